This is an optimization exercise on Yosys and OpenROAD, whose aim is small area, not a production implementation. In this exercise RTL edits were held to simulation tests only and were not proved equivalent to the original. The runs stand in the order in which they began. Some may have run side by side, so a run need not build on the results above it, and the first need not be the original design. Some runs may be left out. An edit can pass the tests and still lose a function that they never use.

File: config.mk
export PLATFORM = sky130hd
export DESIGN_NAME = pisb_sense
export DESIGN_NICKNAME = pisb_sense
export VERILOG_FILES = /design/flow/design.v
export SDC_FILE = /design/flow/constraint.sdc
export NUM_CORES = 4
export LEC_CHECK = 0
export CAP_MARGIN = 20
export CORE_MARGIN = 2
export CORE_UTILIZATION = 35
export SLEW_MARGIN = 20
File: constraint.sdc
create_clock -name core_clock -period 25.0 [get_ports {clk}]
set_input_delay 5.0000 -clock core_clock [delete_from_list [all_inputs] [get_ports {clk}]]
set_output_delay 5.0000 -clock core_clock [all_outputs]
set_load 0.01 [all_outputs]
File: design.v
module pisb_fp_round (
    input  wire        sign,
    input  wire signed [11:0] exp,
    input  wire [25:0] m,
    output reg  [31:0] y
);
    reg  [11:0] shift;
    reg  [25:0] ms;
    reg  [25:0] lost;
    reg         sticky;
    reg  [7:0]  efield;
    reg  [30:0] pk;
    reg         inc;
    always @* begin
        if (exp <= 0) begin
            shift = 12'd1 - exp;
            if (shift > 12'd26) begin
                ms   = 26'd0;
                lost = m;
            end else begin
                ms   = m >> shift;
                lost = m & ((26'd1 << shift) - 26'd1);
            end
            efield = 8'd0;
        end else begin
            shift  = 12'd0;
            ms     = m;
            lost   = 26'd0;
            efield = exp[7:0];
        end
        sticky = ms[0] | (|lost);
        inc    = ms[1] & (sticky | ms[2]);
        pk = {efield, ms[24:2]} + {30'd0, inc};
        if (exp >= 12'sd255)
            y = {sign, 8'hFF, 23'd0};
        else
            y = {sign, pk};
    end
endmodule
module pisb_fp_add (
    input  wire [31:0] a,
    input  wire [31:0] b,
    input  wire        sub,
    output reg  [31:0] y
);
    wire        sa = a[31];
    wire        sb = b[31] ^ sub;
    wire [7:0]  ea = a[30:23];
    wire [7:0]  eb = b[30:23];
    wire [22:0] fa = a[22:0];
    wire [22:0] fb = b[22:0];
    wire a_nan = (ea == 8'hFF) && (fa != 0);
    wire b_nan = (eb == 8'hFF) && (fb != 0);
    wire a_inf = (ea == 8'hFF) && (fa == 0);
    wire b_inf = (eb == 8'hFF) && (fb == 0);
    wire [23:0] ma = {(ea != 0), fa};
    wire [23:0] mb = {(eb != 0), fb};
    wire [7:0]  xa = (ea == 0) ? 8'd1 : ea;
    wire [7:0]  xb = (eb == 0) ? 8'd1 : eb;
    wire        swap   = (b[30:0] > a[30:0]);
    wire        s_big  = swap ? sb : sa;
    wire        s_sml  = swap ? sa : sb;
    wire [7:0]  x_big  = swap ? xb : xa;
    wire [7:0]  x_sml  = swap ? xa : xb;
    wire [23:0] m_big  = swap ? mb : ma;
    wire [23:0] m_sml  = swap ? ma : mb;
    wire        eff_sub = s_big ^ s_sml;
    reg  [7:0]  d;
    reg  [26:0] al;           
    reg  [26:0] lost;
    reg  [27:0] sum;
    reg  [4:0]  lz;
    reg  [26:0] n;
    reg  signed [11:0] e;
    reg  [25:0] m;
    reg         zero;
    integer     i;
    wire [31:0] r_y;
    pisb_fp_round u_round (.sign(s_big), .exp(e), .m(m), .y(r_y));
    always @* begin
        d = x_big - x_sml;
        if (d > 8'd26) begin
            al   = 27'd0;
            lost = {m_sml, 3'b000};
        end else begin
            al   = {m_sml, 3'b000} >> d;
            lost = {m_sml, 3'b000} & ((27'd1 << d) - 27'd1);
        end
        al[0] = al[0] | (|lost);
        if (eff_sub)
            sum = {1'b0, m_big, 3'b000} - {1'b0, al};
        else
            sum = {1'b0, m_big, 3'b000} + {1'b0, al};
        zero = (sum == 28'd0);
        lz   = 5'd0;
        n    = 27'd0;
        e    = 12'sd0;
        if (sum[27]) begin
            n = sum[27:1];
            n[0] = sum[1] | sum[0];
            e = $signed({4'd0, x_big}) + 12'sd1;
        end else begin
            lz = 5'd27;
            for (i = 0; i < 27; i = i + 1)
                if (sum[i]) lz = 5'd26 - i[4:0];
            n = sum[26:0] << lz;
            e = $signed({4'd0, x_big}) - $signed({7'd0, lz});
        end
        m = {n[26:3], n[2], n[1] | n[0]};
        if (a_nan || b_nan || (a_inf && b_inf && (sa != sb)))
            y = 32'h7FC00000;
        else if (a_inf)
            y = {sa, 8'hFF, 23'd0};
        else if (b_inf)
            y = {sb, 8'hFF, 23'd0};
        else if (zero)
            y = {(sa & sb), 31'd0};
        else
            y = r_y;
    end
endmodule
module pisb_fp_mul (
    input  wire [31:0] a,
    input  wire [31:0] b,
    output reg  [31:0] y
);
    wire        s  = a[31] ^ b[31];
    wire [7:0]  ea = a[30:23];
    wire [7:0]  eb = b[30:23];
    wire [22:0] fa = a[22:0];
    wire [22:0] fb = b[22:0];
    wire a_nan  = (ea == 8'hFF) && (fa != 0);
    wire b_nan  = (eb == 8'hFF) && (fb != 0);
    wire a_inf  = (ea == 8'hFF) && (fa == 0);
    wire b_inf  = (eb == 8'hFF) && (fb == 0);
    wire a_zero = (a[30:0] == 0);
    wire b_zero = (b[30:0] == 0);
    wire [23:0] ma = {(ea != 0), fa};
    wire [23:0] mb = {(eb != 0), fb};
    wire [7:0]  xa = (ea == 0) ? 8'd1 : ea;
    wire [7:0]  xb = (eb == 0) ? 8'd1 : eb;
    wire [47:0] p = ma * mb;
    reg  [5:0]  lz;
    reg  [47:0] n;
    reg  signed [11:0] e;
    reg  [25:0] m;
    integer     i;
    wire [31:0] r_y;
    pisb_fp_round u_round (.sign(s), .exp(e), .m(m), .y(r_y));
    always @* begin
        lz = 6'd48;
        for (i = 0; i < 48; i = i + 1)
            if (p[i]) lz = 6'd47 - i[5:0];
        n = p << lz;
        e = $signed({4'd0, xa}) + $signed({4'd0, xb}) - 12'sd126 - $signed({6'd0, lz});
        m = {n[47:24], n[23], |n[22:0]};
        if (a_nan || b_nan || (a_inf && b_zero) || (b_inf && a_zero))
            y = 32'h7FC00000;
        else if (a_inf || b_inf)
            y = {s, 8'hFF, 23'd0};
        else if (a_zero || b_zero)
            y = {s, 31'd0};
        else
            y = r_y;
    end
endmodule
module pisb_fp_div (
    input  wire        clk,
    input  wire        rst,
    input  wire        start,
    input  wire [31:0] a,
    input  wire [31:0] b,
    output reg         done,
    output reg  [31:0] y
);
    localparam QBITS = 27;
    wire        s  = a[31] ^ b[31];
    wire [7:0]  ea = a[30:23];
    wire [7:0]  eb = b[30:23];
    wire [22:0] fa = a[22:0];
    wire [22:0] fb = b[22:0];
    wire a_nan  = (ea == 8'hFF) && (fa != 0);
    wire b_nan  = (eb == 8'hFF) && (fb != 0);
    wire a_inf  = (ea == 8'hFF) && (fa == 0);
    wire b_inf  = (eb == 8'hFF) && (fb == 0);
    wire a_zero = (a[30:0] == 0);
    wire b_zero = (b[30:0] == 0);
    wire [23:0] ma = {(ea != 0), fa};
    wire [23:0] mb = {(eb != 0), fb};
    wire [7:0]  xa = (ea == 0) ? 8'd1 : ea;
    wire [7:0]  xb = (eb == 0) ? 8'd1 : eb;
    reg [4:0]  lza, lzb;
    reg [23:0] na, nb;
    integer    i;
    always @* begin
        lza = 5'd0;
        lzb = 5'd0;
        for (i = 0; i < 24; i = i + 1) begin
            if (ma[i]) lza = 5'd23 - i[4:0];
            if (mb[i]) lzb = 5'd23 - i[4:0];
        end
        na = ma << lza;
        nb = mb << lzb;
    end
    reg               busy;
    reg  [4:0]        cnt;
    reg  [24:0]       rem;
    reg  [23:0]       dvs;
    reg  [QBITS-1:0]  q;
    reg               sgn;
    reg  signed [11:0] ex;
    reg               special;
    reg  [31:0]       special_y;
    reg               finish;
    wire [25:0] diff = {1'b0, rem} - {2'b00, dvs};
    wire        qbit = ~diff[25];
    reg  [25:0]        m;
    reg  signed [11:0] e;
    wire [31:0]        r_y;
    pisb_fp_round u_round (.sign(sgn), .exp(e), .m(m), .y(r_y));
    always @* begin
        if (q[QBITS-1]) begin
            m = {q[26:3], q[2], (|q[1:0]) | (rem != 0)};
            e = ex;
        end else begin
            m = {q[25:2], q[1], q[0] | (rem != 0)};
            e = ex - 12'sd1;
        end
    end
    always @(posedge clk) begin
        if (rst) begin
            busy   <= 1'b0;
            finish <= 1'b0;
            done   <= 1'b0;
            cnt    <= 5'd0;
        end else begin
            done   <= 1'b0;
            finish <= 1'b0;
            if (start) begin
                sgn     <= s;
                ex      <= $signed({4'd0, xa}) - $signed({7'd0, lza})
                         - $signed({4'd0, xb}) + $signed({7'd0, lzb}) + 12'sd127;
                rem     <= {1'b0, na};
                dvs     <= nb;
                q       <= {QBITS{1'b0}};
                cnt     <= 5'd0;
                special <= 1'b1;
                if (a_nan || b_nan || (a_inf && b_inf) || (a_zero && b_zero))
                    special_y <= 32'h7FC00000;
                else if (a_inf || b_zero)
                    special_y <= {s, 8'hFF, 23'd0};
                else if (a_zero || b_inf)
                    special_y <= {s, 31'd0};
                else
                    special <= 1'b0;
                busy    <= 1'b1;
            end else if (busy) begin
                q   <= {q[QBITS-2:0], qbit};
                rem <= qbit ? {diff[23:0], 1'b0} : {rem[23:0], 1'b0};
                cnt <= cnt + 5'd1;
                if (cnt == QBITS - 1) begin
                    busy   <= 1'b0;
                    finish <= 1'b1;
                end
            end
            if (finish) begin
                y    <= special ? special_y : r_y;
                done <= 1'b1;
            end
        end
    end
endmodule
module pisb_sense (
    input  wire        clk,
    input  wire        rst,
    input  wire        start,
    input  wire [11:0] raw,
    output wire        ready,
    output reg         done,
    output reg  [31:0] v,
    output reg  [31:0] rawc,
    output reg  [31:0] filtc,
    output reg  [31:0] filtf,
    output reg         led,
    output reg  [5:0]  cursor,
    output reg         filled
);
    localparam [5:0]  N         = 6'd40;
    localparam [31:0] V_REF32   = 32'h40533333;    
    localparam [31:0] INV_4096  = 32'h39800000;    
    localparam [31:0] V0        = 32'h3F205BC0;    
    localparam [31:0] NEG_S     = 32'hBB09A027;    
    localparam [31:0] F_9       = 32'h41100000;
    localparam [31:0] F_5       = 32'h40A00000;
    localparam [31:0] F_32      = 32'h42000000;
    localparam [31:0] T_THRESH  = 32'h42200000;    
    localparam [3:0] S_IDLE  = 4'd0,
                     S_MUL1  = 4'd1,
                     S_MUL2  = 4'd2,
                     S_SUB   = 4'd3,
                     S_DIV1  = 4'd4,
                     S_PUSH  = 4'd5,
                     S_SUM   = 4'd6,
                     S_DIV2  = 4'd7,
                     S_MUL3  = 4'd8,
                     S_DIV3  = 4'd9,
                     S_ADD   = 4'd10,
                     S_DONE  = 4'd11;
    reg [3:0]  state;
    reg [11:0] raw_q;
    reg [31:0] t;           
    reg [31:0] acc;         
    reg [5:0]  idx;
    reg        div_wait;
    reg [31:0] hist [0:39];
    assign ready = (state == S_IDLE);
    reg  [3:0]  raw_lz;
    reg  [11:0] raw_n;
    reg  [31:0] raw_f;
    integer     i;
    always @* begin
        raw_lz = 4'd0;
        for (i = 0; i < 12; i = i + 1)
            if (raw_q[i]) raw_lz = 4'd11 - i[3:0];
        raw_n = raw_q << raw_lz;
        if (raw_q == 12'd0)
            raw_f = 32'd0;
        else
            raw_f = {1'b0, 8'd138 - {4'd0, raw_lz}, raw_n[10:0], 12'd0};
    end
    wire [5:0]  cnt = filled ? N : cursor;
    reg  [2:0]  cnt_lz;
    reg  [5:0]  cnt_n;
    reg  [31:0] cnt_f;
    always @* begin
        cnt_lz = 3'd0;
        for (i = 0; i < 6; i = i + 1)
            if (cnt[i]) cnt_lz = 3'd5 - i[2:0];
        cnt_n = cnt << cnt_lz;
        cnt_f = {1'b0, 8'd132 - {5'd0, cnt_lz}, cnt_n[4:0], 18'd0};
    end
    reg  [31:0] mul_a, mul_b;
    wire [31:0] mul_y;
    reg  [31:0] add_a, add_b;
    reg         add_sub;
    wire [31:0] add_y;
    reg  [31:0] div_a, div_b;
    reg         div_start;
    wire        div_done;
    wire [31:0] div_y;
    pisb_fp_mul u_mul (.a(mul_a), .b(mul_b), .y(mul_y));
    pisb_fp_add u_add (.a(add_a), .b(add_b), .sub(add_sub), .y(add_y));
    pisb_fp_div u_div (.clk(clk), .rst(rst), .start(div_start),
                       .a(div_a), .b(div_b), .done(div_done), .y(div_y));
    wire f_nan  = (filtc[30:23] == 8'hFF) && (filtc[22:0] != 0);
    reg  lt40;
    always @* begin
        if (f_nan)
            lt40 = 1'b0;
        else if (filtc[31])
            lt40 = 1'b1;
        else
            lt40 = (filtc[30:0] < T_THRESH[30:0]);
    end
    always @* begin
        mul_a     = raw_f;
        mul_b     = V_REF32;
        add_a     = v;
        add_b     = V0;
        add_sub   = 1'b1;
        div_a     = t;
        div_b     = NEG_S;
        div_start = 1'b0;
        case (state)
            S_MUL1: begin mul_a = raw_f; mul_b = V_REF32;  end
            S_MUL2: begin mul_a = t;     mul_b = INV_4096; end
            S_SUB:  begin add_a = v;     add_b = V0; add_sub = 1'b1; end
            S_DIV1: begin div_a = t; div_b = NEG_S; div_start = ~div_wait; end
            S_SUM:  begin add_a = acc; add_b = hist[idx]; add_sub = 1'b0; end
            S_DIV2: begin div_a = acc; div_b = cnt_f; div_start = ~div_wait; end
            S_MUL3: begin mul_a = filtc; mul_b = F_9; end
            S_DIV3: begin div_a = t; div_b = F_5; div_start = ~div_wait; end
            S_ADD:  begin add_a = t; add_b = F_32; add_sub = 1'b0; end
            default: ;
        endcase
    end
    always @(posedge clk) begin
        if (state == S_PUSH)
            hist[cursor] <= rawc;
    end
    always @(posedge clk) begin
        if (rst) begin
            state    <= S_IDLE;
            done     <= 1'b0;
            div_wait <= 1'b0;
            v        <= 32'd0;
            rawc     <= 32'd0;
            filtc    <= 32'd0;
            filtf    <= F_32;
            led      <= 1'b0;
            cursor   <= 6'd0;
            filled   <= 1'b0;
        end else begin
            done <= 1'b0;
            case (state)
                S_IDLE: begin
                    if (start) begin
                        raw_q <= raw;
                        state <= S_MUL1;
                    end
                end
                S_MUL1: begin
                    t     <= mul_y;
                    state <= S_MUL2;
                end
                S_MUL2: begin
                    v     <= mul_y;
                    state <= S_SUB;
                end
                S_SUB: begin
                    t     <= add_y;
                    state <= S_DIV1;
                end
                S_DIV1: begin
                    div_wait <= 1'b1;
                    if (div_done) begin
                        div_wait <= 1'b0;
                        rawc     <= div_y;
                        state    <= S_PUSH;
                    end
                end
                S_PUSH: begin
                    if (cursor == N - 6'd1) begin
                        cursor <= 6'd0;
                        filled <= 1'b1;
                    end else begin
                        cursor <= cursor + 6'd1;
                    end
                    acc   <= 32'd0;
                    idx   <= 6'd0;
                    state <= S_SUM;
                end
                S_SUM: begin
                    acc <= add_y;
                    idx <= idx + 6'd1;
                    if (idx == cnt - 6'd1)
                        state <= S_DIV2;
                end
                S_DIV2: begin
                    div_wait <= 1'b1;
                    if (div_done) begin
                        div_wait <= 1'b0;
                        filtc    <= div_y;
                        state    <= S_MUL3;
                    end
                end
                S_MUL3: begin
                    t     <= mul_y;
                    led   <= lt40;
                    state <= S_DIV3;
                end
                S_DIV3: begin
                    div_wait <= 1'b1;
                    if (div_done) begin
                        div_wait <= 1'b0;
                        t        <= div_y;
                        state    <= S_ADD;
                    end
                end
                S_ADD: begin
                    filtf <= add_y;
                    state <= S_DONE;
                end
                S_DONE: begin
                    done  <= 1'b1;
                    state <= S_IDLE;
                end
                default: state <= S_IDLE;
            endcase
        end
    end
endmodule
File: run.sh
#!/bin/bash
# synth_recipe.tcl (not shown) runs the flow's synth.tcl, then flattens the netlist and writes it again
# the make line also repeats each setting of config.mk as NAME=value (left out here)
make -C /OpenROAD-flow-scripts/flow DESIGN_CONFIG=/design/flow/config.mk WORK_HOME=/design/flow/orfs CLKGATE_MAP_FILE= SYNTH_SCRIPT=/design/flow/synth_recipe.tcl finish
==> impl_metrics.toml, run 1 <==
[timing]
setup_violations = 0
max_slew_margin = 0.0685
worst_slew_pin_slew_ns = 1.39
finClkSkew_ns = 0.119
max_freq_mhz = 45.4
min_period_ns = 22.01
rsz0062_at_grt = "false"
setup_tns_ns = 0
slew_viol_final = 0
period_share = 0.880
hold_violations = 0

[cts]
cts_hold_buf = 0
clockRootBuffer = "clkbuf_16"
postCtsSetupBuffers = 0
cts_buffer_depth = 4
clk_latency_ns = 0.90
cts_tree = "built"
cts-resized-gates = 0
path_clk_slew_ns = 0.06
cts_sinks = 1642
cts_buffers = 179
htreeDepth = 4

[critical_path]
start_kind = "flip-flop"
slowest_delay_ns = 0.82
reg2reg_depth = 78
cp_max_fo = 49
cp-end-kind = "flip-flop"
required_ns = 25.56
crit_type = "flip-flop to flip-flop"
slowest_stage = "dfxtp_4"
worstReg2RegEnd = "t[30]"
worstPathArrival_ns = 22.57
r2r_setup_slack_ns = 2.99

[routing]
wire_per_inst_um = 29.2
vias = 88100
vias_per_cell = 6.12
final_antenna_net_count = 0
drc_errors = 0
route.met3.wl_um = 40300
firstDrtPassIters = 7
wirelength_met1_um = 174000
top_layer_used = "met5"
drt_iter0_markers = 12400
drt-total-wl_um = 421000
wl_met2_um = 187000

[synth]
synth_top_area_share = 0.420
netlist_instances = 10100
ys_warn_count = 5
synthTopCellsByArea = "edfxtp_1, mux2i_1, ha_1"
synth.avg_cell_area_um2 = 10.5
synth-seq-area-share = 0.450
postSynth.asyncResetShare = 0
synth_cell_types = 132
synth_edf_count = 1486
yosys.area.top_type = "edfxtp_1"
synth-seq-cells = 1642
ys.flop_type = "edfxtp_1"
synthesis.area_um2 = 106000

[status]
status = "no timing/DRC/antenna violations"

[final_layout]
regArea_um2 = 47800
synthToLayoutAreaGrowth_pct = 12.5
multiInputGateArea_um2 = 54600
final_cells = 14400
fin_nets = 10900
n_fill_cell = 29200
fin_area_um2 = 119000
layout-drive-gt1-share = 0.0999

[die]
core.rowCount = 202
start_util = 0.351
dieArea_um2 = 308000
coreArea_um2 = 302000
die_h_um = 555
ios = 153
die_w_um = 555

[hold_path]
hold_class = "flip-flop to flip-flop"
worstHoldPathCells = 2
hold_start = "rawc[16]"
hold_path_end = "rawc[16]"

[grt]
grt_max_degree = 102
grt_pass1_wl_um = 604000
grt_pass1_vias = 83900
grt_antenna_before_repair = 14
grt-ovfl-total = 0
grt_usage = 0.265

[placed_design]
placed_cell_area_um2 = 113000
hpwl_um = 298000
port_buffers = 152
gp_congestion = 0.999
dp.cells = 14000

[flow_run]
cap_viol_max_count = 0
==> cell type report <==
class | count | area share
antenna | 16 | 0.000335
clock buffer | 206 | 0.0395
clock inverter | 122 | 0.0112
inverter | 556 | 0.0175
multi-input combinational | 7404 | 0.457
sequential | 1642 | 0.400
tap | 3978 | 0.0417
timing repair buffer | 468 | 0.0330
==> logic make-up (layout without fill, tap and decap cells) <==
kind of cell | Yosys count | after routing | synth area share
XOR/XNOR | 238 | 238 | 0.0196
other | 2 | 137 | 0.0000708
AND/OR/NAND/NOR | 2903 | 2903 | 0.129
flip-flops | 1642 | 1642 | 0.450
multiplexers | 831 | 831 | 0.0966
adder cells (fa/ha/maj) | 603 | 603 | 0.0855
AO/OA/AOI/OAI | 2708 | 2708 | 0.173
buffers and inverters | 1142 | 1352 | 0.0460
==> metrics by stage <==
| step | utilization | hold slack (ns) | setup slack, ns |
|---|---|---|---|
| final | 0.395 | 0.456 | 2.99 |
| after global routing | 0.395 | 0.480 | 1.54 |
| after CTS | 0.395 | 0.455 | 3.21 |
| after detailed placement | 0.375 | 0.447 | 3.27 |
| after global placement | 0.375 | 0.439 | 3.53 |
| after floorplan | - | 0.430 | 5.97 |
==> flip-flops by register name, indices dropped and copies added, names as in the netlist, 3 cells and up, named ones only <==
| signal | cells |
|---|---|
| rawc | 32 |
| u_div.special_y | 3 |
| t | 32 |
| idx | 6 |
| filtc | 32 |
| u_div.cnt | 5 |
| u_div.rem | 25 |
| state | 4 |
| u_div.y | 32 |
| u_div.q | 27 |
| raw_q | 12 |
| v | 32 |
| u_div.dvs | 23 |
| filtf | 32 |
| hist | 1280 |
| cursor | 6 |
| acc | 32 |
| u_div.ex | 12 |
==> routing by layer <==
layer / GRT usage / vias to the layer above
met1: 0.365 / 44100
met4: 0.107 / 8
met3: 0.0476 / 793
li1: - / 38500
met5: 0 / -
met2: 0.409 / 4780
==> critical path, delay by kind of cell, from the launching register on <==
| family | cells | cell delay, ns |
|---|---|---|
| compound gates | 36 | 10.74 |
| simple gates | 22 | 4.28 |
| buf+inv | 11 | 2.84 |
| fa+ha+maj | 7 | 2.13 |
| flops | 1 | 0.82 |
| mux | 1 | 0.71 |
| xor+xnor | 1 | 0.10 |
==> layout by cell type, fill, tap and decap left out, types with 76 or more instances in the layout <==
| cell | count |
|---|---|
| a21o_1 | 101 |
| mux4_2 | 148 |
| buf_4 | 311 |
| a211oi_1 | 157 |
| inv_1 | 544 |
| clkbuf_16 | 183 |
| o211ai_1 | 96 |
| nor2_1 | 757 |
| edfxtp_1 | 1486 |
| dfxtp_1 | 151 |
| and2_1 | 101 |
| nor4_1 | 86 |
| xor2_1 | 95 |
| a31oi_1 | 87 |
| a22oi_1 | 256 |
| fa_1 | 205 |
| a21oi_1 | 681 |
| o21ai_0 | 415 |
| xnor2_1 | 135 |
| nand2_1 | 896 |
| o22ai_1 | 109 |
| ha_1 | 396 |
| conb_1 | 121 |
| nor3_1 | 230 |
| nand3_1 | 232 |
| mux2i_1 | 622 |
| clkdlybuf4s50_1 | 151 |
| or3_1 | 76 |
==> cells in the mapped netlist (all sizes together) (105+ instances only) <==
library cell  number
dfxtp            156
fa               205
a22oi            257
nor2             811
nand2            899
ha               396
mux4             148
and2             105
clkbuf           378
a21oi            689
o22ai            109
a211oi           167
nor3             243
xnor2            140
inv              552
buf              208
edfxtp          1486
nand3            235
o21ai            465
mux2i            624
==> worst max path at each step <==
stage	end	slack (ns)	cells past startpoint
after detailed placement	t[30]	3.27	79
after CTS	t[30]	3.21	79
final	t[30]	2.99	78
after global routing	t[30]	1.54	80
after global placement	t[26]	3.53	77
after floorplan	t[25]	5.97	89
Power of run 1 is left out: the tool's default activity adds up to more than one toggle a clock period on the data nets, which glitch-free logic cannot reach.
==> run 2, diff against run 1 <==
==> design.v (replaced) <==
module pisb_sense (
    input  wire        clk,
    input  wire        rst,
    input  wire        start,
    input  wire [11:0] raw,
    output wire        ready,
    output reg         done,
    output reg  [31:0] v,
    output reg  [31:0] rawc,
    output reg  [31:0] filtc,
    output wire [31:0] filtf,
    output wire        led,
    output reg  [5:0]  cursor,
    output reg         filled
);
    localparam [27:0] Y_C    = 28'h0D33333 << 3;   
    localparam [27:0] Y_V0   = 28'h0A05BC0 << 3;   
    localparam [27:0] Y_V01  = 28'h0502DE0 << 3;   
    localparam [27:0] Y_V02  = 28'h02816F0 << 3;   
    localparam [27:0] Y_S    = 28'h089A027 << 3;   
    localparam [27:0] Y_5    = 28'h0A00000 << 3;   
    localparam [4:0] S_IDLE  = 5'd0,
                     S_WAITQ = 5'd1,
                     S_MUL0  = 5'd2,
                     S_MUL   = 5'd3,
                     S_NR    = 5'd4,
                     S_OVF   = 5'd5,
                     S_ALV   = 5'd6,
                     S_NEG   = 5'd7,
                     S_DIV   = 5'd8,
                     S_QLD   = 5'd9,
                     S_ADD0  = 5'd10,
                     S_ALN   = 5'd11,
                     S_STORE = 5'd12,
                     S_FC0   = 5'd13,
                     S_FC1   = 5'd14,
                     S_FCST  = 5'd15,
                     S_X90   = 5'd16,
                     S_DONE  = 5'd17;
    localparam [2:0] G_V   = 3'd0,    
                     G_D   = 3'd1,    
                     G_Q   = 3'd2,    
                     G_S   = 3'd3,    
                     G_FC  = 3'd4,    
                     G_X9  = 3'd5,    
                     G_F5  = 3'd6,    
                     G_F32 = 3'd7;    
    localparam [3:0] Y_ZERO = 4'd0,
                     Y_MULS = 4'd1,
                     Y_V0S  = 4'd2,
                     Y_DVS  = 4'd3,
                     Y_B    = 4'd4,
                     Y_RND  = 4'd5;
    reg [4:0]  state;
    reg [2:0]  stage;
    reg [5:0]  ph;
    reg [479:0] ring;
    reg [11:0] rq;
    reg        rqv;
    reg [5:0]  idx;
    reg        loopph, is_new, is_last, vfirst;
    reg [27:0] A;
    reg [26:0] B;
    reg [7:0]  E;
    reg        sA;
    reg        F;
    reg [6:0]  K;
    assign ready = (state == S_IDLE) && (ph == cursor);
    wire accept = start && ready && !rst;
    always @(posedge clk)
        ring <= {ring[467:0], accept ? raw : ring[479:468]};
    wire [11:0] head = ring[479:468];
    always @(posedge clk) begin
        if (rst) ph <= 6'd0;
        else     ph <= (ph == 6'd39) ? 6'd0 : ph + 6'd1;
    end
    wire [5:0] cnt      = filled ? 6'd40 : cursor;
    wire [5:0] idx_inc  = idx + 6'd1;
    wire [5:0] cur_cmp  = (cursor == 6'd0) ? 6'd40 : cursor;
    wire       fetch    = loopph && !rqv && (ph == idx) && (state != S_MUL);
    wire       valid    = filled || (cursor != 6'd0);
    reg  [5:0] cnt_n;
    reg  [2:0] cnt_bl;
    always @* begin
        if (cnt[5])      begin cnt_n = cnt;               cnt_bl = 3'd6; end
        else if (cnt[4]) begin cnt_n = {cnt[4:0], 1'b0};  cnt_bl = 3'd5; end
        else if (cnt[3]) begin cnt_n = {cnt[3:0], 2'b0};  cnt_bl = 3'd4; end
        else if (cnt[2]) begin cnt_n = {cnt[2:0], 3'b0};  cnt_bl = 3'd3; end
        else if (cnt[1]) begin cnt_n = {cnt[1:0], 4'b0};  cnt_bl = 3'd2; end
        else             begin cnt_n = {cnt[0],   5'b0};  cnt_bl = 3'd1; end
    end
    wire       sel32 = (stage == G_F32);
    wire [7:0] ea    = sel32 ? 8'd132 : filtc[30:23];
    wire       sB    = sel32 ? 1'b0 : filtc[31];
    wire       accnz = (filtc[30:23] != 8'd0);
    wire [26:0] bload = sel32 ? {1'b1, 26'd0} : {accnz, filtc[22:0], 3'b000};
    wire       Az    = (A == 28'd0);
    wire [31:0] pack = A[26] ? {sA, E, A[25:3]} : 32'd0;
    assign filtf = valid ? pack : 32'h42000000;
    wire   lt40  = filtc[31] || (filtc[30:23] < 8'd132) ||
                   ((filtc[30:23] == 8'd132) && (filtc[22:21] == 2'b00));
    assign led   = valid && lt40;
    reg        enA, invA, invY;
    reg [3:0]  ysel;
    reg [1:0]  amode;       
    reg        qdiv;        
    reg        aclr;        
    reg [1:0]  bmode;       
    reg [1:0]  ebase;       
    reg [7:0]  xe;
    reg        ecin;
    reg        eload, kload;
    reg [1:0]  kmode;       
    reg [4:0]  nstate;
    reg [2:0]  nstage;
    reg        sA_n, F_n;
    wire       inc = A[2] & (A[3] | A[1] | A[0] | F);
    reg  [27:0] yv;
    always @* begin
        case (ysel)
            Y_MULS: yv = rq[0] ? (loopph ? Y_C : {1'b0, B}) : 28'd0;
            Y_V0S:  yv = (E == 8'd126) ? Y_V0 : (E == 8'd127) ? Y_V01 : Y_V02;
            Y_DVS:  yv = (stage == G_Q)  ? Y_S :
                         (stage == G_FC) ? {1'b0, cnt_n, 21'd0} : Y_5;
            Y_B:    yv = {1'b0, B};
            Y_RND:  yv = {24'd0, inc, 3'd0};
            default: yv = 28'd0;
        endcase
    end
    wire [27:0] xa  = (enA ? A : 28'd0) ^ {28{invA}};
    wire [27:0] yx  = yv ^ {28{invY}};
    wire [28:0] sum = {1'b0, xa} + {1'b0, yx} + {28'd0, invA | invY};
    wire        cout = sum[28];
    reg  [27:0] An;
    always @* begin
        case (amode)
            2'd1:    An = {sum[28], sum[27:2], sum[1] | sum[0]};
            2'd2:    An = {(qdiv && cout) ? sum[26:0] : A[26:0], 1'b0};
            default: An = sum[27:0];
        endcase
        if (aclr) An[2:0] = 3'd0;
    end
    wire [7:0] ebv  = (ebase == 2'd1) ? ea : (ebase == 2'd2) ? 8'd0 : E;
    wire [7:0] eadd = ebv + xe + {7'd0, ecin};
    wire       effsub = sA ^ sB;
    wire       lz     = K[2];            
    task after_round;
        begin
            case (stage)
                G_V:  nstate = S_ALV;
                G_D:  begin nstate = S_DIV;  nstage = G_Q; kmode = 2'd1; end
                G_Q:  begin nstate = S_ADD0; nstage = G_S; end
                G_S:  nstate = S_STORE;
                G_FC: nstate = S_FCST;
                G_X9: begin nstate = S_DIV;  nstage = G_F5; kmode = 2'd1; end
                G_F5: begin nstate = S_ADD0; nstage = G_F32; end
                default: nstate = S_DONE;
            endcase
        end
    endtask
    task norm_round;
        begin
            if (A[27]) begin
                amode = 2'd1; xe = 8'd1;
            end else if (A[26] || Az) begin
                ysel = Y_RND; aclr = 1'b1; F_n = 1'b0;
                if (Az) sA_n = 1'b0;
                if (sum[27]) nstate = S_OVF;
                else after_round;
            end else begin
                amode = 2'd2; xe = 8'hFF;
            end
        end
    endtask
    always @* begin
        enA = 1'b1; invA = 1'b0; invY = 1'b0; ysel = Y_ZERO;
        amode = 2'd0; qdiv = 1'b0; aclr = 1'b0; bmode = 2'd0;
        ebase = 2'd0; xe = 8'd0; ecin = 1'b0; eload = 1'b1; kload = 1'b0;
        kmode = 2'd0; nstate = state; nstage = stage; sA_n = sA; F_n = F;
        case (state)
            S_IDLE: begin
                if (accept) begin
                    ebase = 2'd2; xe = 8'd116;
                    nstate = S_WAITQ; nstage = G_V;
                end
            end
            S_WAITQ: begin
                ebase = 2'd2; xe = 8'd116;
                if (rqv) nstate = S_MUL0;
            end
            S_MUL0: begin
                enA = 1'b0; ysel = Y_MULS; amode = 2'd1; xe = 8'd1;
                F_n = 1'b0;
                if (loopph) sA_n = 1'b0;
                nstate = S_MUL;
            end
            S_MUL: begin
                if (rq != 12'd0) begin
                    ysel = Y_MULS; amode = 2'd1; xe = 8'd1;
                end else
                    norm_round;
            end
            S_NR:  norm_round;
            S_OVF: begin
                amode = 2'd1; xe = 8'd1;
                after_round;
            end
            S_ALV: begin
                if (E < 8'd126) begin
                    amode = 2'd1; xe = 8'd1;
                end else begin
                    ysel = Y_V0S; invY = 1'b1; sA_n = 1'b0; nstage = G_D;
                    nstate = cout ? S_NR : S_NEG;
                end
            end
            S_NEG: begin
                invA = 1'b1; sA_n = ~sA; nstate = S_NR;
            end
            S_DIV: begin
                ysel = Y_DVS; invY = 1'b1; amode = 2'd2; qdiv = 1'b1;
                bmode = 2'd2; kmode = 2'd2;
                if (K >= 7'd26 && B[25]) nstate = S_QLD;
            end
            S_QLD: begin
                F_n = !Az; enA = 1'b0; ysel = Y_B;
                case (stage)
                    G_Q:     begin xe = lz ? 8'd8 : 8'd9; sA_n = ~sA; end
                    G_FC:    xe = lz ? 8'hFF : 8'd0;
                    default: xe = lz ? 8'hFD : 8'hFE;
                endcase
                nstate = S_NR;
            end
            S_ADD0: begin
                bmode = 2'd1;
                if (Az) begin
                    ebase = 2'd1; kmode = 2'd1;
                end else begin
                    xe = ~ea; ecin = 1'b1; eload = 1'b0; kload = 1'b1;
                end
                if (!sel32 && !accnz) nstate = S_STORE;
                else nstate = S_ALN;
            end
            S_ALN: begin
                if (!K[6] && K != 7'd0 && B[26:1] != 26'd0) begin
                    bmode = 2'd3; kmode = 2'd3;
                end else if (K[6]) begin
                    amode = 2'd1; xe = 8'd1; kmode = 2'd2;
                end else begin
                    ysel = Y_B; invY = effsub;
                    nstate = (effsub && !cout) ? S_NEG : S_NR;
                end
            end
            S_STORE: begin
                ebase = 2'd2; xe = 8'd116; nstage = G_V;
                if (is_last) nstate = S_FC0;
                else if (rqv) nstate = S_MUL0;
                else nstate = S_WAITQ;
            end
            S_FC0: begin
                bmode = 2'd1; sA_n = sB;
                ebase = 2'd1; xe = 8'd1 - {5'd0, cnt_bl};
                if (!accnz) begin
                    enA = 1'b0; sA_n = 1'b0; nstage = G_F32; nstate = S_ADD0;
                end else
                    nstate = S_FC1;
            end
            S_FC1: begin
                enA = 1'b0; ysel = Y_B; kmode = 2'd1; nstage = G_FC;
                nstate = S_DIV;
            end
            S_FCST: nstate = S_X90;
            S_X90: begin
                bmode = 2'd1; ebase = 2'd1; nstage = G_X9; nstate = S_MUL0;
            end
            S_DONE: nstate = S_IDLE;
            default: nstate = S_IDLE;
        endcase
    end
    always @(posedge clk) begin
        A  <= An;
        sA <= sA_n;
        F  <= F_n;
        if (eload) E <= eadd;
        if (kload) K <= eadd[6:0];
        else case (kmode)
            2'd1: K <= 7'd0;
            2'd2: K <= K + 7'd1;
            2'd3: K <= K - 7'd1;
            default: ;
        endcase
        case (bmode)
            2'd1: B <= bload;
            2'd2: B <= {B[25:0], cout};
            2'd3: B <= {1'b0, B[26:2], B[1] | B[0]};
            default: ;
        endcase
        stage <= nstage;
        if (fetch)
            rq <= head;
        else if (state == S_X90)
            rq <= 12'd9;
        else if (state == S_MUL0 || (state == S_MUL && rq != 12'd0))
            rq <= {1'b0, rq[11:1]};
        if (accept) begin
            idx    <= 6'd0;
            loopph <= 1'b1;
            rqv    <= 1'b0;
        end else begin
            if (fetch)
                rqv <= 1'b1;
            if (state == S_MUL0 && loopph) begin
                rqv     <= 1'b0;
                idx     <= idx_inc;
                is_new  <= (idx_inc == cur_cmp);
                is_last <= (idx_inc == cnt);
            end
            if (state == S_STORE && is_last)
                loopph <= 1'b0;
        end
        vfirst <= (nstate == S_ALV) && (state != S_ALV);
    end
    always @(posedge clk) begin
        if (rst) begin
            state  <= S_IDLE;
            done   <= 1'b0;
            v      <= 32'd0;
            rawc   <= 32'd0;
            filtc  <= 32'd0;
            cursor <= 6'd0;
            filled <= 1'b0;
        end else begin
            state <= nstate;
            done  <= (state == S_DONE);
            if (accept) begin
                if (cursor == 6'd39) begin
                    cursor <= 6'd0;
                    filled <= 1'b1;
                end else
                    cursor <= cursor + 6'd1;
                filtc  <= 32'd0;
            end
            if (state == S_ALV && vfirst && is_new)
                v <= {1'b0, pack[30:0]};
            if (state == S_ADD0 && stage == G_S && is_new)
                rawc <= pack;
            if (state == S_STORE || state == S_FCST)
                filtc <= pack;
        end
    end
endmodule
==> impl_metrics.toml, run 2 <==
[synth]
synth-seq-area-share = 0.608
yosysMostFrequentCell = "dfxtp_1"
ys_top_cells_by_count = "dfxtp_1, nand2_1, a21oi_1"
ys.flop_type = "dfxtp_1"
yosys.area.top_type = "dfxtp_1"
synthesis.area_um2 = 23800
synthTopCellsByArea = "dfxtp_1, edfxtp_1, a21oi_1"
synth_edf_count = 61
synth.avg_cell_area_um2 = 10.3
synth_top_area_share = 0.531
ys_warn_count = 1
postSynth.asyncResetShare = 0
synth-seq-cells = 692
netlist_instances = 2313
synth_cell_types = 83

[final_layout]
largest_reg_flops = 480
largestRegisters = "ring (480), filtc (32), rawc (32)"
final_util = 0.425
fin_nets = 2492
final_cells = 3352
n_fill_cell = 6263
final_cell_mix = "dfxtp_1, nand2_1, a21oi_1"
final_common_cell = "dfxtp_1"
diodes = 0
synthToLayoutAreaGrowth_pct = 20.1
regMostFlops = "ring"
layout-drive-gt1-share = 0.0766

[critical_path]
crit_path_start = "state[0]"
critical-path-top-delay-family = "compound AO/OA/AOI/OAI gates"
cp-end-kind = "flip-flop"
required_ns = 25.35
setup.worst_path.end = "K[6]"
slowest_stage = "dfxtp_1"
worst-path-stages = 28
start_kind = "flip-flop"
critPathBufInv = 2
reg2reg_depth = 28
cp_max_fo = 23
r2r_start = "state[0]"
slowest_delay_ns = 0.82
worstReg2RegEnd = "K[6]"
worstPathArrival_ns = 9.16
crit_type = "flip-flop to flip-flop"
r2r_setup_slack_ns = 16.19

[placed_design]
port_buffers = 151
hpwl_um = 44600
gp_congestion = 0.932
dp.cells = 3224

[cts]
htreeDepth = 3
cts-resized-gates = 0
cts_tree = "built"
cts_buffer_depth = 3
cts_sinks = 692
cts_buffers = 71
path_clk_slew_ns = 0.06
clockRootBuffer = "clkbuf_16"
postCtsSetupBuffers = 0
cts_hold_buf = 0
clk_latency_ns = 0.63

[timing]
worst_slew_pin_slew_ns = 1.06
min_period_ns = 8.81
hold_violations = 0
slew_viol_final = 0
rsz0062_at_grt = "false"
period_share = 0.353
setup_violations = 0
setup_tns_ns = 0
max_freq_mhz = 113
max_slew_margin = 0.286
finClkSkew_ns = 0.0532

[die]
ios = 153
die_w_um = 265
coreArea_um2 = 67200
dieArea_um2 = 70000
die_h_um = 265
core.rowCount = 95
start_util = 0.354

[grt]
grt_max_degree = 102
grt_antenna_before_repair = 0
grt-ovfl-total = 0
grt_usage = 0.183
grt_pass1_vias = 16900
grt_pass1_wl_um = 101000

[status]
status = "no timing/DRC/antenna violations"

[routing]
drt-total-wl_um = 64800
firstDrtPassIters = 8
final_antenna_net_count = 0
drc_errors = 0
wire_per_inst_um = 19.3
vias = 17500
drt_iter0_markers = 1932
vias_per_cell = 5.21

[flow_run]
cap_viol_max_count = 0

[hold_path]
hold_class = "flip-flop to flip-flop"
## run 2: cell types whose count changed in the layout (fill, tap and decap cells not counted), moves of 148 or more
cell	delta
nand2_1	-654
mux4_2	-148
nor2_1	-618
buf_4	-282
mux2i_1	-612
a22oi_1	-252
dfxtp_1	+479
a21oi_1	-494
ha_1	-348
o21ai_0	-319
edfxtp_1	-1425
fa_1	-200
inv_1	-470
nor3_1	-203
## run 2: logic make-up after synthesis
logic type | Yosys count | share of synthesized area
buffers and inverters | 219 | 0.0365
other | 1 | 0.000158
AO/OA/AOI/OAI | 478 | 0.128
adder cells (fa/ha/maj) | 53 | 0.0295
flip-flops | 692 | 0.608
multiplexers | 22 | 0.00989
AND/OR/NAND/NOR | 731 | 0.144
XOR/XNOR | 117 | 0.0431
## run 2: worst min path at each step
stage                     depth (start not counted)  slack, ns       from   endpoint
after floorplan                                   0       0.31   ring[88]  ring[100]
after global placement                            0       0.31   ring[96]  ring[108]
after detailed placement                          0       0.31  ring[122]  ring[134]
after CTS                                         0       0.28   ring[24]   ring[36]
after global routing                              0       0.29   ring[24]   ring[36]
final                                             0       0.28   ring[24]   ring[36]
## run 2: layout make-up
| class | count | area, um^2 | share of cell area |
|---|---|---|---|
| sequential | 692 | 14500 | 0.507 |
| tap | 873 | 1090 | 0.0382 |
| clock inverter | 28 | 448 | 0.0157 |
| clock buffer | 100 | 2070 | 0.0724 |
| multi-input combinational | 1402 | 8470 | 0.297 |
| timing repair buffer | 179 | 1720 | 0.0602 |
| inverter | 78 | 294 | 0.0103 |
## run 2: metrics by stage
stage          cell area [um^2]  worst slack, ns  hold WS, ns
2_1_floorplan             23800            16.95        0.310
3_3_place_gp              26000            16.04        0.311
3_5_place_dp              26000            16.00        0.312
4_1_cts                   28600            16.28        0.275
5_1_grt                   28600            15.54        0.289
6_report                  28600            16.19        0.284
## run 2: layer usage
metal  vias up  GRT usage  wire length [um]
met1      8345      0.253             29300
met3       135     0.0330              4450
li1       8287          -                 -
met4         0     0.0697              2090
met2       708      0.287             29000
met5         -          0                 0
Power of run 2 is not shown: the default activity estimate is doubtful for this run.
==> run 3, diff against run 2 <==
--- a/design.v
+++ b/design.v
@@ -4,8 +4,8 @@
     input  wire        start,
     input  wire [11:0] raw,
     output wire        ready,
-    output reg         done,
-    output reg  [31:0] v,
+    output wire        done,
+    output wire [31:0] v,
     output reg  [31:0] rawc,
     output reg  [31:0] filtc,
     output wire [31:0] filtf,
@@ -36,7 +36,9 @@
                      S_FC1   = 5'd14,
                      S_FCST  = 5'd15,
                      S_X90   = 5'd16,
-                     S_DONE  = 5'd17;
+                     S_DONE  = 5'd17,
+                     S_PARK  = 5'd18,
+                     S_VW    = 5'd19;
     localparam [2:0] G_V   = 3'd0,    
                      G_D   = 3'd1,    
                      G_Q   = 3'd2,    
@@ -58,14 +60,16 @@
     reg [11:0] rq;
     reg        rqv;
     reg [5:0]  idx;
-    reg        loopph, is_new, is_last, vfirst;
+    reg        loopph, fen;
+    reg        sF;
     reg [27:0] A;
     reg [26:0] B;
     reg [7:0]  E;
     reg        sA;
     reg        F;
-    reg [6:0]  K;
+    reg [7:0]  K;
     assign ready = (state == S_IDLE) && (ph == cursor);
+    assign done  = (state == S_DONE);
     wire accept = start && ready && !rst;
     always @(posedge clk)
         ring <= {ring[467:0], accept ? raw : ring[479:468]};
@@ -77,7 +81,10 @@
     wire [5:0] cnt      = filled ? 6'd40 : cursor;
     wire [5:0] idx_inc  = idx + 6'd1;
     wire [5:0] cur_cmp  = (cursor == 6'd0) ? 6'd40 : cursor;
-    wire       fetch    = loopph && !rqv && (ph == idx) && (state != S_MUL);
+    wire       is_new   = (idx == cur_cmp);
+    wire       is_last  = (idx == cnt);
+    wire [5:0] cur_m1   = (cursor == 6'd0) ? 6'd39 : cursor - 6'd1;
+    wire       fetch    = fen && !rqv && (ph == idx) && (state != S_MUL);
     wire       valid    = filled || (cursor != 6'd0);
     reg  [5:0] cnt_n;
     reg  [2:0] cnt_bl;
@@ -95,8 +102,9 @@
     wire       accnz = (filtc[30:23] != 8'd0);
     wire [26:0] bload = sel32 ? {1'b1, 26'd0} : {accnz, filtc[22:0], 3'b000};
     wire       Az    = (A == 28'd0);
-    wire [31:0] pack = A[26] ? {sA, E, A[25:3]} : 32'd0;
-    assign filtf = valid ? pack : 32'h42000000;
+    wire [31:0] pack = {sA, E, A[25:3]};
+    assign v     = valid ? {1'b0, E, A[25:3]} : 32'd0;
+    assign filtf = valid ? {sF, K, B[25:3]} : 32'h42000000;
     wire   lt40  = filtc[31] || (filtc[30:23] < 8'd132) ||
                    ((filtc[30:23] == 8'd132) && (filtc[22:21] == 2'b00));
     assign led   = valid && lt40;
@@ -105,7 +113,7 @@
     reg [1:0]  amode;       
     reg        qdiv;        
     reg        aclr;        
-    reg [1:0]  bmode;       
+    reg [2:0]  bmode;       
     reg [1:0]  ebase;       
     reg [7:0]  xe;
     reg        ecin;
@@ -118,17 +126,17 @@
     reg  [27:0] yv;
     always @* begin
         case (ysel)
-            Y_MULS: yv = rq[0] ? (loopph ? Y_C : {1'b0, B}) : 28'd0;
-            Y_V0S:  yv = (E == 8'd126) ? Y_V0 : (E == 8'd127) ? Y_V01 : Y_V02;
-            Y_DVS:  yv = (stage == G_Q)  ? Y_S :
-                         (stage == G_FC) ? {1'b0, cnt_n, 21'd0} : Y_5;
-            Y_B:    yv = {1'b0, B};
+            Y_MULS: yv = rq[0] ? ((stage == G_X9) ? {1'b0, B} : Y_C) : 28'd0;
+            Y_V0S:  yv = (E == 8'd126) ? ~Y_V0 : (E == 8'd127) ? ~Y_V01 : ~Y_V02;
+            Y_DVS:  yv = (stage == G_Q)  ? ~Y_S :
+                         (stage == G_FC) ? {1'b1, ~cnt_n, {21{1'b1}}} : ~Y_5;
+            Y_B:    yv = {invY, B ^ {27{invY}}};
             Y_RND:  yv = {24'd0, inc, 3'd0};
             default: yv = 28'd0;
         endcase
     end
     wire [27:0] xa  = (enA ? A : 28'd0) ^ {28{invA}};
-    wire [27:0] yx  = yv ^ {28{invY}};
+    wire [27:0] yx  = yv;
     wire [28:0] sum = {1'b0, xa} + {1'b0, yx} + {28'd0, invA | invY};
     wire        cout = sum[28];
     reg  [27:0] An;
@@ -147,14 +155,14 @@
     task after_round;
         begin
             case (stage)
-                G_V:  nstate = S_ALV;
+                G_V:  nstate = loopph ? S_ALV : S_DONE;
                 G_D:  begin nstate = S_DIV;  nstage = G_Q; kmode = 2'd1; end
                 G_Q:  begin nstate = S_ADD0; nstage = G_S; end
                 G_S:  nstate = S_STORE;
                 G_FC: nstate = S_FCST;
                 G_X9: begin nstate = S_DIV;  nstage = G_F5; kmode = 2'd1; end
                 G_F5: begin nstate = S_ADD0; nstage = G_F32; end
-                default: nstate = S_DONE;
+                default: nstate = S_PARK;
             endcase
         end
     endtask
@@ -164,7 +172,7 @@
                 amode = 2'd1; xe = 8'd1;
             end else if (A[26] || Az) begin
                 ysel = Y_RND; aclr = 1'b1; F_n = 1'b0;
-                if (Az) sA_n = 1'b0;
+                if (Az) begin sA_n = 1'b0; ebase = 2'd2; end
                 if (sum[27]) nstate = S_OVF;
                 else after_round;
             end else begin
@@ -174,7 +182,7 @@
     endtask
     always @* begin
         enA = 1'b1; invA = 1'b0; invY = 1'b0; ysel = Y_ZERO;
-        amode = 2'd0; qdiv = 1'b0; aclr = 1'b0; bmode = 2'd0;
+        amode = 2'd0; qdiv = 1'b0; aclr = 1'b0; bmode = 3'd0;
         ebase = 2'd0; xe = 8'd0; ecin = 1'b0; eload = 1'b1; kload = 1'b0;
         kmode = 2'd0; nstate = state; nstage = stage; sA_n = sA; F_n = F;
         case (state)
@@ -191,7 +199,7 @@
             S_MUL0: begin
                 enA = 1'b0; ysel = Y_MULS; amode = 2'd1; xe = 8'd1;
                 F_n = 1'b0;
-                if (loopph) sA_n = 1'b0;
+                if (stage != G_X9) sA_n = 1'b0;
                 nstate = S_MUL;
             end
             S_MUL: begin
@@ -207,7 +215,11 @@
             end
             S_ALV: begin
                 if (E < 8'd126) begin
-                    amode = 2'd1; xe = 8'd1;
+                    if (Az) begin
+                        ebase = 2'd2; xe = 8'd126;
+                    end else begin
+                        amode = 2'd1; xe = 8'd1;
+                    end
                 end else begin
                     ysel = Y_V0S; invY = 1'b1; sA_n = 1'b0; nstage = G_D;
                     nstate = cout ? S_NR : S_NEG;
@@ -218,8 +230,8 @@
             end
             S_DIV: begin
                 ysel = Y_DVS; invY = 1'b1; amode = 2'd2; qdiv = 1'b1;
-                bmode = 2'd2; kmode = 2'd2;
-                if (K >= 7'd26 && B[25]) nstate = S_QLD;
+                bmode = 3'd2; kmode = 2'd2;
+                if (K >= 8'd26 && B[25]) nstate = S_QLD;
             end
             S_QLD: begin
                 F_n = !Az; enA = 1'b0; ysel = Y_B;
@@ -231,7 +243,7 @@
                 nstate = S_NR;
             end
             S_ADD0: begin
-                bmode = 2'd1;
+                bmode = 3'd1;
                 if (Az) begin
                     ebase = 2'd1; kmode = 2'd1;
                 end else begin
@@ -241,9 +253,9 @@
                 else nstate = S_ALN;
             end
             S_ALN: begin
-                if (!K[6] && K != 7'd0 && B[26:1] != 26'd0) begin
-                    bmode = 2'd3; kmode = 2'd3;
-                end else if (K[6]) begin
+                if (!K[7] && K != 8'd0 && B[26:1] != 26'd0) begin
+                    bmode = 3'd3; kmode = 2'd3;
+                end else if (K[7]) begin
                     amode = 2'd1; xe = 8'd1; kmode = 2'd2;
                 end else begin
                     ysel = Y_B; invY = effsub;
@@ -257,7 +269,7 @@
                 else nstate = S_WAITQ;
             end
             S_FC0: begin
-                bmode = 2'd1; sA_n = sB;
+                bmode = 3'd1; sA_n = sB;
                 ebase = 2'd1; xe = 8'd1 - {5'd0, cnt_bl};
                 if (!accnz) begin
                     enA = 1'b0; sA_n = 1'b0; nstage = G_F32; nstate = S_ADD0;
@@ -270,7 +282,15 @@
             end
             S_FCST: nstate = S_X90;
             S_X90: begin
-                bmode = 2'd1; ebase = 2'd1; nstage = G_X9; nstate = S_MUL0;
+                bmode = 3'd1; ebase = 2'd1; nstage = G_X9; nstate = S_MUL0;
+            end
+            S_PARK: begin
+                bmode = 3'd4; eload = 1'b0; kload = 1'b1; nstate = S_VW;
+                nstage = G_V;
+            end
+            S_VW: begin
+                ebase = 2'd2; xe = 8'd116;
+                if (rqv) nstate = S_MUL0;
             end
             S_DONE: nstate = S_IDLE;
             default: nstate = S_IDLE;
@@ -281,19 +301,21 @@
         sA <= sA_n;
         F  <= F_n;
         if (eload) E <= eadd;
-        if (kload) K <= eadd[6:0];
+        if (kload) K <= eadd;
         else case (kmode)
-            2'd1: K <= 7'd0;
-            2'd2: K <= K + 7'd1;
-            2'd3: K <= K - 7'd1;
+            2'd1: K <= 8'd0;
+            2'd2: K <= K + 8'd1;
+            2'd3: K <= K - 8'd1;
             default: ;
         endcase
         case (bmode)
-            2'd1: B <= bload;
-            2'd2: B <= {B[25:0], cout};
-            2'd3: B <= {1'b0, B[26:2], B[1] | B[0]};
+            3'd1: B <= bload;
+            3'd2: B <= {B[25:0], cout};
+            3'd3: B <= {1'b0, B[26:2], B[1] | B[0]};
+            3'd4: B <= A[26:0];
             default: ;
         endcase
+        if (state == S_PARK) sF <= sA;
         stage <= nstage;
         if (fetch)
             rq <= head;
@@ -304,33 +326,35 @@
         if (accept) begin
             idx    <= 6'd0;
             loopph <= 1'b1;
+            fen    <= 1'b1;
             rqv    <= 1'b0;
         end else begin
             if (fetch)
                 rqv <= 1'b1;
-            if (state == S_MUL0 && loopph) begin
-                rqv     <= 1'b0;
-                idx     <= idx_inc;
-                is_new  <= (idx_inc == cur_cmp);
-                is_last <= (idx_inc == cnt);
+            if (state == S_MUL0) begin
+                rqv <= 1'b0;
+                idx <= idx_inc;
             end
-            if (state == S_STORE && is_last)
+            if (state == S_STORE && is_last) begin
                 loopph <= 1'b0;
+                fen    <= 1'b0;
+            end
+            if ((stage == G_X9 && nstage == G_F5) || (state == S_FC0 && !accnz)) begin
+                fen <= 1'b1;
+                rqv <= 1'b0;
+                idx <= cur_m1;
+            end
         end
-        vfirst <= (nstate == S_ALV) && (state != S_ALV);
     end
     always @(posedge clk) begin
         if (rst) begin
             state  <= S_IDLE;
-            done   <= 1'b0;
-            v      <= 32'd0;
             rawc   <= 32'd0;
             filtc  <= 32'd0;
             cursor <= 6'd0;
             filled <= 1'b0;
         end else begin
             state <= nstate;
-            done  <= (state == S_DONE);
             if (accept) begin
                 if (cursor == 6'd39) begin
                     cursor <= 6'd0;
@@ -339,8 +363,6 @@
                     cursor <= cursor + 6'd1;
                 filtc  <= 32'd0;
             end
-            if (state == S_ALV && vfirst && is_new)
-                v <= {1'b0, pack[30:0]};
             if (state == S_ADD0 && stage == G_S && is_new)
                 rawc <= pack;
             if (state == S_STORE || state == S_FCST)
--- a/config.mk
+++ b/config.mk
@@ -7,5 +7,7 @@
 export LEC_CHECK = 0
 export CAP_MARGIN = 20
 export CORE_MARGIN = 2
-export CORE_UTILIZATION = 35
+export CORE_UTILIZATION = 70
+export CTS_CLUSTER_DIAMETER = 100
+export CTS_CLUSTER_SIZE = 25
 export SLEW_MARGIN = 20
==> impl_metrics.toml, run 3 <==
[synth]
synth-seq-area-share = 0.599
ys.flop_type = "dfxtp_1"
synth_cell_types = 81
synthTopCellsByArea = "dfxtp_1, edfxtp_1, nand2_1"
yosysMostFrequentCell = "dfxtp_1"
synth-seq-cells = 660
postSynth.asyncResetShare = 0
synth_edf_count = 58
yosys.area.top_type = "dfxtp_1"
synthesis.area_um2 = 23000
synth_top_area_share = 0.523
ys_warn_count = 1
ys_top_cells_by_count = "dfxtp_1, nand2_1, nor2_1"
netlist_instances = 2173
synth.avg_cell_area_um2 = 10.6

[status]
status = "no timing/DRC/antenna violations"

[critical_path]
worstPathArrival_ns = 9.47
start_kind = "flip-flop"
critPathBufInv = 2
required_ns = 25.38
slowest_stage = "dfxtp_1"
crit_type = "flip-flop to flip-flop"
cp_max_fo = 28
slowest_delay_ns = 0.84
cp-end-kind = "flip-flop"
critical-path-top-delay-family = "compound AO/OA/AOI/OAI gates"

[cts]
path_clk_slew_ns = 0.10
clk_latency_ns = 0.63
clockRootBuffer = "clkbuf_16"
cts_tree = "built"
cts_buffer_depth = 3
cts-resized-gates = 0
cts_buffers = 30
postCtsSetupBuffers = 0
htreeDepth = 1
cts_sinks = 660
cts_hold_buf = 0

[grt]
grt_antenna_before_repair = 0
grt_usage = 0.382
grt_pass1_wl_um = 100000
grt-ovfl-total = 0
grt_max_degree = 76
grt_pass1_vias = 17300

[timing]
finClkSkew_ns = 0.0262
rsz0062_at_grt = "false"
period_share = 0.364
setup_violations = 0
hold_violations = 0
worst_slew_pin_slew_ns = 1.13
slew_viol_final = 0
max_freq_mhz = 110
max_slew_margin = 0.246
setup_tns_ns = 0
min_period_ns = 9.10

[die]
die_w_um = 185
start_util = 0.710
core.rowCount = 66
dieArea_um2 = 34400
ios = 153
coreArea_um2 = 32500
die_h_um = 185

[routing]
wire_per_inst_um = 24.5
drt_iter0_markers = 2814
vias_per_cell = 6.55
firstDrtPassIters = 10
drt-total-wl_um = 66600
vias = 17800
final_antenna_net_count = 0
drc_errors = 0

[final_layout]
fin_nets = 2344
synthToLayoutAreaGrowth_pct = 11.8
largestRegisters = "ring (480), filtc (32), rawc (32)"
largest_reg_flops = 480
final_cell_mix = "dfxtp_1, nand2_1, nor2_1"
layout-drive-gt1-share = 0.0579
final_common_cell = "dfxtp_1"
diodes = 0
regMostFlops = "ring"

[placed_design]
gp_congestion = 1.04
port_buffers = 151
hpwl_um = 45600

[hold_path]
hold_class = "flip-flop to flip-flop"

[flow_run]
cap_viol_max_count = 0
==> run 3: kinds of logic after synthesis <==
logic type	Yosys count	synth area share
multiplexers	82	0.0386
flip-flops	660	0.599
AND/OR/NAND/NOR	693	0.142
XOR/XNOR	93	0.0353
other	1	0.000163
adder cells (fa/ha/maj)	60	0.0342
AO/OA/AOI/OAI	423	0.125
buffers and inverters	161	0.0268
==> run 3: layout make-up <==
cell class              instances  area, um^2
inverters                      52         195
clock inverters                 2        46.3
flip-flops and latches        660       13800
clock buffers                  39         795
well taps                     442         553
repair buffers                173        1690
multi-input cells            1352        8690
fillers                      1865        6690
==> run 3: final timing paths <==
kind,start,to,slack [ns],depth (start not counted)
worst min-delay path,ring[292],ring[304],0.32,0
worst max-delay path,state[0],K[7],15.90,29
worst max register to register,state[0],K[7],15.90,29
worst min register to register,ring[292],ring[304],0.32,0
==> run 3: routing by layer <==
layer | up-vias | GRT usage | part of all wire
li1 | 7781 | - | -
met1 | 8360 | 0.481 | 0.36
met5 | - | 0 | 0
met4 | 0 | 0.187 | 0.059
met3 | 307 | 0.0665 | 0.11
met2 | 1377 | 0.639 | 0.47
==> run 3: stage by stage <==
stage / util / area [um^2] / hold slack, ns / setup slack (ns) / cells
6_report: 0.794 / 25800 / 0.322 / 15.90 / 2720
3_3_place_gp: 0.767 / 24900 / 0.310 / 15.87 / 2678
5_1_grt: 0.794 / 25800 / 0.322 / 15.48 / 2720
2_1_floorplan: - / 23000 / 0.310 / 16.97 / 2173
4_1_cts: 0.793 / 25700 / 0.314 / 16.20 / 2719
3_5_place_dp: 0.767 / 24900 / 0.312 / 15.82 / 2678
==> run 3: worst reg2reg max path, delay by kind of cell (launching register included) <==
| family | cells | cell delay (ns) |
|---|---|---|
| xor gates and xnor gates | 2 | 0.53 |
| adders and majority gates | 3 | 1.03 |
| DFF | 1 | 0.84 |
| muxes | 2 | 0.60 |
| AOI/OAI and AO/OA | 14 | 2.99 |
| buffers and inverters | 2 | 0.70 |
| and+or+nand+nor | 6 | 2.17 |
Power of run 3 is not shown: the default activity estimate is doubtful for this run.
==> run 4, diff against run 3 <==
--- a/design.v
+++ b/design.v
@@ -116,7 +116,6 @@
     reg [2:0]  bmode;       
     reg [1:0]  ebase;       
     reg [7:0]  xe;
-    reg        ecin;
     reg        eload, kload;
     reg [1:0]  kmode;       
     reg [4:0]  nstate;
@@ -149,7 +148,7 @@
         if (aclr) An[2:0] = 3'd0;
     end
     wire [7:0] ebv  = (ebase == 2'd1) ? ea : (ebase == 2'd2) ? 8'd0 : E;
-    wire [7:0] eadd = ebv + xe + {7'd0, ecin};
+    wire [7:0] eadd = ebv + xe;
     wire       effsub = sA ^ sB;
     wire       lz     = K[2];            
     task after_round;
@@ -183,7 +182,7 @@
     always @* begin
         enA = 1'b1; invA = 1'b0; invY = 1'b0; ysel = Y_ZERO;
         amode = 2'd0; qdiv = 1'b0; aclr = 1'b0; bmode = 3'd0;
-        ebase = 2'd0; xe = 8'd0; ecin = 1'b0; eload = 1'b1; kload = 1'b0;
+        ebase = 2'd0; xe = 8'd0; eload = 1'b1; kload = 1'b0;
         kmode = 2'd0; nstate = state; nstage = stage; sA_n = sA; F_n = F;
         case (state)
             S_IDLE: begin
@@ -244,18 +243,14 @@
             end
             S_ADD0: begin
                 bmode = 3'd1;
-                if (Az) begin
-                    ebase = 2'd1; kmode = 2'd1;
-                end else begin
-                    xe = ~ea; ecin = 1'b1; eload = 1'b0; kload = 1'b1;
-                end
+                xe = ~ea; eload = 1'b0; kload = 1'b1;
                 if (!sel32 && !accnz) nstate = S_STORE;
                 else nstate = S_ALN;
             end
             S_ALN: begin
-                if (!K[7] && K != 8'd0 && B[26:1] != 26'd0) begin
+                if (!K[7] && B[26:1] != 26'd0) begin
                     bmode = 3'd3; kmode = 2'd3;
-                end else if (K[7]) begin
+                end else if (K[7] && K != 8'hFF) begin
                     amode = 2'd1; xe = 8'd1; kmode = 2'd2;
                 end else begin
                     ysel = Y_B; invY = effsub;
@@ -272,6 +267,7 @@
                 bmode = 3'd1; sA_n = sB;
                 ebase = 2'd1; xe = 8'd1 - {5'd0, cnt_bl};
                 if (!accnz) begin
+                    ebase = 2'd2; xe = 8'd132;
                     enA = 1'b0; sA_n = 1'b0; nstage = G_F32; nstate = S_ADD0;
                 end else
                     nstate = S_FC1;
@@ -349,7 +345,7 @@
     always @(posedge clk) begin
         if (rst) begin
             state  <= S_IDLE;
-            rawc   <= 32'd0;
+            rawc <= 32'd0;
             filtc  <= 32'd0;
             cursor <= 6'd0;
             filled <= 1'b0;
==> flow/run.sh (new file) <==
#!/bin/bash
# Layout flow: the standard ORFS flow (standard.sh) unchanged, except that
# the input and output ports are buffered with the smallest buffer cell
# (sky130_fd_sc_hd__buf_1) instead of the cell buffer_ports picks by default.
# The make output goes to standard_flow.log; each ORFS step keeps its own
# log under orfs/logs/.
set -euo pipefail
cd "$(dirname "$0")/.."
export BUFFER_PORTS_ARGS="-buffer_cell sky130_fd_sc_hd__buf_1"
bash standard.sh finish > standard_flow.log 2>&1
==> standard.sh (new file) <==
#!/bin/bash
# synth_recipe.tcl (not shown) runs the flow's synth.tcl, then flattens the netlist and writes it again
# the make line also repeats each setting of config.mk as NAME=value (left out here)
make -C /OpenROAD-flow-scripts/flow DESIGN_CONFIG=/design/flow/config.mk WORK_HOME=/design/flow/orfs CLKGATE_MAP_FILE= SYNTH_SCRIPT=/design/flow/synth_recipe.tcl "${@:-finish}"
--- a/config.mk
+++ b/config.mk
@@ -8,6 +8,6 @@
 export CAP_MARGIN = 20
 export CORE_MARGIN = 2
 export CORE_UTILIZATION = 70
-export CTS_CLUSTER_DIAMETER = 100
-export CTS_CLUSTER_SIZE = 25
+export CTS_CLUSTER_DIAMETER = 80
+export CTS_CLUSTER_SIZE = 22
 export SLEW_MARGIN = 20
removed: run.sh
==> impl_metrics.toml, run 4 <==
[status]
status = "no timing/DRC/antenna violations"

[timing]
worst_slew_pin_slew_ns = 1.13
rsz0062_at_grt = "false"
period_share = 0.338
setup_tns_ns = 0
min_period_ns = 8.46
hold_violations = 0
slew_viol_final = 0
max_freq_mhz = 118
finClkSkew_ns = 0.0244
setup_violations = 0
max_slew_margin = 0.248

[synth]
synth.avg_cell_area_um2 = 10.6
ys_warn_count = 1
yosysMostFrequentCell = "dfxtp_1"
synth-seq-cells = 660
synth_cell_types = 89
netlist_instances = 2169
ys.flop_type = "dfxtp_1"
synth_top_area_share = 0.526
postSynth.asyncResetShare = 0
synthTopCellsByArea = "dfxtp_1, edfxtp_1, nand2_1"
synthesis.area_um2 = 22900
ys_top_cells_by_count = "dfxtp_1, nand2_1, nor2_1"
synth_edf_count = 58
synth-seq-area-share = 0.602
yosys.area.top_type = "dfxtp_1"

[final_layout]
fin_nets = 2350
largestRegisters = "ring (480), filtc (32), rawc (32)"
final_common_cell = "dfxtp_1"
final_cell_mix = "dfxtp_1, nand2_1, nor2_1"
largest_reg_flops = 480
regMostFlops = "ring"
synthToLayoutAreaGrowth_pct = 8.90
layout-drive-gt1-share = 0.0580

[grt]
grt_max_degree = 81
grt_antenna_before_repair = 2
grt_usage = 0.386
grt-ovfl-total = 0
grt_pass1_vias = 16900
grt_pass1_wl_um = 100000

[routing]
drt-total-wl_um = 65800
vias = 17400
vias_per_cell = 6.34
final_antenna_net_count = 0
drc_errors = 0
firstDrtPassIters = 11
drt_iter0_markers = 2466
wire_per_inst_um = 24.0

[cts]
cts_buffer_depth = 3
cts_tree = "built"
cts_hold_buf = 0
cts_sinks = 660
clockRootBuffer = "clkbuf_16"
clk_latency_ns = 0.57
htreeDepth = 2
postCtsSetupBuffers = 0
path_clk_slew_ns = 0.09
cts-resized-gates = 0
cts_buffers = 37

[critical_path]
critPathBufInv = 3
slowest_stage = "dfxtp_1"
crit_type = "flip-flop to flip-flop"
start_kind = "flip-flop"
required_ns = 25.32
cp_max_fo = 28
cpMostUsedCell = "a21oi_1"
worstPathArrival_ns = 8.78
cp-end-kind = "flip-flop"
critical-path-top-delay-family = "simple AND/OR/NAND/NOR gates"
slowest_delay_ns = 0.78

[placed_design]
port_buffers = 151
hpwl_um = 42600
gp_congestion = 0.957

[flow_run]
cap_viol_max_count = 0

[die]
core.rowCount = 66
dieArea_um2 = 34200
coreArea_um2 = 32400
die_h_um = 185
ios = 153
start_util = 0.708
die_w_um = 185

[hold_path]
hold_class = "flip-flop to flip-flop"
run 4: cell count changes after synthesis, moves of 7 or more:
cell       delta
clkbuf_1     -12
nor2_1       +21
buf_2         +7
o2111ai_1     +8
a21oi_1      -11
nand2_1      +13
xnor2_1      -23
a21o_1       +13
nor2b_1       -7
xor2_1       +30
mux2_2       -18
run 4: worst register-to-register path: cells and delay by family, from the launching register on:
| family | cells | cell delay (ns) |
|---|---|---|
| AOI/OAI and AO/OA | 13 | 2.46 |
| xor gates and xnor gates | 1 | 0.24 |
| and+or+nand+nor | 14 | 2.75 |
| buffers and inverters | 3 | 0.74 |
| DFF | 1 | 0.78 |
| adders and majority gates | 3 | 1.24 |
run 4: through the flow:
stage               area, um^2  hold WS, ns  setup WS, ns  cells  utilization
finish                   25000        0.320         16.54   2739        0.771
CTS                      24900        0.320         16.61   2736        0.770
global placement         23800        0.310         16.79   2679        0.735
detailed placement       23800        0.312         16.67   2679        0.735
floorplan                22900        0.310         17.17   2169            -
global route             24900        0.319         16.01   2737        0.771
run 4: final timing paths:
kind	from	cells after the start	slack [ns]	to
max	state[1]	34	16.54	K[7]
max reg2reg	state[1]	34	16.54	K[7]
min	ring[144]	0	0.32	ring[156]
min reg2reg	ring[144]	0	0.32	ring[156]
run 4: cell families after synthesis:
family                     synth area share
and+or+nand+nor                       0.145
DFF                                   0.602
AOI/OAI and AO/OA                     0.122
buffers and inverters                0.0290
xor gates and xnor gates             0.0382
muxes                                0.0304
adders and majority gates            0.0330
other                              0.000164
run 4: metal layers:
metal  share of wire  wire length, um  track usage  vias to the layer above
li1                -                -            -                     7757
met1            0.38            24800        0.489                     8250
met2            0.48            31500        0.637                     1098
met3           0.095             6230       0.0838                      256
met4           0.050             3260        0.174                        4
met5         0.00035               23            0                        -
run 4: layout make-up:
type | count | area [um^2]
diodes | 2 | 5.00
clock buffers | 50 | 1030
clock inverters | 7 | 108
fillers | 2039 | 7420
inverters | 58 | 218
multi-input cells | 1346 | 8500
flip-flops and latches | 660 | 13800
well taps | 442 | 553
repair buffers | 174 | 744
Power of run 4 is not shown: the default activity estimate is doubtful for this run.
==> run 5, diff against run 4 <==
==> flow/run.sh (replaced) <==
#!/bin/bash
# Layout flow: the standard ORFS flow (standard.sh) with two changes.
#  1. Synthesis maps the logic with an area-oriented ABC script
#     (flow/abc_area.script).  ORFS's scripts folder is copied and only its
#     abc_speed.script is replaced; the yosys passes, the registers, the
#     flattening and renaming of synth_recipe.tcl stay as they are, and all
#     later steps run the same ORFS scripts.
#  2. Input and output ports are buffered with the smallest buffer cell
#     (sky130_fd_sc_hd__buf_1).
# The make output goes to layout.log; each ORFS step keeps its own log
# under orfs/logs/.
set -euo pipefail
cd "$(dirname "$0")/.."
WORK="$PWD"
rm -rf "$WORK/scripts_area"
cp -r "$FLOW_HOME/scripts" "$WORK/scripts_area"
cp "$WORK/flow/abc_area.script" "$WORK/scripts_area/abc_speed.script"
export BUFFER_PORTS_ARGS="-buffer_cell sky130_fd_sc_hd__buf_1"
bash standard.sh SCRIPTS_DIR="$WORK/scripts_area" "${1:-finish}" > layout.log 2>&1
==> flow/abc_area.script (new file) <==
&get -n
&st
&dch
&nf -a -R 1000
&st
&syn2
&if -g -K 6
&synch2
&nf -a -R 1000
&st
&dch -f
&nf -a -R 1000
&st
&syn2
&dch -f
&nf -a -R 1000
&st
&dch -f
&nf -a -R 1000
&st
&syn4
&dch -f
&nf -a -R 1000
&st
&syn4
&dch -f
&nf -a -R 1000
&st
&syn4
&dch -f
&nf -a -R 1000
&put
==> impl_metrics.toml, run 5 <==
[final_layout]
final_cell_mix = "dfxtp_1, nand2_1, buf_1"
largest_reg_flops = 480
synthToLayoutAreaGrowth_pct = 11.2
final_util = 0.788
fin_area_um2 = 23200
fin_nets = 2064
largestRegisters = "ring (480), filtc (32), rawc (32)"
layout-drive-gt1-share = 0.0359
diodes = 0
regMostFlops = "ring"
n_fill_cell = 1595
final_common_cell = "dfxtp_1"

[critical_path]
start_kind = "flip-flop"
cp_max_fo = 12
crit_path_start = "B[1]"
required_ns = 25.28
cp-end-kind = "flip-flop"
reg2reg_depth = 44
cpMostUsedCell = "a21oi_1"
r2r_start = "B[1]"
slowest_stage = "a211oi_1"
slowest_delay_ns = 0.58
worstPathArrival_ns = 11.90
worstReg2RegEnd = "K[7]"
crit_type = "flip-flop to flip-flop"
r2r_setup_slack_ns = 13.38
setup.worst_path.end = "K[7]"

[flow_run]
cap_viol_max_count = 0

[cts]
cts-resized-gates = 0
htreeDepth = 2
postCtsSetupBuffers = 0
cts_buffer_depth = 3
cts_tree = "built"
cts_hold_buf = 0
clockRootBuffer = "clkbuf_16"
cts_buffers = 37
path_clk_slew_ns = 0.10
cts_sinks = 660
clk_latency_ns = 0.58

[synth]
synth_cell_types = 57
ys.flop_type = "dfxtp_1"
synth-seq-area-share = 0.660
synth_edf_count = 58
yosysMostFrequentCell = "dfxtp_1"
synth.avg_cell_area_um2 = 11.7
synth-seq-cells = 660
synth_top_area_share = 0.577
netlist_instances = 1784
yosys.area.top_type = "dfxtp_1"
ys_top_cells_by_count = "dfxtp_1, nand2_1, nor2_1"
synthTopCellsByArea = "dfxtp_1, edfxtp_1, a22o_1"
synthesis.area_um2 = 20900
ys_warn_count = 1
postSynth.asyncResetShare = 0

[grt]
grt_max_degree = 59
grt_pass1_vias = 15500
grt_antenna_before_repair = 2
grt_usage = 0.401
grt_pass1_wl_um = 94600
grt-ovfl-total = 0

[timing]
finClkSkew_ns = 0.0280
max_slew_margin = 0.248
worst_slew_pin_slew_ns = 1.12
period_share = 0.465
slew_viol_final = 0
timing.hold.ws_ns = 0.314
setup_violations = 0
max_freq_mhz = 86.1
min_period_ns = 11.62
rsz0062_at_grt = "false"
hold_violations = 0
setup_tns_ns = 0

[die]
die_h_um = 177
coreArea_um2 = 29500
die_w_um = 177
core.rowCount = 63
ios = 153
dieArea_um2 = 31200
start_util = 0.709

[placed_design]
placed_cell_area_um2 = 22100
hpwl_um = 39400
gp_congestion = 0.957
port_buffers = 151

[routing]
drt-total-wl_um = 63300
vias = 16200
vias_per_cell = 6.76
wire_per_inst_um = 26.4
firstDrtPassIters = 14
drt_iter0_markers = 2848
drc_errors = 0
final_antenna_net_count = 0

[hold_path]
hold_class = "flip-flop to flip-flop"

[status]
status = "no timing/DRC/antenna violations"
[run 5: cell types whose count changed in the layout (fill, tap and decap cells not counted), sizes merged, moves of 15 or more]
cell,before,now
a22o,5,80
nand2,240,181
and2,8,66
inv,59,3
nor2b,67,13
nand3,78,26
nor2,186,135
mux2i,44,3
clkinv,5,43
o21ai,78,51
a222oi,25,49
a221oi,24,1
xor2,47,29
nor3,43,28
[run 5: cell families after synthesis]
logic type,after synthesis,share of synthesized area
multiplexers,15,0.00790
XOR/XNOR,71,0.0298
AO/OA/AOI/OAI,402,0.138
adder cells (fa/ha/maj),58,0.0362
buffers and inverters,42,0.00773
AND/OR/NAND/NOR,535,0.120
flip-flops,660,0.660
other,1,0.000179
[run 5: stage by stage]
step,setup WS [ns],instances
3_3_place_gp,14.32,2342
5_1_grt,12.77,2395
2_1_floorplan,16.23,1784
6_report,13.38,2395
3_5_place_dp,13.86,2342
4_1_cts,13.79,2395
[run 5: worst min path at each step]
stage	startpoint	to	cells past startpoint
2_1_floorplan	ring[88]	ring[100]	0
3_3_place_gp	ring[444]	ring[456]	0
3_5_place_dp	ring[92]	ring[104]	0
4_1_cts	ring[213]	ring[225]	0
5_1_grt	ring[213]	ring[225]	0
6_report	ring[213]	ring[225]	0
[run 5: critical path: cells and delay by family, from the launching register on]
family          cells  cell delay [ns]
simple gates        9             2.61
compound gates     28             6.37
flops               1             0.46
xor+xnor            2             0.50
buf+inv             2             0.21
fa+ha+maj           3             1.18
[run 5: cell type report]
class	instances	area [um^2]	share of cell area
inverter	41	154	0.00663
timing repair buffer	169	702	0.0302
clock buffer	48	1010	0.0435
multi-input combinational	1082	6980	0.300
clock inverter	5	103	0.00442
tap	390	488	0.0210
sequential	660	13800	0.594
[run 5: per-layer routing]
metal,up-vias,wire (um),global-route usage
li1,6814,-,-
met3,419,7480,0.0956
met4,6,4440,0.211
met5,-,69,0.00962
met2,1443,28700,0.641
met1,7517,22600,0.508
Power of run 5 is not shown: the default activity estimate is doubtful for this run.
==> run 6, diff against run 5 <==
--- a/design.v
+++ b/design.v
@@ -6,7 +6,7 @@
     output wire        ready,
     output wire        done,
     output wire [31:0] v,
-    output reg  [31:0] rawc,
+    output wire [31:0] rawc,
     output reg  [31:0] filtc,
     output wire [31:0] filtf,
     output wire        led,
@@ -60,7 +60,7 @@
     reg [11:0] rq;
     reg        rqv;
     reg [5:0]  idx;
-    reg        loopph, fen;
+    reg        loopph, fen, vfetch;
     reg        sF;
     reg [27:0] A;
     reg [26:0] B;
@@ -68,23 +68,61 @@
     reg        sA;
     reg        F;
     reg [7:0]  K;
+    reg [28:0] rawc_r;
+    function [7:0] add8(input [7:0] a, input [7:0] b);
+        integer i;
+        reg c;
+        begin
+            c = 1'b0;
+            for (i = 0; i < 8; i = i + 1) begin
+                add8[i] = a[i] ^ b[i] ^ c;
+                c = (a[i] & b[i]) | (c & (a[i] ^ b[i]));
+            end
+        end
+    endfunction
+    function [7:0] inc8(input [7:0] a);
+        integer i;
+        reg c;
+        begin
+            c = 1'b1;
+            for (i = 0; i < 8; i = i + 1) begin
+                inc8[i] = a[i] ^ c;
+                c = c & a[i];
+            end
+        end
+    endfunction
+    function [7:0] dec8(input [7:0] a);
+        integer i;
+        reg b;
+        begin
+            b = 1'b1;
+            for (i = 0; i < 8; i = i + 1) begin
+                dec8[i] = a[i] ^ b;
+                b = b & ~a[i];
+            end
+        end
+    endfunction
     assign ready = (state == S_IDLE) && (ph == cursor);
     assign done  = (state == S_DONE);
     wire accept = start && ready && !rst;
     always @(posedge clk)
         ring <= {ring[467:0], accept ? raw : ring[479:468]};
     wire [11:0] head = ring[479:468];
+    wire [7:0] ph_inc = inc8({2'b0, ph});
+    wire [5:0] ph_nxt = (ph == 6'd39) ? 6'd0 : ph_inc[5:0];
     always @(posedge clk) begin
         if (rst) ph <= 6'd0;
-        else     ph <= (ph == 6'd39) ? 6'd0 : ph + 6'd1;
+        else     ph <= ph_nxt;
     end
     wire [5:0] cnt      = filled ? 6'd40 : cursor;
-    wire [5:0] idx_inc  = idx + 6'd1;
+    wire [7:0] idx_i8   = inc8({2'b0, idx});
+    wire [5:0] idx_inc  = idx_i8[5:0];
+    wire [7:0] cur_i8   = inc8({2'b0, cursor});
     wire [5:0] cur_cmp  = (cursor == 6'd0) ? 6'd40 : cursor;
     wire       is_new   = (idx == cur_cmp);
     wire       is_last  = (idx == cnt);
-    wire [5:0] cur_m1   = (cursor == 6'd0) ? 6'd39 : cursor - 6'd1;
-    wire       fetch    = fen && !rqv && (ph == idx) && (state != S_MUL);
+    wire       ph_hit   = vfetch ? (ph_nxt == cursor) : (ph == idx);
+    wire       fetch    = fen && !rqv && ph_hit && (state != S_MUL);
     wire       valid    = filled || (cursor != 6'd0);
     reg  [5:0] cnt_n;
     reg  [2:0] cnt_bl;
@@ -105,7 +143,8 @@
     wire [31:0] pack = {sA, E, A[25:3]};
     assign v     = valid ? {1'b0, E, A[25:3]} : 32'd0;
     assign filtf = valid ? {sF, K, B[25:3]} : 32'h42000000;
-    wire   lt40  = filtc[31] || (filtc[30:23] < 8'd132) ||
+    assign rawc  = {rawc_r[28:27], {3{valid & ~rawc_r[27]}}, rawc_r[26:0]};
+    wire   lt40  = filtc[31] || !filtc[30] || (filtc[29:25] == 5'd0) ||
                    ((filtc[30:23] == 8'd132) && (filtc[22:21] == 2'b00));
     assign led   = valid && lt40;
     reg        enA, invA, invY;
@@ -136,7 +175,18 @@
     end
     wire [27:0] xa  = (enA ? A : 28'd0) ^ {28{invA}};
     wire [27:0] yx  = yv;
-    wire [28:0] sum = {1'b0, xa} + {1'b0, yx} + {28'd0, invA | invY};
+    wire [28:0] sum;
+    wire [28:0] rc;
+    assign rc[0] = invA | invY;
+    genvar gi;
+    generate
+        for (gi = 0; gi < 28; gi = gi + 1) begin : g_add
+            wire p = xa[gi] ^ yx[gi];
+            assign sum[gi]   = p ^ rc[gi];
+            assign rc[gi+1]  = (xa[gi] & yx[gi]) | (p & rc[gi]);
+        end
+    endgenerate
+    assign sum[28] = rc[28];
     wire        cout = sum[28];
     reg  [27:0] An;
     always @* begin
@@ -148,7 +198,7 @@
         if (aclr) An[2:0] = 3'd0;
     end
     wire [7:0] ebv  = (ebase == 2'd1) ? ea : (ebase == 2'd2) ? 8'd0 : E;
-    wire [7:0] eadd = ebv + xe;
+    wire [7:0] eadd = add8(ebv, xe);
     wire       effsub = sA ^ sB;
     wire       lz     = K[2];            
     task after_round;
@@ -213,7 +263,7 @@
                 after_round;
             end
             S_ALV: begin
-                if (E < 8'd126) begin
+                if (!(E[7] || (E[6:1] == 6'b111111))) begin    
                     if (Az) begin
                         ebase = 2'd2; xe = 8'd126;
                     end else begin
@@ -230,7 +280,7 @@
             S_DIV: begin
                 ysel = Y_DVS; invY = 1'b1; amode = 2'd2; qdiv = 1'b1;
                 bmode = 3'd2; kmode = 2'd2;
-                if (K >= 8'd26 && B[25]) nstate = S_QLD;
+                if (K[4] && K[3] && (K[2] || K[1]) && B[25]) nstate = S_QLD;
             end
             S_QLD: begin
                 F_n = !Az; enA = 1'b0; ysel = Y_B;
@@ -265,7 +315,8 @@
             end
             S_FC0: begin
                 bmode = 3'd1; sA_n = sB;
-                ebase = 2'd1; xe = 8'd1 - {5'd0, cnt_bl};
+                ebase = 2'd1;
+                xe = (cnt_bl == 3'd1) ? 8'd0 : {5'b11111, 3'd1 - cnt_bl};    
                 if (!accnz) begin
                     ebase = 2'd2; xe = 8'd132;
                     enA = 1'b0; sA_n = 1'b0; nstage = G_F32; nstate = S_ADD0;
@@ -300,8 +351,8 @@
         if (kload) K <= eadd;
         else case (kmode)
             2'd1: K <= 8'd0;
-            2'd2: K <= K + 8'd1;
-            2'd3: K <= K - 8'd1;
+            2'd2: K <= inc8(K);
+            2'd3: K <= dec8(K);
             default: ;
         endcase
         case (bmode)
@@ -323,6 +374,7 @@
             idx    <= 6'd0;
             loopph <= 1'b1;
             fen    <= 1'b1;
+            vfetch <= 1'b0;
             rqv    <= 1'b0;
         end else begin
             if (fetch)
@@ -336,16 +388,16 @@
                 fen    <= 1'b0;
             end
             if ((stage == G_X9 && nstage == G_F5) || (state == S_FC0 && !accnz)) begin
-                fen <= 1'b1;
-                rqv <= 1'b0;
-                idx <= cur_m1;
+                fen    <= 1'b1;
+                vfetch <= 1'b1;
+                rqv    <= 1'b0;
             end
         end
     end
     always @(posedge clk) begin
         if (rst) begin
             state  <= S_IDLE;
-            rawc <= 32'd0;
+            rawc_r <= 29'd0;
             filtc  <= 32'd0;
             cursor <= 6'd0;
             filled <= 1'b0;
@@ -356,11 +408,11 @@
                     cursor <= 6'd0;
                     filled <= 1'b1;
                 end else
-                    cursor <= cursor + 6'd1;
+                    cursor <= cur_i8[5:0];
                 filtc  <= 32'd0;
             end
             if (state == S_ADD0 && stage == G_S && is_new)
-                rawc <= pack;
+                rawc_r <= {pack[31:30], pack[26:0]};
             if (state == S_STORE || state == S_FCST)
                 filtc <= pack;
         end
==> flow/abc_area.script (replaced) <==
&get -n
&st
&dch
&nf -a -p -C 32 -F 8 -A 8 -R 1000
&st
&syn2
&if -g -K 6
&synch2
&nf -a -p -C 32 -F 8 -A 8 -R 1000
&st
&dch -f
&nf -a -p -C 32 -F 8 -A 8 -R 1000
&st
&syn2
&dch -f
&nf -a -p -C 32 -F 8 -A 8 -R 1000
&st
&dch -f
&nf -a -p -C 32 -F 8 -A 8 -R 1000
&st
&syn4
&dch -f
&nf -a -p -C 32 -F 8 -A 8 -R 1000
&st
&syn4
&dch -f
&nf -a -p -C 32 -F 8 -A 8 -R 1000
&st
&syn4
&dch -f
&nf -a -p -C 32 -F 8 -A 8 -R 1000
&put
==> impl_metrics.toml, run 6 <==
[placed_design]
port_buffers = 151
hpwl_um = 35200
gp_congestion = 0.985
dp_worst_setup_slack_ns = 6.16

[cts]
postCtsSetupBuffers = 0
cts_tree = "built"
htreeDepth = 2
clk_latency_ns = 0.57
clockRootBuffer = "clkbuf_16"
cts_sinks = 658
cts_hold_buf = 0
path_clk_slew_ns = 0.09
cts_buffers = 36
cts_buffer_depth = 3
cts-resized-gates = 0

[critical_path]
slowest_stage = "or4_1"
r2r_start = "B[20]"
required_ns = 25.27
worstReg2RegEnd = "K[7]"
cp-end-kind = "flip-flop"
cpMostUsedCell = "fa_1"
cp_max_fo = 9
reg2reg_depth = 50
r2r_setup_slack_ns = 5.95
slowest_delay_ns = 0.57
worstPathArrival_ns = 19.32
start_kind = "flip-flop"
crit_path_start = "B[20]"
setup.worst_path.end = "K[7]"
crit_type = "flip-flop to flip-flop"

[synth]
synth_cell_types = 59
netlist_instances = 1650
ys.flop_type = "dfxtp_1"
ys_top_cells_by_count = "dfxtp_1, nand2_1, o21ai_0"
synth_edf_count = 58
yosys.area.top_type = "dfxtp_1"
yosysMostFrequentCell = "dfxtp_1"
synthTopCellsByArea = "dfxtp_1, edfxtp_1, nand2_1"
ys_warn_count = 1
synth-seq-area-share = 0.682
synth-seq-cells = 658
postSynth.asyncResetShare = 0
synth.avg_cell_area_um2 = 12.2
synth_top_area_share = 0.595
synthesis.area_um2 = 20200

[final_layout]
n_fill_cell = 1642
fin_nets = 1932
largest_reg_flops = 480
final_common_cell = "dfxtp_1"
largestRegisters = "ring (480), filtc (32), rawc_r (29)"
layout-drive-gt1-share = 0.0410
final_cell_mix = "dfxtp_1, nand2_1, buf_1"
diodes = 0
synthToLayoutAreaGrowth_pct = 11.4
regMostFlops = "ring"

[die]
die_w_um = 174
coreArea_um2 = 28500
dieArea_um2 = 30200
die_h_um = 174
ios = 153
start_util = 0.707
core.rowCount = 62

[hold_path]
worstHoldPathCells = 0
hold_class = "flip-flop to flip-flop"
hold_start = "ring[284]"

[grt]
grt_antenna_before_repair = 1
grt_pass1_wl_um = 86900
grt-ovfl-total = 0
grt_pass1_vias = 14600
grt_usage = 0.372
grt_max_degree = 64

[routing]
vias = 14700
drt_iter0_markers = 2480
drt-total-wl_um = 56400
drc_errors = 0
wire_per_inst_um = 25.0
firstDrtPassIters = 12
vias_per_cell = 6.51
final_antenna_net_count = 0

[timing]
hold_violations = 0
setup_violations = 0
min_period_ns = 19.05
period_share = 0.762
slew_viol_final = 0
max_freq_mhz = 52.5
setup_tns_ns = 0
max_slew_margin = 0.241
worst_slew_pin_slew_ns = 1.14
finalWorstSetupSlack_ns = 5.95
finClkSkew_ns = 0.0236
rsz0062_at_grt = "false"

[flow_run]
cap_viol_max_count = 0

[status]
status = "no timing/DRC/antenna violations"
[run 6: cell count changes in the layout (fill, tap and decap cells not counted), moves of 14 or more]
cell,previous run,this run
xor2_1,29,15
o21bai_1,15,0
nand2_1,181,216
fa_1,4,34
xnor2_1,42,12
a21oi_1,105,47
o21ai_0,50,83
ha_1,53,23
nor2_1,130,79
[run 6: logic make-up (layout without fill, tap and decap cells)]
group | count (synthesis) | count (layout) | share of synthesized area
other cells | 1 | 1 | 0.000186
simple gates | 506 | 506 | 0.118
compound gates | 337 | 337 | 0.122
mux | 16 | 16 | 0.00875
buf+inv | 48 | 274 | 0.00949
flops | 658 | 658 | 0.682
fa+ha+maj | 57 | 57 | 0.0480
xor+xnor | 27 | 27 | 0.0117
[run 6: how the worst min path moves through the flow]
| stage | end | slack (ns) |
|---|---|---|
| after floorplan | ring[100] | 0.31 |
| after global placement | ring[86] | 0.31 |
| after detailed placement | ring[113] | 0.31 |
| after CTS | ring[42] | 0.32 |
| after global routing | ring[296] | 0.33 |
| final | ring[296] | 0.32 |
[run 6: metal layers]
metal,vias to the layer above,share of wire,track usage
met1,7004,0.37,0.481
met2,1144,0.48,0.618
li1,6320,-,-
met4,2,0.049,0.156
met5,-,0.00012,0
met3,248,0.10,0.0721
[run 6: layout make-up]
type | count | area, um^2 | area share
clock inverters | 5 | 80.1 | 0.00356
flip-flops and latches | 658 | 13800 | 0.612
clock buffers | 49 | 971 | 0.0432
inverters | 45 | 169 | 0.00751
repair buffers | 175 | 747 | 0.0332
well taps | 384 | 480 | 0.0214
multi-input cells | 944 | 6280 | 0.279
[run 6: stage by stage]
step / std cells / hold WS [ns] / area, um^2 / utilization
floorplan: 1650 / 0.310 / 20200 / -
global placement: 2206 / 0.310 / 21400 / 0.751
detailed placement: 2206 / 0.312 / 21400 / 0.751
CTS: 2260 / 0.323 / 22500 / 0.787
global route: 2260 / 0.326 / 22500 / 0.787
finish: 2260 / 0.318 / 22500 / 0.787
[run 6: critical path: cells and delay by family (launching register included)]
| family | cells | cell delay (ns) |
|---|---|---|
| DFF | 1 | 0.46 |
| and+or+nand+nor | 13 | 3.56 |
| adders and majority gates | 29 | 13.34 |
| buffers and inverters | 1 | 0.08 |
| xor gates and xnor gates | 1 | 0.14 |
| AOI/OAI and AO/OA | 6 | 1.20 |
Power of run 6 is not shown: the default activity estimate is doubtful for this run.
==> run 7, diff against run 6 <==
--- a/design.v
+++ b/design.v
@@ -38,7 +38,8 @@
                      S_X90   = 5'd16,
                      S_DONE  = 5'd17,
                      S_PARK  = 5'd18,
-                     S_VW    = 5'd19;
+                     S_VW    = 5'd19,
+                     S_SWAP  = 5'd20;
     localparam [2:0] G_V   = 3'd0,    
                      G_D   = 3'd1,    
                      G_Q   = 3'd2,    
@@ -91,6 +92,16 @@
             end
         end
     endfunction
+    function gt8(input [7:0] a, input [7:0] b);    
+        integer i;
+        reg g;
+        begin
+            g = 1'b0;
+            for (i = 0; i < 8; i = i + 1)
+                g = (a[i] & ~b[i]) | (~(a[i] ^ b[i]) & g);
+            gt8 = g;
+        end
+    endfunction
     function [7:0] dec8(input [7:0] a);
         integer i;
         reg b;
@@ -138,7 +149,8 @@
     wire [7:0] ea    = sel32 ? 8'd132 : filtc[30:23];
     wire       sB    = sel32 ? 1'b0 : filtc[31];
     wire       accnz = (filtc[30:23] != 8'd0);
-    wire [26:0] bload = sel32 ? {1'b1, 26'd0} : {accnz, filtc[22:0], 3'b000};
+    reg         bclr;
+    wire [26:0] bload = bclr ? 27'd0 : sel32 ? {1'b1, 26'd0} : {accnz, filtc[22:0], 3'b000};
     wire       Az    = (A == 28'd0);
     wire [31:0] pack = {sA, E, A[25:3]};
     assign v     = valid ? {1'b0, E, A[25:3]} : 32'd0;
@@ -156,7 +168,6 @@
     reg [1:0]  ebase;       
     reg [7:0]  xe;
     reg        eload, kload;
-    reg [1:0]  kmode;       
     reg [4:0]  nstate;
     reg [2:0]  nstage;
     reg        sA_n, F_n;
@@ -197,19 +208,19 @@
         endcase
         if (aclr) An[2:0] = 3'd0;
     end
-    wire [7:0] ebv  = (ebase == 2'd1) ? ea : (ebase == 2'd2) ? 8'd0 : E;
+    wire [7:0] ebv  = (ebase == 2'd1) ? ea : (ebase == 2'd2) ? 8'd0 : (ebase == 2'd3) ? K : E;
     wire [7:0] eadd = add8(ebv, xe);
-    wire       effsub = sA ^ sB;
-    wire       lz     = K[2];            
+    wire       effsub = sA ^ F;
+    wire       e_gt   = gt8(E, ea);
     task after_round;
         begin
             case (stage)
                 G_V:  nstate = loopph ? S_ALV : S_DONE;
-                G_D:  begin nstate = S_DIV;  nstage = G_Q; kmode = 2'd1; end
+                G_D:  begin nstate = S_DIV;  nstage = G_Q; bmode = 3'd1; bclr = 1'b1; end
                 G_Q:  begin nstate = S_ADD0; nstage = G_S; end
                 G_S:  nstate = S_STORE;
                 G_FC: nstate = S_FCST;
-                G_X9: begin nstate = S_DIV;  nstage = G_F5; kmode = 2'd1; end
+                G_X9: begin nstate = S_DIV;  nstage = G_F5; bmode = 3'd1; bclr = 1'b1; end
                 G_F5: begin nstate = S_ADD0; nstage = G_F32; end
                 default: nstate = S_PARK;
             endcase
@@ -233,7 +244,7 @@
         enA = 1'b1; invA = 1'b0; invY = 1'b0; ysel = Y_ZERO;
         amode = 2'd0; qdiv = 1'b0; aclr = 1'b0; bmode = 3'd0;
         ebase = 2'd0; xe = 8'd0; eload = 1'b1; kload = 1'b0;
-        kmode = 2'd0; nstate = state; nstage = stage; sA_n = sA; F_n = F;
+        bclr = 1'b0; nstate = state; nstage = stage; sA_n = sA; F_n = F;
         case (state)
             S_IDLE: begin
                 if (accept) begin
@@ -279,31 +290,35 @@
             end
             S_DIV: begin
                 ysel = Y_DVS; invY = 1'b1; amode = 2'd2; qdiv = 1'b1;
-                bmode = 3'd2; kmode = 2'd2;
-                if (K[4] && K[3] && (K[2] || K[1]) && B[25]) nstate = S_QLD;
+                bmode = 3'd2;
+                if (B == 27'd0 && !cout) xe = 8'hFF;    
+                if (B[25]) nstate = S_QLD;
             end
             S_QLD: begin
                 F_n = !Az; enA = 1'b0; ysel = Y_B;
                 case (stage)
-                    G_Q:     begin xe = lz ? 8'd8 : 8'd9; sA_n = ~sA; end
-                    G_FC:    xe = lz ? 8'hFF : 8'd0;
-                    default: xe = lz ? 8'hFD : 8'hFE;
+                    G_Q:     begin xe = 8'd9; sA_n = ~sA; end
+                    G_FC:    xe = 8'd0;
+                    default: xe = 8'hFE;
                 endcase
                 nstate = S_NR;
             end
             S_ADD0: begin
-                bmode = 3'd1;
-                xe = ~ea; eload = 1'b0; kload = 1'b1;
+                bmode = 3'd1; F_n = sB;
+                ebase = e_gt ? 2'd0 : 2'd1; eload = 1'b0; kload = 1'b1;
                 if (!sel32 && !accnz) nstate = S_STORE;
-                else nstate = S_ALN;
+                else nstate = e_gt ? S_SWAP : S_ALN;
+            end
+            S_SWAP: begin
+                enA = 1'b0; ysel = Y_B; bmode = 3'd4; ebase = 2'd1;
+                sA_n = F; F_n = sA; nstate = S_ALN;
             end
             S_ALN: begin
-                if (!K[7] && B[26:1] != 26'd0) begin
-                    bmode = 3'd3; kmode = 2'd3;
-                end else if (K[7] && K != 8'hFF) begin
-                    amode = 2'd1; xe = 8'd1; kmode = 2'd2;
+                if (E != K && A[27:1] != 27'd0) begin
+                    amode = 2'd1; xe = 8'd1;
                 end else begin
-                    ysel = Y_B; invY = effsub;
+                    ysel = Y_B; invA = effsub; ebase = 2'd3; F_n = 1'b0;
+                    if (effsub) sA_n = F;
                     nstate = (effsub && !cout) ? S_NEG : S_NR;
                 end
             end
@@ -324,7 +339,7 @@
                     nstate = S_FC1;
             end
             S_FC1: begin
-                enA = 1'b0; ysel = Y_B; kmode = 2'd1; nstage = G_FC;
+                enA = 1'b0; ysel = Y_B; bmode = 3'd1; bclr = 1'b1; nstage = G_FC;
                 nstate = S_DIV;
             end
             S_FCST: nstate = S_X90;
@@ -349,16 +364,9 @@
         F  <= F_n;
         if (eload) E <= eadd;
         if (kload) K <= eadd;
-        else case (kmode)
-            2'd1: K <= 8'd0;
-            2'd2: K <= inc8(K);
-            2'd3: K <= dec8(K);
-            default: ;
-        endcase
         case (bmode)
             3'd1: B <= bload;
             3'd2: B <= {B[25:0], cout};
-            3'd3: B <= {1'b0, B[26:2], B[1] | B[0]};
             3'd4: B <= A[26:0];
             default: ;
         endcase
==> impl_metrics.toml, run 7 <==
[critical_path]
worstReg2RegEnd = "K[7]"
slowest_delay_ns = 0.80
start_kind = "flip-flop"
cpMostUsedCell = "fa_1"
r2r_setup_slack_ns = 4.86
required_ns = 25.31
slowest_stage = "dfxtp_1"
r2r_start = "state[1]"
worstPathArrival_ns = 20.45
worst-path-stages = 53
crit_type = "flip-flop to flip-flop"
critPathBufInv = 4
cp-end-kind = "flip-flop"
critical-path-top-delay-family = "adder cells"
reg2reg_depth = 53
cp_max_fo = 30

[die]
start_util = 0.714
coreArea_um2 = 27900
die_h_um = 173
core.rowCount = 61
die_w_um = 173
ios = 153
dieArea_um2 = 29800

[grt]
grt_antenna_before_repair = 2
grt_usage = 0.368
grt_pass1_vias = 14200
grt_pass1_wl_um = 84900
grt-ovfl-total = 0
grt_max_degree = 65

[synth]
synthesis.area_um2 = 19900
synth_edf_count = 58
synth-seq-cells = 658
netlist_instances = 1597
ys.flop_type = "dfxtp_1"
yosys.area.top_type = "dfxtp_1"
synth-seq-area-share = 0.690
postSynth.asyncResetShare = 0
synthTopCellsByArea = "dfxtp_1, edfxtp_1, a22o_1"
synth.avg_cell_area_um2 = 12.5
synth_cell_types = 59
ys_top_cells_by_count = "dfxtp_1, nand2_1, nor2_1"
synth_top_area_share = 0.603
yosysMostFrequentCell = "dfxtp_1"
ys_warn_count = 1

[final_layout]
final_cell_mix = "dfxtp_1, buf_1, nand2_1"
multiInputGateArea_um2 = 6030
fin_nets = 1875
n_fill_cell = 1495
layout-drive-gt1-share = 0.0386
regArea_um2 = 13800
synthToLayoutAreaGrowth_pct = 11.1
diodes = 0
largest_reg_flops = 480
largestRegisters = "ring (480), filtc (32), rawc_r (29)"
final_common_cell = "dfxtp_1"
regMostFlops = "ring"
final_cells = 2193

[routing]
firstDrtPassIters = 13
vias = 14400
drt-total-wl_um = 55300
drc_errors = 0
wire_per_inst_um = 25.2
final_antenna_net_count = 0
drt_iter0_markers = 2444
vias_per_cell = 6.54

[cts]
cts_sinks = 658
cts_buffers = 35
cts_buffer_depth = 3
clk_latency_ns = 0.57
cts-resized-gates = 0
postCtsSetupBuffers = 0
htreeDepth = 2
path_clk_slew_ns = 0.09
cts_hold_buf = 0
cts_tree = "built"
clockRootBuffer = "clkbuf_16"

[timing]
slew_viol_final = 0
hold_violations = 0
setup_tns_ns = 0
finClkSkew_ns = 0.0248
max_slew_margin = 0.224
setup_violations = 0
min_period_ns = 20.14
rsz0062_at_grt = "false"
period_share = 0.806
worst_slew_pin_slew_ns = 1.15
max_freq_mhz = 49.7

[hold_path]
hold_path_end = "ring[219]"
hold_start = "ring[207]"
worstHoldPathCells = 0
hold_class = "flip-flop to flip-flop"

[flow_run]
cap_viol_max_count = 0

[placed_design]
gp_congestion = 0.969
hpwl_um = 34200
dp.cells = 2143
port_buffers = 151

[status]
status = "no timing/DRC/antenna violations"
==> run 7: cell count changes after synthesis, sizes merged, moves of 8 or more <==
cell | before | now
o21ai | 83 | 38
o211ai | 12 | 2
xnor2 | 12 | 20
nor2 | 81 | 133
nand2 | 216 | 140
a21oi | 48 | 63
nor3 | 34 | 21
mux2 | 13 | 2
a22o | 76 | 84
nand2b | 8 | 25
==> run 7: layout make-up <==
| cell class | count | area share |
|---|---|---|
| clock buffers | 47 | 0.0420 |
| clock inverters | 3 | 0.00249 |
| inverters | 49 | 0.00831 |
| multi-input cells | 887 | 0.272 |
| flip-flops and latches | 658 | 0.621 |
| well taps | 378 | 0.0214 |
| repair buffers | 171 | 0.0324 |
==> run 7: kinds of logic (layout without fill, tap and decap cells) <==
kind of cell	after synthesis	count (layout)	synth area share
muxes	2	2	0.00113
other	1	1	0.000188
and+or+nand+nor	483	483	0.116
adders and majority gates	58	58	0.0492
buffers and inverters	52	270	0.0104
xor gates and xnor gates	30	30	0.0132
AOI/OAI and AO/OA	313	313	0.120
DFF	658	658	0.690
==> run 7: how the worst max path moves through the flow <==
stage,startpoint,to,slack (ns)
2_1_floorplan,state[1],E[6],6.30
3_3_place_gp,state[1],E[6],5.41
3_5_place_dp,state[1],K[7],5.09
4_1_cts,state[1],K[7],5.01
5_1_grt,state[1],K[7],4.05
6_report,state[1],K[7],4.86
==> run 7: routing by layer <==
layer | vias up | part of all wire | GRT usage
met5 | - | 0.00025 | 0
met4 | 2 | 0.055 | 0.177
met3 | 271 | 0.11 | 0.0730
met2 | 1164 | 0.46 | 0.590
met1 | 6826 | 0.38 | 0.485
li1 | 6088 | - | -
==> run 7: stage by stage <==
| stage | hold slack (ns) | instance area [um^2] | util | worst slack, ns |
|---|---|---|---|---|
| 2_1_floorplan | 0.310 | 19900 | - | 6.30 |
| 3_3_place_gp | 0.310 | 21200 | 0.757 | 5.41 |
| 3_5_place_dp | 0.312 | 21200 | 0.757 | 5.09 |
| 4_1_cts | 0.320 | 22100 | 0.793 | 5.01 |
| 5_1_grt | 0.330 | 22100 | 0.793 | 4.05 |
| 6_report | 0.320 | 22100 | 0.793 | 4.86 |
Power of run 7 is not shown: the default activity estimate is doubtful for this run.
==> run 8, diff against run 7 <==
--- a/design.v
+++ b/design.v
@@ -153,8 +153,8 @@
     wire [26:0] bload = bclr ? 27'd0 : sel32 ? {1'b1, 26'd0} : {accnz, filtc[22:0], 3'b000};
     wire       Az    = (A == 28'd0);
     wire [31:0] pack = {sA, E, A[25:3]};
-    assign v     = valid ? {1'b0, E, A[25:3]} : 32'd0;
-    assign filtf = valid ? {sF, K, B[25:3]} : 32'h42000000;
+    assign v     = {1'b0, E, A[25:3]};
+    assign filtf = {sF, K, B[25:3]};
     assign rawc  = {rawc_r[28:27], {3{valid & ~rawc_r[27]}}, rawc_r[26:0]};
     wire   lt40  = filtc[31] || !filtc[30] || (filtc[29:25] == 5'd0) ||
                    ((filtc[30:23] == 8'd132) && (filtc[22:21] == 2'b00));
@@ -359,17 +359,22 @@
         endcase
     end
     always @(posedge clk) begin
-        A  <= An;
+        A  <= rst ? 28'd0 : An;
         sA <= sA_n;
         F  <= F_n;
-        if (eload) E <= eadd;
-        if (kload) K <= eadd;
-        case (bmode)
+        if (rst) E <= 8'd0;
+        else if (eload) E <= eadd;
+        if (rst) K <= 8'd132;
+        else if (kload) K <= eadd;
+        if (rst) B <= 27'd0;
+        else case (bmode)
             3'd1: B <= bload;
             3'd2: B <= {B[25:0], cout};
             3'd4: B <= A[26:0];
             default: ;
         endcase
+        if (rst) sF <= 1'b0;
+        else
         if (state == S_PARK) sF <= sA;
         stage <= nstage;
         if (fetch)
==> flow/run.sh (replaced) <==
#!/bin/bash
# Layout flow: the standard ORFS flow (standard.sh) with three changes.
#  1. Synthesis maps the logic with an area-oriented ABC script
#     (flow/abc_area.script).  ORFS's scripts folder is copied and only its
#     abc_speed.script is replaced; the yosys passes, the registers, the
#     flattening and renaming of synth_recipe.tcl stay as they are, and all
#     later steps run the same ORFS scripts.
#  2. Input and output ports are buffered with the smallest buffer cell
#     (sky130_fd_sc_hd__buf_1).
#  3. Clock tree synthesis clusters up to 25 sinks within 100 um per leaf
#     buffer and inserts no dummy loads.
# The make output goes to layout.log; each ORFS step keeps its own log
# under orfs/logs/.
set -euo pipefail
cd "$(dirname "$0")/.."
WORK="$PWD"
rm -rf "$WORK/scripts_area"
cp -r "$FLOW_HOME/scripts" "$WORK/scripts_area"
cp "$WORK/flow/abc_area.script" "$WORK/scripts_area/abc_speed.script"
export BUFFER_PORTS_ARGS="-buffer_cell sky130_fd_sc_hd__buf_1"
export CTS_ARGS="-sink_clustering_enable -repair_clock_nets -sink_clustering_size 25 -sink_clustering_max_diameter 100 -dont_use_dummy_load"
bash standard.sh SCRIPTS_DIR="$WORK/scripts_area" "${1:-finish}" > layout.log 2>&1
--- a/config.mk
+++ b/config.mk
@@ -8,6 +8,6 @@
 export CAP_MARGIN = 20
 export CORE_MARGIN = 2
 export CORE_UTILIZATION = 70
-export CTS_CLUSTER_DIAMETER = 80
-export CTS_CLUSTER_SIZE = 22
+export CTS_CLUSTER_DIAMETER = 100
+export CTS_CLUSTER_SIZE = 25
 export SLEW_MARGIN = 20
==> impl_metrics.toml, run 8 <==
[critical_path]
reg2reg_depth = 52
slowest_delay_ns = 0.70
cpMostUsedCell = "fa_1"
required_ns = 25.45
cp-end-kind = "flip-flop"
slowest_stage = "dfxtp_1"
r2r_setup_slack_ns = 4.78
r2r_start = "state[4]"
worstPathArrival_ns = 20.67
start_kind = "flip-flop"
critical-path-top-delay-family = "adder cells"
worst-path-stages = 52
crit_type = "flip-flop to flip-flop"
cp_max_fo = 15
critPathBufInv = 2
worstReg2RegEnd = "K[6]"

[routing]
wire_per_inst_um = 25.1
firstDrtPassIters = 12
final_antenna_net_count = 0
drc_errors = 0
vias = 14100
drt_iter0_markers = 2335
drt-total-wl_um = 54200
vias_per_cell = 6.55

[synth]
synth-seq-cells = 658
ys_warn_count = 1
synth_cell_types = 57
postSynth.asyncResetShare = 0
synthesis.area_um2 = 19700
synth-seq-area-share = 0.676
ys_top_cells_by_count = "dfxtp_1, nand2_1, a22o_1"
ys.flop_type = "dfxtp_1"
synth_edf_count = 14
yosys.area.top_type = "dfxtp_1"
synth_top_area_share = 0.655
synth.avg_cell_area_um2 = 12.1
synthTopCellsByArea = "dfxtp_1, nand2_1, a22o_1"
netlist_instances = 1623
yosysMostFrequentCell = "dfxtp_1"

[timing]
min_period_ns = 20.22
worst_slew_pin_slew_ns = 1.01
setup_tns_ns = 0
max_freq_mhz = 49.4
setup_violations = 0
hold_violations = 0
max_slew_margin = 0.324
period_share = 0.809
finalWorstSetupSlack_ns = 4.78
slew_viol_final = 0
rsz0062_at_grt = "false"
finClkSkew_ns = 0.0913

[grt]
grt_usage = 0.367
grt_antenna_before_repair = 2
grt_use_met3 = 0.0614
grt_pass1_wl_um = 82000
grt_pass1_vias = 14000
top_usage_layer = "met2"
use_met2 = 0.610
grt-ovfl-total = 0
grt_max_degree = 33
met1_usage = 0.454

[die]
core.rowCount = 61
die_w_um = 172
start_util = 0.711
die_h_um = 172
dieArea_um2 = 29500
coreArea_um2 = 27700
ios = 153

[hold_path]
hold_path_end = "ring[339]"
hold_class = "flip-flop to flip-flop"
worstHoldPathCells = 0
hold_start = "ring[327]"

[status]
status = "no timing/DRC/antenna violations"

[cts]
cts_hold_buf = 0
postCtsSetupBuffers = 0
htreeDepth = 1
cts_sinks = 658
clk_latency_ns = 0.63
cts_buffer_depth = 3
cts_buffers = 30
cts_tree = "built"
cts-resized-gates = 0
clockRootBuffer = "clkbuf_16"
path_clk_slew_ns = 0.11

[final_layout]
largest_reg_flops = 480
largestRegisters = "ring (480), filtc (32), rawc_r (29)"
diodes = 0
synthToLayoutAreaGrowth_pct = 8.40
final_cell_mix = "dfxtp_1, nand2_1, buf_1"
n_fill_cell = 1668
regMostFlops = "ring"
layout-drive-gt1-share = 0.0383
final_common_cell = "dfxtp_1"
fin_nets = 1852

[placed_design]
port_buffers = 151
dp_worst_setup_slack_ns = 5.25
hpwl_um = 35200
gp_congestion = 0.978

[flow_run]
cap_viol_max_count = 0
[run 8: cell types whose count changed after synthesis, moves of 16 or more]
| cell | previous run | this run |
|---|---|---|
| a21oi_1 | 63 | 38 |
| and2_0 | 68 | 8 |
| buf_4 | 3 | 50 |
| clkinv_1 | 49 | 33 |
| dfxtp_1 | 600 | 644 |
| edfxtp_1 | 58 | 14 |
| nand2_1 | 140 | 216 |
| nor2_1 | 133 | 89 |
| o21ai_0 | 38 | 74 |
[run 8: worst register-to-register path, delay by kind of cell (launching register included)]
kind                       cells  cell delay (ns)
adders and majority gates     34            15.13
and+or+nand+nor               13             3.58
DFF                            1             0.70
AOI/OAI and AO/OA              3             0.46
buffers and inverters          2             0.14
[run 8: area by class of cell]
type	instances	area (um^2)	area share
Sequential cell	658	13300	0.624
Tap cell	378	473	0.0222
Timing Repair Buffer	174	739	0.0346
Clock buffer	30	751	0.0352
Inverter	33	124	0.00580
Multi-Input combinational cell	882	5950	0.279
[run 8: kinds of logic after synthesis]
group	Yosys count	synth area share
mux	15	0.00851
flops	658	0.676
other cells	1	0.000190
fa+ha+maj	58	0.0498
compound gates	332	0.127
simple gates	454	0.103
buf+inv	83	0.0253
xor+xnor	22	0.00978
[run 8: metrics by stage]
stage	cell area (um^2)	instances	hold slack, ns	utilization
after floorplan	19700	1623	0.310	-
after global placement	20600	2125	0.310	0.743
after detailed placement	20600	2125	0.312	0.743
after CTS	21300	2155	0.259	0.770
after global routing	21400	2155	0.269	0.771
final	21400	2155	0.256	0.771
[run 8: layer usage]
| metal | vias up | wire (um) |
|---|---|---|
| met5 | - | 12 |
| met4 | 2 | 3680 |
| met3 | 288 | 4970 |
| met2 | 1054 | 25800 |
| met1 | 6713 | 19700 |
| li1 | 6063 | - |
[run 8: worst max path at each step]
stage | endpoint | slack [ns] | from
finish | K[6] | 4.78 | state[4]
global route | E[7] | 3.96 | state[4]
CTS | K[6] | 5.01 | state[4]
detailed placement | K[6] | 5.25 | state[4]
global placement | K[6] | 5.66 | state[4]
floorplan | K[6] | 6.67 | state[4]
Power of run 8 is not shown: the default activity estimate is doubtful for this run.
==> run 9, diff against run 8 <==
--- a/flow/run.sh
+++ b/flow/run.sh
@@ -7,7 +7,7 @@
 #     later steps run the same ORFS scripts.
 #  2. Input and output ports are buffered with the smallest buffer cell
 #     (sky130_fd_sc_hd__buf_1).
-#  3. Clock tree synthesis clusters up to 25 sinks within 100 um per leaf
+#  3. Clock tree synthesis clusters up to 22 sinks within 80 um per leaf
 #     buffer and inserts no dummy loads.
 # The make output goes to layout.log; each ORFS step keeps its own log
 # under orfs/logs/.
@@ -18,5 +18,5 @@
 cp -r "$FLOW_HOME/scripts" "$WORK/scripts_area"
 cp "$WORK/flow/abc_area.script" "$WORK/scripts_area/abc_speed.script"
 export BUFFER_PORTS_ARGS="-buffer_cell sky130_fd_sc_hd__buf_1"
-export CTS_ARGS="-sink_clustering_enable -repair_clock_nets -sink_clustering_size 25 -sink_clustering_max_diameter 100 -dont_use_dummy_load"
+export CTS_ARGS="-sink_clustering_enable -repair_clock_nets -sink_clustering_size 22 -sink_clustering_max_diameter 80 -dont_use_dummy_load"
 bash standard.sh SCRIPTS_DIR="$WORK/scripts_area" "${1:-finish}" > layout.log 2>&1
--- a/config.mk
+++ b/config.mk
@@ -8,6 +8,6 @@
 export CAP_MARGIN = 20
 export CORE_MARGIN = 2
 export CORE_UTILIZATION = 70
-export CTS_CLUSTER_DIAMETER = 100
-export CTS_CLUSTER_SIZE = 25
+export CTS_CLUSTER_DIAMETER = 80
+export CTS_CLUSTER_SIZE = 22
 export SLEW_MARGIN = 20
==> impl_metrics.toml, run 9 <==
[synth]
yosys.area.top_type = "dfxtp_1"
postSynth.asyncResetShare = 0
yosysMostFrequentCell = "dfxtp_1"
synthesis.area_um2 = 19700
synth_top_area_share = 0.655
ys.flop_type = "dfxtp_1"
synth-seq-area-share = 0.676
netlist_instances = 1623
synth_cell_types = 57
ys_warn_count = 1
synth-seq-cells = 658
ys_top_cells_by_count = "dfxtp_1, nand2_1, a22o_1"
synth.avg_cell_area_um2 = 12.1
synthTopCellsByArea = "dfxtp_1, nand2_1, a22o_1"
synth_edf_count = 14

[grt]
grt_pass1_wl_um = 82000
grt_antenna_before_repair = 1
grt-ovfl-total = 0
grt_pass1_vias = 13900
grt_usage = 0.369
grt_max_degree = 33

[timing]
timing.hold.ws_ns = 0.298
finClkSkew_ns = 0.0680
setup_violations = 0
period_share = 0.804
hold_violations = 0
slew_viol_final = 0
max_slew_margin = 0.285
worst_slew_pin_slew_ns = 1.06
setup_tns_ns = 0
finalWorstSetupSlack_ns = 4.90
max_freq_mhz = 49.8
min_period_ns = 20.10
rsz0062_at_grt = "false"

[die]
die_h_um = 172
core.rowCount = 61
dieArea_um2 = 29500
ios = 153
start_util = 0.711
die_w_um = 172
coreArea_um2 = 27700

[final_layout]
fin_nets = 1857
final_cell_mix = "dfxtp_1, nand2_1, buf_1"
largest_reg_flops = 480
layout-drive-gt1-share = 0.0404
regArea_um2 = 13300
final_util = 0.775
multiInputGateArea_um2 = 5940
largestRegisters = "ring (480), filtc (32), rawc_r (29)"
diodes = 0
regMostFlops = "ring"
n_fill_cell = 1631
final_common_cell = "dfxtp_1"
synthToLayoutAreaGrowth_pct = 9.01

[critical_path]
crit_type = "flip-flop to flip-flop"
critPathBufInv = 2
critical-path-top-delay-family = "adder cells"
worst-path-stages = 52
start_kind = "flip-flop"
reg2reg_depth = 52
cp_max_fo = 15
slowest_delay_ns = 0.67
required_ns = 25.45
cpMostUsedCell = "fa_1"
worstPathArrival_ns = 20.54
cp-end-kind = "flip-flop"
slowest_stage = "dfxtp_1"

[placed_design]
hpwl_um = 35200
port_buffers = 151
dp_worst_setup_slack_ns = 5.25
gp_congestion = 0.978

[cts]
path_clk_slew_ns = 0.10
clockRootBuffer = "clkbuf_16"
postCtsSetupBuffers = 0
cts-resized-gates = 0
cts_buffers = 35
clk_latency_ns = 0.57
htreeDepth = 2
cts_tree = "built"
cts_hold_buf = 0
cts_buffer_depth = 3
cts_sinks = 658

[status]
status = "no timing/DRC/antenna violations"

[routing]
wire_per_inst_um = 25.0
drt-total-wl_um = 54000
vias = 14000
drc_errors = 0
drt_iter0_markers = 2189
final_antenna_net_count = 0
vias_per_cell = 6.50
firstDrtPassIters = 8

[hold_path]
worstHoldPathCells = 0
hold_class = "flip-flop to flip-flop"

[flow_run]
cap_viol_max_count = 0
[run 9: cell count changes in the layout (fill, tap and decap cells not counted)]
cell / before / now
nor4b_1: 3 / 4
clkbuf_16: 30 / 35
nor4b_2: 2 / 1
[run 9: through the flow]
step / cell area [um^2] / instances
2_1_floorplan: 19700 / 1623
3_3_place_gp: 20600 / 2125
3_5_place_dp: 20600 / 2125
4_1_cts: 21500 / 2160
5_1_grt: 21500 / 2160
6_report: 21500 / 2160
[run 9: final timing paths]
| kind | startpoint | to | slack [ns] |
|---|---|---|---|
| max | state[4] | K[6] | 4.90 |
| min | ring[454] | ring[466] | 0.30 |
| min reg2reg | ring[454] | ring[466] | 0.30 |
| max reg2reg | state[4] | K[6] | 4.90 |
[run 9: cell families (layout without fill, tap and decap cells)]
family / Yosys count / count (layout) / share of synthesized area
flip-flops: 658 / 658 / 0.676
AND/OR/NAND/NOR: 454 / 454 / 0.103
AO/OA/AOI/OAI: 332 / 332 / 0.127
buffers and inverters: 83 / 242 / 0.0253
adder cells (fa/ha/maj): 58 / 58 / 0.0498
XOR/XNOR: 22 / 22 / 0.00978
multiplexers: 15 / 15 / 0.00851
other: 1 / 1 / 0.000190
[run 9: per-layer routing]
metal | GRT usage | wire (um) | up-vias | share of wire
li1 | - | - | 6061 | -
met1 | 0.454 | 19900 | 6692 | 0.37
met2 | 0.605 | 25800 | 1018 | 0.48
met5 | 0 | 14 | - | 0.00026
met4 | 0.221 | 3560 | 2 | 0.066
met3 | 0.0729 | 4840 | 267 | 0.090
[run 9: final cells by class]
| class | count | area share |
|---|---|---|
| repair buffers | 174 | 0.0344 |
| multi-input cells | 882 | 0.277 |
| well taps | 378 | 0.0220 |
| inverters | 33 | 0.00577 |
| clock buffers | 35 | 0.0408 |
| flip-flops and latches | 658 | 0.620 |
Power of run 9 is not shown: the default activity estimate is doubtful for this run.
==> run 10, diff against run 9 <==
--- a/flow/run.sh
+++ b/flow/run.sh
@@ -7,7 +7,7 @@
 #     later steps run the same ORFS scripts.
 #  2. Input and output ports are buffered with the smallest buffer cell
 #     (sky130_fd_sc_hd__buf_1).
-#  3. Clock tree synthesis clusters up to 22 sinks within 80 um per leaf
+#  3. Clock tree synthesis clusters up to 27 sinks within 100 um per leaf
 #     buffer and inserts no dummy loads.
 # The make output goes to layout.log; each ORFS step keeps its own log
 # under orfs/logs/.
@@ -18,5 +18,5 @@
 cp -r "$FLOW_HOME/scripts" "$WORK/scripts_area"
 cp "$WORK/flow/abc_area.script" "$WORK/scripts_area/abc_speed.script"
 export BUFFER_PORTS_ARGS="-buffer_cell sky130_fd_sc_hd__buf_1"
-export CTS_ARGS="-sink_clustering_enable -repair_clock_nets -sink_clustering_size 22 -sink_clustering_max_diameter 80 -dont_use_dummy_load"
+export CTS_ARGS="-sink_clustering_enable -repair_clock_nets -sink_clustering_size 27 -sink_clustering_max_diameter 100 -dont_use_dummy_load"
 bash standard.sh SCRIPTS_DIR="$WORK/scripts_area" "${1:-finish}" > layout.log 2>&1
--- a/config.mk
+++ b/config.mk
@@ -8,6 +8,6 @@
 export CAP_MARGIN = 20
 export CORE_MARGIN = 2
 export CORE_UTILIZATION = 70
-export CTS_CLUSTER_DIAMETER = 80
-export CTS_CLUSTER_SIZE = 22
+export CTS_CLUSTER_DIAMETER = 100
+export CTS_CLUSTER_SIZE = 27
 export SLEW_MARGIN = 20
==> impl_metrics.toml, run 10 <==
[critical_path]
start_kind = "flip-flop"
critical-path-top-delay-family = "adder cells"
slowest_stage = "dfxtp_1"
worst-path-stages = 52
worstReg2RegEnd = "K[6]"
reg2reg_depth = 52
cpMostUsedCell = "fa_1"
cp-end-kind = "flip-flop"
critPathBufInv = 2
slowest_delay_ns = 0.76
required_ns = 25.44
r2r_setup_slack_ns = 4.81
cp_max_fo = 15
crit_type = "flip-flop to flip-flop"
worstPathArrival_ns = 20.62
r2r_start = "state[4]"

[synth]
postSynth.asyncResetShare = 0
synth_xor_area_frac = 0.00978
ys_top_cells_by_count = "dfxtp_1, nand2_1, a22o_1"
synth_comb_area_leader = "compound AO/OA/AOI/OAI gates"
synth_adder_area_share = 0.0498
netlist_instances = 1623
synth_top_area_share = 0.655
ys.flop_type = "dfxtp_1"
synth_edf_count = 14
synth_mux_area_frac = 0.00851
synth-seq-area-share = 0.676
yosys.area.top_type = "dfxtp_1"
synthesis.area_um2 = 19700
synth.avg_cell_area_um2 = 12.1
synth_cell_types = 57
yosysMostFrequentCell = "dfxtp_1"
ys_warn_count = 1
synthTopCellsByArea = "dfxtp_1, nand2_1, a22o_1"
synth-seq-cells = 658
yosys.area_share.simple = 0.103
synth-compound-area-share = 0.127

[final_layout]
regMostFlops = "ring"
diodes = 0
synthToLayoutAreaGrowth_pct = 8.12
n_fill_cell = 1663
layout-drive-gt1-share = 0.0366
multiInputGateArea_um2 = 5940
regArea_um2 = 13300
fin_nets = 1850
final_cell_mix = "dfxtp_1, nand2_1, buf_1"
largestRegisters = "ring (480), filtc (32), rawc_r (29)"
final_common_cell = "dfxtp_1"
largest_reg_flops = 480

[cts]
cts_sinks = 658
htreeDepth = 1
cts_hold_buf = 0
cts-resized-gates = 0
cts_tree = "built"
cts_buffer_depth = 3
postCtsSetupBuffers = 0
path_clk_slew_ns = 0.10
clockRootBuffer = "clkbuf_16"
cts_buffers = 28
clk_latency_ns = 0.61

[placed_design]
dp_worst_setup_slack_ns = 5.25
gp_congestion = 0.978
port_buffers = 151
hpwl_um = 35200

[routing]
wire_per_inst_um = 25.4
vias = 14100
final_antenna_net_count = 0
drc_errors = 0
vias_per_cell = 6.55
drt_iter0_markers = 2546
drt-total-wl_um = 54800
firstDrtPassIters = 9

[timing]
setup_tns_ns = 0
finClkSkew_ns = 0.0762
max_freq_mhz = 49.5
rsz0062_at_grt = "false"
slew_viol_final = 0
period_share = 0.807
worst_slew_pin_slew_ns = 1.08
finalWorstSetupSlack_ns = 4.81
max_slew_margin = 0.278
min_period_ns = 20.19
hold_violations = 0
setup_violations = 0

[die]
die_h_um = 172
die_w_um = 172
dieArea_um2 = 29500
coreArea_um2 = 27700
ios = 153
core.rowCount = 61
start_util = 0.711

[grt]
grt_antenna_before_repair = 0
grt_max_degree = 33
grt-ovfl-total = 0
grt_pass1_vias = 14100
grt_usage = 0.375
grt_pass1_wl_um = 83300

[flow_run]
cap_viol_max_count = 0

[hold_path]
worstHoldPathCells = 0
hold_path_end = "ring[47]"
hold_start = "ring[35]"
hold_class = "flip-flop to flip-flop"

[status]
status = "no timing/DRC/antenna violations"
-- run 10: cell count changes in the layout (fill, tap and decap cells not counted) --
cell / before / now
clkbuf_16: 35 / 28
-- run 10: cell families (layout without fill, tap and decap cells) --
group | Yosys count | after routing
AOI/OAI and AO/OA | 332 | 332
xor gates and xnor gates | 22 | 22
adders and majority gates | 58 | 58
buffers and inverters | 83 | 235
DFF | 658 | 658
muxes | 15 | 15
other | 1 | 1
and+or+nand+nor | 454 | 454
-- run 10: how the worst max path moves through the flow --
stage              from    to
6_report       state[4]  K[6]
5_1_grt        state[4]  E[7]
4_1_cts        state[4]  K[6]
3_5_place_dp   state[4]  K[6]
3_3_place_gp   state[4]  K[6]
2_1_floorplan  state[4]  K[6]
-- run 10: stage by stage --
| stage | hold WS [ns] | std cells | instance area [um^2] | utilization |
|---|---|---|---|---|
| floorplan | 0.310 | 1623 | 19700 | - |
| finish | 0.282 | 2153 | 21300 | 0.769 |
| CTS | 0.285 | 2153 | 21300 | 0.769 |
| detailed placement | 0.312 | 2125 | 20600 | 0.743 |
| global placement | 0.310 | 2125 | 20600 | 0.743 |
| global route | 0.281 | 2153 | 21300 | 0.769 |
-- run 10: final cells by class --
type	instances	area share
flip-flops and latches	658	0.625
multi-input cells	882	0.279
repair buffers	174	0.0347
clock buffers	28	0.0329
well taps	378	0.0222
inverters	33	0.00582
-- run 10: routing by layer --
metal | GRT usage | wire length (um)
met1 | 0.456 | 19700
met2 | 0.618 | 26200
met3 | 0.0808 | 5060
met4 | 0.222 | 3750
met5 | 0 | 0
-- run 10: worst reg2reg max path: cells and delay by family, from the launching register on --
family          cells  cell delay [ns]
flops               1             0.76
compound gates      3             0.44
fa+ha+maj          34            15.13
simple gates       13             3.61
buf+inv             2             0.14
Power of run 10 is not shown: the default activity estimate is doubtful for this run.

==> port drivers added, routing unchanged <==
The results above use ideal ports. As a check the final layouts listed here were re-extracted and re-timed, cells and wires unchanged.
Step 1 sets driving cells, clkbuf_16 on the clock port and buf_2 on the other inputs (assumed; they add their load-dependent delay and slew).
Step 2, shift: input delay + t, output delay - t, t = (earliest + latest rising clock arrival at the registers) / 2. This alone moves slack from input paths to output paths.
Slacks: ideal ports / drivers / drivers and shift; pairs: ideal ports / drivers.
run | t, ns | setup WS [ns] | clock arrival spread, ns | cell pins on the clock port's net
run 1 | 0.935 | 2.988 / 2.988 / 2.988 | 0.123 / 0.123 | 1
run 2 | 0.664 | 16.188 / 16.188 / 15.950 | 0.061 / 0.061 | 1
run 3 | 0.672 | 15.904 / 15.904 / 15.720 | 0.026 / 0.026 | 1
run 4 | 0.609 | 16.543 / 16.543 / 16.543 | 0.031 / 0.031 | 1
run 5 | 0.619 | 13.382 / 13.382 / 13.382 | 0.029 / 0.029 | 1
run 6 | 0.607 | 5.954 / 5.954 / 5.954 | 0.026 / 0.027 | 1
run 7 | 0.613 | 4.862 / 4.862 / 4.862 | 0.025 / 0.026 | 1
run 8 | 0.637 | 4.776 / 4.776 / 4.776 | 0.095 / 0.095 | 1
run 9 | 0.591 | 4.903 / 4.903 / 4.903 | 0.068 / 0.068 | 1
run 10 | 0.626 | 4.814 / 4.814 / 4.814 | 0.076 / 0.076 | 1
After both steps every run listed still meets setup and hold. The setup slack of run 2, which loses most, moves by 0.000 ns with the drivers and by -0.238 ns with both steps.
